Context: an optimization exercise on an open-source flow, tuned for small area, a short achievable clock period and few clock cycles. The choices shown serve that exercise and are no tape-out recipe.
RTL that was checked went through simulation tests only; none was proved equivalent to the original.
Runs are listed by start time; runs that overlapped did not see each other's results, and the first one shown may already differ from the original design.
Some runs may be left out. An edit can pass the tests and still lose a function that they never use.
The RTL of run 8 was laid out without a check of its function.
No activity file was given, so power comes from the tool's default toggle rates.

[flow/design.v]
module frx_rx (
    input  wire         clk,
    input  wire         rst,
    input  wire         cmd_valid,
    output wire         cmd_ready,
    input  wire [31:0]  cmd_word,
    output reg          rsp_valid,
    output reg  [3:0]   rsp_status,
    output reg  [9:0]   rsp_plen,
    output reg  [15:0]  rsp_rcur,
    output reg  [511:0] rsp_data,
    input  wire         rx_valid,
    output wire         rx_ready,
    input  wire [7:0]   rx_data,
    input  wire         rx_nobyte,
    input  wire         rx_ioerr
);
    localparam MAX_LEN = 64;
    localparam [3:0] ST_OK = 4'd0, ST_TIMEOUT = 4'd1, ST_IO_ERROR = 4'd3,
                     ST_TRUNCATED = 4'd4, ST_INVALID = 4'd5, ST_ILLEGAL = 4'd6;
    localparam [3:0] RS_IDLE = 4'd0, RS_SYNC0 = 4'd1, RS_SYNC1 = 4'd2, RS_SYNC2 = 4'd3,
                     RS_SYNC3 = 4'd4, RS_REQID = 4'd5, RS_LENLO = 4'd6, RS_LENHI = 4'd7,
                     RS_PAYLOAD = 4'd8, RS_CKLO = 4'd9, RS_CKHI = 4'd10;
    localparam [7:0] OP_RECV = 8'h03, OP_SETRCUR = 8'h05;
    localparam [7:0] OP_RD_U8 = 8'h40, OP_RD_STR = 8'h4B, OP_RD_ENTRY = 8'h4D;
    reg  [3:0]   rs;
    reg  [7:0]   exp_id;
    reg  [6:0]   fcnt;
    reg  [15:0]  dlen;
    reg  [7:0]   cklo;
    reg  [15:0]  acc;
    reg  [9:0]   plen;
    reg  [15:0]  rcur;
    reg  [7:0]   pbuf [0:MAX_LEN-1];
    wire busy = (rs != RS_IDLE);
    assign cmd_ready = !busy;
    assign rx_ready  = busy;
    wire [7:0]  opc = cmd_word[7:0];
    wire [7:0]  cid = cmd_word[15:8];
    wire [15:0] imm = cmd_word[31:16];
    wire is_recv    = (opc == OP_RECV);
    wire is_setrcur = (opc == OP_SETRCUR);
    wire is_read    = (opc >= OP_RD_U8) && (opc <= OP_RD_ENTRY);
    wire illegal    = !(is_recv || is_setrcur || is_read)
                      || (!is_recv && cid != 8'd0)
                      || (!is_setrcur && imm != 16'd0);
    reg [8*MAX_LEN-1:0] pbuf_flat;
    integer i;
    always @(*) begin
        for (i = 0; i < MAX_LEN; i = i + 1)
            pbuf_flat[8*i +: 8] = pbuf[i];
    end
    wire [8*MAX_LEN-1:0] win = pbuf_flat >> {rcur[5:0], 3'b000};
    reg [5:0] rd_n;
    always @(*) begin
        case (opc)
            8'h40, 8'h44, 8'h48: rd_n = 6'd1;
            8'h41, 8'h45:        rd_n = 6'd2;
            8'h42, 8'h46, 8'h49: rd_n = 6'd4;
            8'h43, 8'h47, 8'h4A, 8'h4C: rd_n = 6'd8;
            8'h4D:               rd_n = 6'd39;
            default:             rd_n = 6'd1;       
        endcase
    end
    wire [16:0] rd_end   = {1'b0, rcur} + {11'd0, rd_n};
    wire        rd_trunc = rd_end > {7'd0, plen};
    wire [7:0]  str_len   = win[7:0];
    wire [16:0] str_end   = {1'b0, rcur} + 17'd1 + {9'd0, str_len};
    wire        str_trunc = rd_trunc || (str_end > {7'd0, plen});
    reg         utf8_ok;
    reg [1:0]   u_rem;
    reg [7:0]   u_lo, u_hi, u_b;
    integer     k;
    always @(*) begin
        utf8_ok = 1'b1;
        u_rem   = 2'd0;
        u_lo    = 8'h80;
        u_hi    = 8'hBF;
        u_b     = 8'h00;
        for (k = 0; k < MAX_LEN - 1; k = k + 1) begin
            if (k < str_len) begin
                u_b = win[8*(k+1) +: 8];
                if (u_rem == 2'd0) begin
                    u_lo = 8'h80;
                    u_hi = 8'hBF;
                    if (u_b <= 8'h7F) begin
                        u_rem = 2'd0;
                    end else if (u_b >= 8'hC2 && u_b <= 8'hDF) begin
                        u_rem = 2'd1;
                    end else if (u_b == 8'hE0) begin
                        u_rem = 2'd2; u_lo = 8'hA0;
                    end else if (u_b == 8'hED) begin
                        u_rem = 2'd2; u_hi = 8'h9F;
                    end else if (u_b >= 8'hE1 && u_b <= 8'hEF) begin
                        u_rem = 2'd2;
                    end else if (u_b == 8'hF0) begin
                        u_rem = 2'd3; u_lo = 8'h90;
                    end else if (u_b >= 8'hF1 && u_b <= 8'hF3) begin
                        u_rem = 2'd3;
                    end else if (u_b == 8'hF4) begin
                        u_rem = 2'd3; u_hi = 8'h8F;
                    end else begin
                        utf8_ok = 1'b0;
                    end
                end else begin
                    if (u_b < u_lo || u_b > u_hi)
                        utf8_ok = 1'b0;
                    u_rem = u_rem - 2'd1;
                    u_lo  = 8'h80;
                    u_hi  = 8'hBF;
                end
            end
        end
        if (u_rem != 2'd0)
            utf8_ok = 1'b0;
    end
    reg [511:0] str_data;
    integer j;
    always @(*) begin
        str_data = 512'd0;
        for (j = 0; j < MAX_LEN; j = j + 1)
            if (j <= str_len)
                str_data[8*j +: 8] = win[8*j +: 8];
    end
    reg [511:0] rd_data;
    always @(*) begin
        rd_data = 512'd0;
        case (opc)
            8'h40: rd_data[63:0] = {56'd0, win[7:0]};
            8'h41: rd_data[63:0] = {48'd0, win[15:0]};
            8'h42: rd_data[63:0] = {32'd0, win[31:0]};
            8'h43: rd_data[63:0] = win[63:0];
            8'h44: rd_data[63:0] = {{56{win[7]}},  win[7:0]};
            8'h45: rd_data[63:0] = {{48{win[15]}}, win[15:0]};
            8'h46: rd_data[63:0] = {{32{win[31]}}, win[31:0]};
            8'h47: rd_data[63:0] = win[63:0];
            8'h48: rd_data[63:0] = {63'd0, win[7:0] != 8'd0};
            8'h49: rd_data[63:0] = {32'd0, win[31:0]};
            8'h4A: rd_data[63:0] = win[63:0];
            8'h4C: rd_data[63:0] = win[63:0];
            8'h4D: begin
                rd_data[311:0]   = win[311:0];
                rd_data[7:0]     = {7'd0, win[7:0]     != 8'd0};    
                rd_data[207:200] = {7'd0, win[207:200] != 8'd0};    
                rd_data[295:288] = {7'd0, win[295:288] != 8'd0};    
            end
            default: rd_data = 512'd0;
        endcase
    end
    wire        take     = busy && rx_valid;
    wire [7:0]  b        = rx_data;
    wire [15:0] acc_next = (acc + {8'd0, b}) << 1;
    wire [15:0] len_full = {b, dlen[7:0]};
    wire [6:0]  pidx_full = fcnt - 7'd7;
    wire [5:0]  pidx     = pidx_full[5:0];    
    always @(posedge clk) begin
        if (rst) begin
            rs         <= RS_IDLE;
            exp_id     <= 8'd0;
            fcnt       <= 7'd0;
            dlen       <= 16'd0;
            cklo       <= 8'd0;
            acc        <= 16'd0;
            plen       <= 10'd0;
            rcur       <= 16'd0;
            rsp_valid  <= 1'b0;
            rsp_status <= ST_OK;
            rsp_plen   <= 10'd0;
            rsp_rcur   <= 16'd0;
            rsp_data   <= 512'd0;
        end else begin
            rsp_valid <= 1'b0;
            if (!busy) begin
                if (cmd_valid) begin
                    rsp_data <= 512'd0;
                    if (illegal) begin
                        rsp_valid  <= 1'b1;
                        rsp_status <= ST_ILLEGAL;
                        rsp_plen   <= plen;
                        rsp_rcur   <= rcur;
                    end else if (is_recv) begin
                        exp_id <= cid;
                        plen   <= 10'd0;
                        rcur   <= 16'd0;
                        fcnt   <= 7'd0;
                        acc    <= 16'd0;
                        dlen   <= 16'd0;
                        cklo   <= 8'd0;
                        rs     <= RS_SYNC0;
                    end else if (is_setrcur) begin
                        rcur       <= imm;
                        rsp_valid  <= 1'b1;
                        rsp_status <= ST_OK;
                        rsp_plen   <= plen;
                        rsp_rcur   <= imm;
                    end else if (opc == OP_RD_STR) begin
                        rsp_valid <= 1'b1;
                        rsp_plen  <= plen;
                        if (str_trunc) begin
                            rsp_status <= ST_TRUNCATED;
                            rsp_rcur   <= rcur;
                        end else if (!utf8_ok) begin
                            rsp_status <= ST_INVALID;
                            rsp_rcur   <= rcur;
                        end else begin
                            rcur       <= str_end[15:0];
                            rsp_status <= ST_OK;
                            rsp_rcur   <= str_end[15:0];
                            rsp_data   <= str_data;
                        end
                    end else begin
                        rsp_valid <= 1'b1;
                        rsp_plen  <= plen;
                        if (rd_trunc) begin
                            rsp_status <= ST_TRUNCATED;
                            rsp_rcur   <= rcur;
                        end else begin
                            rcur       <= rd_end[15:0];
                            rsp_status <= ST_OK;
                            rsp_rcur   <= rd_end[15:0];
                            rsp_data   <= rd_data;
                        end
                    end
                end
            end else if (take) begin
                case (rs)
                    RS_SYNC0, RS_SYNC1, RS_SYNC2, RS_SYNC3, RS_REQID: begin
                        if ((rs == RS_SYNC0 && b == 8'h0D) ||
                            (rs == RS_SYNC1 && b == 8'hF0) ||
                            (rs == RS_SYNC2 && b == 8'hAD) ||
                            (rs == RS_SYNC3 && b == 8'h8B) ||
                            (rs == RS_REQID && b == exp_id)) begin
                            fcnt <= fcnt + 7'd1;
                            acc  <= acc_next;
                            rs   <= rs + 4'd1;
                        end else begin
                            fcnt <= 7'd0;
                            acc  <= 16'd0;
                            rs   <= RS_SYNC0;
                        end
                    end
                    RS_LENLO: begin
                        fcnt <= fcnt + 7'd1;
                        acc  <= acc_next;
                        dlen <= {8'd0, b};
                        rs   <= RS_LENHI;
                    end
                    RS_LENHI: begin
                        if (len_full >= 16'd1 && len_full <= MAX_LEN) begin
                            fcnt <= fcnt + 7'd1;
                            acc  <= acc_next;
                            dlen <= len_full;
                            rs   <= RS_PAYLOAD;
                        end else begin
                            fcnt <= 7'd0;
                            acc  <= 16'd0;
                            rs   <= RS_SYNC0;
                        end
                    end
                    RS_PAYLOAD: begin
                        pbuf[pidx] <= b;
                        fcnt <= fcnt + 7'd1;
                        acc  <= acc_next;
                        if ({9'd0, fcnt} + 16'd1 == 16'd7 + dlen)
                            rs <= RS_CKLO;
                    end
                    RS_CKLO: begin
                        cklo <= b;
                        rs   <= RS_CKHI;
                    end
                    RS_CKHI: begin
                        if ({b, cklo} == acc) begin
                            plen       <= dlen[9:0];
                            rcur       <= 16'd0;
                            rs         <= RS_IDLE;
                            rsp_valid  <= 1'b1;
                            rsp_status <= ST_OK;
                            rsp_plen   <= dlen[9:0];
                            rsp_rcur   <= 16'd0;
                            rsp_data   <= 512'd0;
                        end else begin
                            fcnt <= 7'd0;
                            acc  <= 16'd0;
                            rs   <= RS_SYNC0;
                        end
                    end
                    default: rs <= RS_IDLE;
                endcase
            end else if (rx_ioerr || rx_nobyte) begin
                rs         <= RS_IDLE;
                rsp_valid  <= 1'b1;
                rsp_status <= rx_ioerr ? ST_IO_ERROR : ST_TIMEOUT;
                rsp_plen   <= plen;
                rsp_rcur   <= rcur;
                rsp_data   <= 512'd0;
            end
        end
    end
endmodule
[flow/constraint.sdc]
create_clock -name core_clock -period 35.0 [get_ports {clk}]
set_input_delay 7.0000 -clock core_clock [delete_from_list [all_inputs] [get_ports {clk}]]
set_output_delay 7.0000 -clock core_clock [all_outputs]
set_load 0.01 [all_outputs]
[flow/run.sh]
#!/bin/bash
# synth_recipe.tcl (not shown) runs the flow's synth.tcl, then flattens the netlist and writes it again
# the make line also repeats each setting of config.mk as NAME=value (left out here)
make -C /OpenROAD-flow-scripts/flow DESIGN_CONFIG=/design/flow/config.mk WORK_HOME=/design/flow/orfs CLKGATE_MAP_FILE= SYNTH_SCRIPT=/design/flow/synth_recipe.tcl finish
[flow/config.mk]
export PLATFORM = sky130hd
export DESIGN_NAME = frx_rx
export DESIGN_NICKNAME = frx_rx
export VERILOG_FILES = /design/flow/design.v
export SDC_FILE = /design/flow/constraint.sdc
export NUM_CORES = 4
export LEC_CHECK = 0
export CAP_MARGIN = 40
export CORE_MARGIN = 2
export CORE_UTILIZATION = 30
export SLEW_MARGIN = 40
==> results of run 1 <==
-- flip-flops by register name, summed over array words and instances, names as in the netlist --
name        count
rcur           16
rsp_data      512
fcnt            7
rsp_status      3
pbuf          512
rs              4
acc            15
plen           10
cklo            8
exp_id          8
rsp_valid       1
rsp_rcur       16
rsp_plen       10
dlen           16
-- path summary, 6_finish.rpt --
kind	from	endpoint	slack, ns	depth (start not counted)
setup reg to reg	rcur[1]	rsp_data[484]	1.88	94
hold reg to reg	rsp_data[121]	rsp_data[121]	0.44	2
hold / removal	rsp_data[121]	rsp_data[121]	0.44	2
setup / recovery	rcur[1]	rsp_data[484]	1.88	94
-- per-layer routing --
layer  up-vias  share of wire [%]  global-route usage, %  routed length, um
met2      8231                 40                  62.55             309900
li1      45190                  -                      -                  -
met1     56500                 39                  55.99             301000
met5         -              0.040                      0                304
met4        44                8.5                  31.41              65570
met3      1928                 12                  14.98              90860
-- kinds of logic after synthesis --
| logic type | after synthesis |
|---|---|
| flops | 1138 |
| buf+inv | 1059 |
| xor+xnor | 77 |
| fa+ha+maj | 236 |
| compound gates | 3452 |
| mux | 1372 |
| other cells | 1 |
| simple gates | 4115 |
-- Yosys cell counts (65+ instances only) --
cell type  count
nand2_1     1478
nor2_1      1197
a21oi_1      769
dfxtp_1      626
mux2i_1      604
o21ai_0      534
edfxtp_1     512
mux4_2       461
clkbuf_1     329
a22o_1       262
buf_2        262
o21ai_1      255
mux2_2       250
inv_1        249
nor3_1       246
nand3_1      242
ha_1         233
o22ai_1      148
and2_1       141
and3_1       122
a31oi_1      121
a22oi_1      113
a211oi_1     111
nor2b_1      106
buf_1        101
a21o_1        96
a32o_1        95
o211ai_1      95
nand2b_1      92
nor4_1        81
o31ai_1       80
nand4_1       79
buf_4         71
or2_2         65
-- worst reg2reg max path, delay by kind of cell, from the launching register on --
kind            cells  cell delay (ns)
buf+inv             4             1.42
mux                 7             3.23
compound gates     54            19.54
fa+ha+maj           1             0.14
simple gates       28             7.92
flops               1             0.68
-- per-stage QoR --
step | instance area, um^2 | hold WS, ns | setup WS (ns)
global route | 119800 | 0.4608 | 0.3199
global placement | 112500 | 0.4358 | 2.850
finish | 120000 | 0.4441 | 1.884
floorplan | 98880 | 0.4269 | 10.24
CTS | 119400 | 0.4465 | 3.194
detailed placement | 114100 | 0.4392 | 3.365
-- cell type report --
type | instances | area [um^2] | area share [%]
Multi-Input combinational cell | 9253 | 68480 | 57.07
Sequential cell | 1138 | 27930 | 23.28
Timing Repair Buffer | 1275 | 11580 | 9.651
Tap cell | 4346 | 5438 | 4.532
Clock buffer | 195 | 4257 | 3.548
Clock inverter | 81 | 1111 | 0.9260
Inverter | 260 | 1013 | 0.8447
Antenna cell | 72 | 180.2 | 0.1502
==> out/summary.txt, run 1 <==
Fraction of the yosys area taken by sequential cells: 28.22%
HPWL Detailed: 627,300 um
Initial core utilization: 30.18%
Synthesized-area fraction occupied by xor and xnor cells: 0.6821%
DP Cell Count: 16,260
Max_slew headroom: 22.28%
Simple-gate portion of the synthesized area: 19.05%
Mapped Area: 0.09888 mm^2
RSZ-0062 raised after global routing: false
Crit-path max cell delay: 0.71 ns
Worst slew pin tran: 1.133 ns
Layout Nets: 12,360
Resize count post-CTS: 0
Die X: 578.1 um
Cell Rows: 210
CTS Root Buffer Type: clkbuf_16
Commonest non-fill, non-tap cell in the layout: nand2_1
Final TNS setup: 0 ns
Crit-path slowest cell: a222oi_1
Ys Warns: 1
Mean Syn Cell Area: 8.636 um^2
Crit Path Class: register to register
CTS Buffer Depth: 4
Core Box Area: 0.3277 mm^2
Fraction of layout cells with a size suffix above 1: 18.59%
Fin cells: 16,620
Worst path buffer plus inverter count: 4
Main combinational cell family by area after synthesis: compound AO/OA/AOI/OAI gates
Synth-to-Final Area Change: 21.35%
Most frequent cells in the layout: 1,465 x nand2_1, 1,134 x nor2_1, 690 x a21oi_1
Ys flop type: dfxtp_1
Post-synthesis mux area share: 20.16%
Clock-pin slew on the worst setup and hold paths: 0.06 ns
Vias in the first global route: 101,500
Die H: 578.1 um
Post-synthesis register bit count: 1,138
Max Fclk: 0.03020 GHz
Req. time, crit path: 35.79 ns
CP arrival: 33.91 ns
Min-delay worst type: register to register
Worst Path Max Fanout: 86
CTS tree: built
Crit end category: register
CP Launch Type: register
Congestion Overflow GR: 0
Placer Congestion: 1.098
Synth top area cells: edfxtp_1 16%, dfxtp_1 13%, mux4_2 11%
Area share of the largest cell type after synthesis: 15.55%
Fraction of registers with async set/reset: 0%
Period minus WS final: 33.12 ns
Initial drt markers: 18,020
Fin crit share: 94.62%
First-pass GRT wire length: 992,000 um
Fill cell count: 33,890
H-tree depth: 4
Largest net degree at the start of global routing: 138
Num CTS Buffers: 153
Max-cap viol count: 0
Pins Over Slew Limit: 0
GRT Total Usage: 44.22%
Post-route ant nets: 0
Die area: 0.3342 mm^2
CP top delay family: compound AO/OA/AOI/OAI gates
Vias per cell: 6.732
Hold Vio Cnt, Final: 0
Post-Route Utilization: 36.62%
Area share of fa/ha/maj cells after synthesis: 3.009%
Hold Buf Count CTS: 0
IO Port Bufs: 589
Cell taking the most area after synthesis: edfxtp_1
Num Clock Sinks: 1,138
WL final: 767,600 um
Skew final: 0.1412 ns
Post-synth EDFFs: 512
First-pass detailed-route iteration total: 6
Synth cell types: 149
Status: complete, no violations
I/O Pins: 591
Count of final setup violators: 0
Initial antenna violation count: 110
Synth Instances: 11,450
Setup bufs post-CTS: 0
Compound-gate portion of the synthesized area: 23.98%
DR WL/cell: 46.19 um
Drt drc: 0
Clk Latency, worst-skew pair: 0.96 ns
Via Count: 111,900
Testbench counts, summed over its fixed seeds: cycles 31,628.
Power of run 1 is not shown: the default activity estimate is doubtful for this run.
==> run 2: changes to the inputs <==
==> flow/design.v (replaced) <==
module frx_rx (
    input  wire         clk,
    input  wire         rst,
    input  wire         cmd_valid,
    output wire         cmd_ready,
    input  wire [31:0]  cmd_word,
    output reg          rsp_valid,
    output reg  [3:0]   rsp_status,
    output wire [9:0]   rsp_plen,
    output wire [15:0]  rsp_rcur,
    output reg  [511:0] rsp_data,
    input  wire         rx_valid,
    output wire         rx_ready,
    input  wire [7:0]   rx_data,
    input  wire         rx_nobyte,
    input  wire         rx_ioerr
);
    localparam [3:0] ST_OK = 4'd0, ST_TIMEOUT = 4'd1, ST_IO_ERROR = 4'd3,
                     ST_TRUNCATED = 4'd4, ST_INVALID = 4'd5, ST_ILLEGAL = 4'd6;
    localparam [3:0] RS_SYNC0 = 4'd0, RS_SYNC1 = 4'd1, RS_SYNC2 = 4'd2, RS_SYNC3 = 4'd3,
                     RS_REQID = 4'd4, RS_LENLO = 4'd5, RS_LENHI = 4'd6,
                     RS_PAYLOAD = 4'd7, RS_CKLO = 4'd8, RS_CKHI = 4'd9;
    reg          busy;           
    reg  [3:0]   rs;
    reg  [7:0]   exp_id;
    reg  [7:0]   lenlo;
    reg  [6:0]   dlen;           
    reg  [5:0]   widx;           
    reg  [7:0]   cklo;
    reg  [15:0]  acc;
    reg  [7:0]   breg;           
    reg          acc_add, acc_clr;
    reg  [6:0]   plen;           
    reg  [15:0]  rcur;
    reg  [7:0]   pbuf [0:63];
    reg          mchk;           
    reg          mdat;           
    reg          ment;           
    reg          uerr;           
    reg  [1:0]   pc;             
    reg  [1:0]   nlast;          
    reg  [5:0]   slen_q;         
    reg  [9:0]   ctx;            
    reg          mfirst;         
    wire         mp = mchk | mdat;
    reg  [5:0]   sel;
    reg          rdy;
    reg  [19:0]  e_q;            
    reg  [19:1]  ge_q;           
    reg          sfit_q;         
    reg          sone_q;         
    assign cmd_ready = rdy;
    assign rx_ready  = busy;
    assign rsp_plen  = {3'd0, plen};
    assign rsp_rcur  = rcur;
    wire [511:0] st0;
    genvar g;
    generate
        for (g = 0; g < 64; g = g + 1) begin : g_flat
            assign st0[8*g +: 8] = pbuf[g];
        end
    endgenerate
    wire [511:0] st1, st2, st3, st4, st5, st6;
    assign st1 = sel[5] ? {st0[511:256], st0[511:256]} : st0;
    assign st2 = sel[4] ? {st1[511:384], st1[511:128]} : st1;
    assign st3 = sel[3] ? {st2[511:448], st2[511:64]}  : st2;
    assign st4 = sel[2] ? {st3[511:480], st3[511:32]}  : st3;
    assign st5 = sel[1] ? {st4[511:496], st4[511:16]}  : st4;
    assign st6 = sel[0] ? {st5[511:504], st5[511:8]}   : st5;
    wire [159:0] out = st6[159:0];
    wire        rc_small = (rcur[15:7] == 9'd0);
    wire [6:0]  rc = rcur[6:0];
    wire [7:0]  rc1  = {1'b0, rc} + 8'd1;
    wire [7:0]  rc2  = {1'b0, rc} + 8'd2;
    wire [7:0]  rc4  = {1'b0, rc} + 8'd4;
    wire [7:0]  rc8  = {1'b0, rc} + 8'd8;
    wire [7:0]  rc39 = {1'b0, rc} + 8'd39;
    wire ok1  = rc_small && (rc1  <= {1'b0, plen});
    wire ok2  = rc_small && (rc2  <= {1'b0, plen});
    wire ok4  = rc_small && (rc4  <= {1'b0, plen});
    wire ok8  = rc_small && (rc8  <= {1'b0, plen});
    wire ok39 = rc_small && (rc39 <= {1'b0, plen});
    wire [7:0]  slen   = out[7:0];
    wire [8:0]  rcs    = {1'b0, rc1} + {1'b0, slen};
    wire        s_fit  = ok1 && sfit_q;
    wire        s_one  = sone_q;                      
    wire [1:0]  s_nlast = (slen <= 8'd38) ? 2'd1 : (slen <= 8'd57) ? 2'd2 : 2'd3;
    wire [6:0]  rcm    = rc + {1'b0, slen_q} + 7'd1;  
    wire [5:0] rem_c = slen_q - {pc, 4'd0} - {2'd0, pc, 1'b0} - {4'd0, pc};
    wire [7:0] remv  = mp ? {2'd0, rem_c} : slen;
    wire [18:0] ct, c0, e0g, f0g, xe0, xed, xf0, xf4, bad;
    generate
        for (g = 0; g < 19; g = g + 1) begin : g_cls
            wire [7:0] c = out[8*(g+1) +: 8];
            assign ct[g]  = c[7] & ~c[6];
            assign c0[g]  = c[7] & c[6];
            assign e0g[g] = c[7] & c[6] & c[5];
            assign f0g[g] = c[7] & c[6] & c[5] & c[4];
            assign xe0[g] = (c == 8'hE0);
            assign xed[g] = (c == 8'hED);
            assign xf0[g] = (c == 8'hF0);
            assign xf4[g] = (c == 8'hF4);
            assign bad[g] = (c[7:1] == 7'h60) | (f0g[g] & (c[3] | (c[2] & (c[1] | c[0]))));
        end
    endgenerate
    wire [21:0] ac0  = {c0,  ctx[0], 2'b00};
    wire [21:0] ae0g = {e0g, ctx[1], ctx[7], 1'b0};
    wire [21:0] af0g = {f0g, ctx[2], ctx[8], ctx[9]};
    wire [19:0] axe0 = {xe0, ctx[3]};
    wire [19:0] axed = {xed, ctx[4]};
    wire [19:0] axf0 = {xf0, ctx[5]};
    wire [19:0] axf4 = {xf4, ctx[6]};
    wire [19:0] expc;
    wire [18:0] perr;
    generate
        for (g = 0; g < 20; g = g + 1) begin : g_exp
            assign expc[g] = ac0[g+2] | ae0g[g+1] | af0g[g];
        end
        for (g = 0; g < 19; g = g + 1) begin : g_err
            wire [7:0] c = out[8*(g+1) +: 8];
            wire pe = (axe0[g] & ~c[5]) | (axed[g] & c[5]) |
                      (axf0[g] & ~c[5] & ~c[4]) | (axf4[g] & (c[5] | c[4]));
            assign perr[g] = bad[g] | (ct[g] ^ expc[g]) | pe;
        end
    endgenerate
    wire [18:0] lt_r;
    wire [19:0] eq_r;
    generate
        for (g = 0; g < 20; g = g + 1) begin : g_pos
            if (g < 19) begin : g_lt
                assign lt_r[g] = (remv > g);
            end
            assign eq_r[g] = (remv == g);
        end
    endgenerate
    wire [19:0] e_now = {1'b0, perr & lt_r} | (expc & eq_r);
    wire u_err = |e_q;
    wire [9:0] ctx_new = {f0g[16], f0g[17], e0g[17], xf4[18], xf0[18], xed[18], xe0[18],
                          f0g[18], e0g[18], c0[18]};
    wire [7:0]  opc = cmd_word[7:0];
    wire [7:0]  cid = cmd_word[15:8];
    wire [15:0] imm = cmd_word[31:16];
    wire cid_z = (cid == 8'd0);
    wire imm_z = (imm == 16'd0);
    wire fire  = cmd_valid && rdy;
    wire is_recv = (opc == 8'h03) && imm_z;
    wire is_set  = (opc == 8'h05) && cid_z;
    wire rd_any  = fire && (opc[7:4] == 4'h4) && (opc[3:0] <= 4'hD) && cid_z && imm_z;
    wire [15:0] d;
    generate
        for (g = 0; g < 16; g = g + 1) begin : g_dec
            assign d[g] = rd_any && (opc[3:0] == g);
        end
    endgenerate
    wire r1  = (d[0] | d[4] | d[8]) & ok1;
    wire r2  = (d[1] | d[5]) & ok2;
    wire r4  = (d[2] | d[6] | d[9]) & ok4;
    wire r8  = (d[3] | d[7] | d[10] | d[12]) & ok8;
    wire rs1 = d[11] & s_fit & s_one & ~u_err;
    wire rd_ok = r1 | r2 | r4 | r8 | rs1;
    wire rd_tr = (d[0] | d[4] | d[8]) & ~ok1 | (d[1] | d[5]) & ~ok2 |
                 (d[2] | d[6] | d[9]) & ~ok4 | (d[3] | d[7] | d[10] | d[12]) & ~ok8 |
                 d[13] & ~ok39 | d[11] & ~s_fit;
    wire rd_inv = d[11] & s_fit & s_one & u_err;
    wire go_ent = d[13] & ok39;
    wire go_str = d[11] & s_fit & ~s_one;
    wire uerr_eff = uerr | mfirst & u_err;
    wire mload = mchk & (pc == nlast) | mdat & ~uerr_eff;
    wire mfull = mload & (pc == 2'd0);                   
    wire mpart = mload & (pc != 2'd0);                   
    wire mflg1 = mload & ment & (pc == 2'd1);            
    wire mflg0 = mfull & ment;                           
    wire mshift = mdat & ~uerr_eff & ~(ment & (pc == 2'd1));
    wire sx8  = d[4] & ok1 & out[7];
    wire sx16 = d[5] & ok2 & out[15];
    wire sx32 = d[6] & ok4 & out[31];
    reg [511:0] dnext;
    reg         mk;
    integer k;
    always @(*) begin
        dnext = 512'd0;
        dnext[7:0] = out[7:0] & {8{r1 & ~d[8] | r2 | r4 | r8 | rs1 | mfull & ~ment}};
        dnext[0]   = dnext[0] | ((r1 & d[8] | mflg0) & (out[7:0] != 8'd0));
        for (k = 1; k < 20; k = k + 1) begin
            mk = mfull | mpart & ({2'd0, rem_c} >= k) & ~(mflg1 & (k == 6 || k == 17));
            if (k < 2)
                mk = mk | r2 | r4 | r8 | rs1 & ge_q[k];
            else if (k < 4)
                mk = mk | r4 | r8 | rs1 & ge_q[k];
            else if (k < 8)
                mk = mk | r8 | rs1 & ge_q[k];
            else
                mk = mk | rs1 & ge_q[k];
            dnext[8*k +: 8] = out[8*k +: 8] & {8{mk}};
            if (k < 8)
                dnext[8*k +: 8] = dnext[8*k +: 8] |
                    {8{sx8 | (k >= 2) & sx16 | (k >= 4) & sx32}};
        end
        dnext[48] = dnext[48] | (mflg1 & (out[55:48] != 8'd0));
        dnext[136] = dnext[136] | (mflg1 & (out[143:136] != 8'd0));
        dnext[511:160] = rsp_data[359:8] & {352{mshift}};
    end
    wire [6:0] rc_next = r1 ? rc1[6:0] : r2 ? rc2[6:0] : r4 ? rc4[6:0] :
                         r8 ? rc8[6:0] : rcs[6:0];
    wire [5:0] rc19 = rc[5:0] + 6'd19;
    wire [5:0] rc38 = rc[5:0] + 6'd38;
    wire [5:0] rc57 = rc[5:0] + 6'd57;
    wire       take = busy && rx_valid;
    wire [7:0] b    = rx_data;
    reg  [7:0] expb;
    always @(*) begin
        case (rs)
            RS_SYNC0: expb = 8'h0D;
            RS_SYNC1: expb = 8'hF0;
            RS_SYNC2: expb = 8'hAD;
            RS_SYNC3: expb = 8'h8B;
            default:  expb = exp_id;
        endcase
    end
    wire b_match  = (b == expb);
    wire len_ok   = (lenlo != 8'd0) && (lenlo <= 8'd64);
    wire last_pl  = ({1'b0, widx} == dlen - 7'd1);
    wire lo_match = (cklo == acc[7:0]);
    wire ck_ok    = lo_match && (b == acc[15:8]);
    always @(posedge clk) begin
        rsp_data <= dnext;
    end
    integer m;
    always @(posedge clk) begin
        if (busy && rs == RS_PAYLOAD) begin
            for (m = 0; m < 64; m = m + 1)
                if (widx == m) pbuf[m] <= b;
        end
    end
    always @(posedge clk) begin
        e_q    <= e_now;
        sfit_q <= (rcs <= {2'b0, plen});
        sone_q <= (slen <= 8'd19);
        for (m = 1; m < 20; m = m + 1)
            ge_q[m] <= (slen >= m);
    end
    always @(posedge clk) begin
        ctx    <= 10'd0;
        mfirst <= 1'b0;
        if (acc_clr)
            acc <= 16'd0;
        else if (acc_add)
            acc <= (acc + {8'd0, breg}) << 1;
        breg    <= b;
        acc_add <= 1'b0;
        acc_clr <= 1'b0;
        if (rst) begin
            busy      <= 1'b0;
            mchk      <= 1'b0;
            mdat      <= 1'b0;
            rdy       <= 1'b1;
            rsp_valid <= 1'b0;
            plen      <= 7'd0;
            rcur      <= 16'd0;
            sel       <= 6'd0;
            pc        <= 2'd0;
        end else begin
            rsp_valid <= 1'b0;
            if (rsp_valid)
                rdy <= 1'b1;
            if (fire) begin
                rdy       <= 1'b0;
                rsp_valid <= !(is_recv | go_ent | go_str);
                if (is_recv) begin
                    busy    <= 1'b1;
                    exp_id  <= cid;
                    plen    <= 7'd0;
                    rcur    <= 16'd0;
                    sel     <= 6'd0;
                    rs      <= RS_SYNC0;
                    acc_clr <= 1'b1;
                end else if (is_set) begin
                    rcur       <= imm;
                    sel        <= imm[5:0];
                    rsp_status <= ST_OK;
                end else if (go_ent) begin
                    mdat   <= 1'b1;
                    ment   <= 1'b1;
                    uerr   <= 1'b0;
                    pc     <= 2'd1;
                    sel    <= rc19;
                    nlast  <= 2'd1;
                    slen_q <= 6'd38;
                end else if (go_str) begin
                    mchk   <= 1'b1;
                    ment   <= 1'b0;
                    uerr   <= u_err;
                    ctx    <= ctx_new;
                    pc     <= 2'd1;
                    sel    <= rc19;
                    nlast  <= s_nlast;
                    slen_q <= slen[5:0];
                end else if (rd_ok) begin
                    rcur       <= {9'd0, rc_next};
                    sel        <= rc_next[5:0];
                    rsp_status <= ST_OK;
                end else if (rd_tr) begin
                    rsp_status <= ST_TRUNCATED;
                end else if (rd_inv) begin
                    rsp_status <= ST_INVALID;
                end else begin
                    rsp_status <= ST_ILLEGAL;
                end
            end else if (mchk) begin
                uerr <= uerr | u_err;
                if (pc == nlast) begin
                    mchk   <= 1'b0;
                    mdat   <= 1'b1;
                    mfirst <= 1'b1;
                    pc     <= pc - 2'd1;
                    sel    <= (pc == 2'd3) ? rc38 : (pc == 2'd2) ? rc19 : rc[5:0];
                end else begin
                    ctx <= ctx_new;
                    pc  <= pc + 2'd1;
                    sel <= (pc == 2'd1) ? rc38 : rc57;
                end
            end else if (mdat) begin
                if (uerr_eff) begin
                    mdat       <= 1'b0;
                    pc         <= 2'd0;
                    sel        <= rc[5:0];
                    rsp_valid  <= 1'b1;
                    rsp_status <= ST_INVALID;
                end else if (pc == 2'd0) begin
                    mdat       <= 1'b0;
                    rsp_valid  <= 1'b1;
                    rsp_status <= ST_OK;
                    rcur       <= {9'd0, rcm};
                    sel        <= rcm[5:0];
                end else begin
                    pc  <= pc - 2'd1;
                    sel <= (pc == 2'd2) ? rc19 : rc[5:0];
                end
            end else if (take) begin
                case (rs)
                    RS_SYNC0, RS_SYNC1, RS_SYNC2, RS_SYNC3, RS_REQID: begin
                        if (b_match) begin
                            acc_add <= 1'b1;
                            rs      <= rs + 4'd1;
                        end else begin
                            acc_clr <= 1'b1;
                            rs      <= RS_SYNC0;
                        end
                    end
                    RS_LENLO: begin
                        acc_add <= 1'b1;
                        lenlo   <= b;
                        rs      <= RS_LENHI;
                    end
                    RS_LENHI: begin
                        if (len_ok && b == 8'd0) begin
                            acc_add <= 1'b1;
                            dlen    <= lenlo[6:0];
                            widx    <= 6'd0;
                            rs      <= RS_PAYLOAD;
                        end else begin
                            acc_clr <= 1'b1;
                            rs      <= RS_SYNC0;
                        end
                    end
                    RS_PAYLOAD: begin
                        acc_add <= 1'b1;
                        widx    <= widx + 6'd1;
                        if (last_pl)
                            rs <= RS_CKLO;
                    end
                    RS_CKLO: begin
                        cklo <= b;
                        rs   <= RS_CKHI;
                    end
                    default: begin    
                        if (ck_ok) begin
                            busy       <= 1'b0;
                            plen       <= dlen;
                            rcur       <= 16'd0;
                            rsp_valid  <= 1'b1;
                            rsp_status <= ST_OK;
                        end else begin
                            acc_clr <= 1'b1;
                            rs      <= RS_SYNC0;
                        end
                    end
                endcase
            end else if (busy && (rx_ioerr || rx_nobyte)) begin
                busy       <= 1'b0;
                rsp_valid  <= 1'b1;
                rsp_status <= rx_ioerr ? ST_IO_ERROR : ST_TIMEOUT;
            end
        end
    end
endmodule
==> flow/flow/run.sh (new file) <==
#!/bin/bash
# Standard ORFS layout (standard.sh, unchanged synthesis), with
# timing repair aiming at a tighter setup margin and small port buffers.
set -euo pipefail
bash standard.sh SETUP_SLACK_MARGIN=25 \
    "BUFFER_PORTS_ARGS=-buffer_cell sky130_fd_sc_hd__buf_2" \
    finish > standard.log 2>&1
==> flow/standard.sh (new file) <==
#!/bin/bash
# synth_recipe.tcl (not shown) runs the flow's synth.tcl, then flattens the netlist and writes it again
# the make line also repeats each setting of config.mk as NAME=value (left out here)
make -C /OpenROAD-flow-scripts/flow DESIGN_CONFIG=/design/flow/config.mk WORK_HOME=/design/flow/orfs CLKGATE_MAP_FILE= SYNTH_SCRIPT=/design/flow/synth_recipe.tcl "${@:-finish}"
removed: flow/run.sh
==> run 2 against run 1 <==
Die area is 39% lower; design area is 42% lower; largest cell class is now registers; critical endpoint is now sel[4]; hold slack worse by 0.015 ns; highest routed layer unchanged; first-iteration DRC count is 66% lower.
==> out/summary.txt, run 2 <==
Largest net degree at the start of global routing: 129 (-6.5%)
Core Box Area: 0.1974 mm^2 (-40%)
VDD IR-drop max: 0.00004542 V
Share of power burned in registers: 36.9%
CP top delay family: simple AND/OR/NAND/NOR gates
Post-route ant nets: 0 (unchanged)
Commonest cells post-synth: 625 x dfxtp_1, 566 x edfxtp_1, 419 x nor2_1
Synth Instances: 5,033 (-56%)
Die area: 0.2024 mm^2 (-39%)
Via Count: 46,330 (-59%)
H-tree depth: 3 (-1)
Max_slew headroom: 37.45% (+15 points)
Cell taking the most area after synthesis: edfxtp_1
Synth-to-Final Area Change: 17.13%
CP dominant cell by count: nor4_1
Count of final setup violators: 0 (unchanged)
CP Cell Sequence: buf_2 > nor4_1 > nand4_1 > or3_1 > nor3_1 > o211ai_1 > a21oi_1 > nor4_1 > a31oi_4 > nor2_1 > a311oi_1
Die X: 449.9 um (-22%)
Placer Congestion: 1.044 (-4.9%)
HPWL Detailed: 185,500 um (-70%)
Clock-pin slew on the worst setup and hold paths: 0.07 ns (about the same)
Mapped Area: 0.05965 mm^2 (-40%)
Num CTS Buffers: 119 (-22%)
Crit Path Class: primary input to register
WL final: 242,600 um (-68%)
Clock power share: 34.1%
Fraction of layout cells with a size suffix above 1: 28.13% (+9.5 points)
Crit-path slowest cell: or3_1
Hold Buf Count CTS: 0 (unchanged)
Fin crit share: 27.75% (-67 points)
Logic pwr share: 29.0%
Initial drt markers: 6,075 (-66%)
Period minus WS final: 9.712 ns (-23.40 ns)
Synth top area cells: edfxtp_1 28%, dfxtp_1 21%, mux4_2 11%
Critical path depth in cells: 11 (-88%)
Worst setup path start: cmd_word[27]
Worst Path Max Fanout: 12 (-86%)
Ys flop type: dfxtp_1
Net Switching: 1414 uW
Most frequently used cell type in the post-synthesis netlist: dfxtp_1
Skew final: 0.07081 ns (-0.07037 ns)
Setup bufs post-CTS: 0 (unchanged)
Vias per cell: 5.592 (-17%)
Worst Reg-to-Reg Cells: 21 (-78%)
Final TNS setup: 0 ns (unchanged)
Min-delay worst type: register to register
Hold Vio Cnt, Final: 0 (unchanged)
Reg2reg start: sel[4]
Mean Syn Cell Area: 11.85 um^2 (+37%)
Worst setup path end: sel[4]
Post-Route Utilization: 35.39% (-1.2 points)
DR WL/cell: 29.28 um (-37%)
Switching Share: 34.49%
Fraction of the yosys area taken by sequential cells: 49.47% (+21 points)
CP arrival: 10.39 ns (-23.52 ns)
Max-cap viol count: 0 (unchanged)
Crit-path max cell delay: 0.57 ns (-0.14 ns)
CTS Root Buffer Type: clkbuf_16
Regs by FF count: pbuf x512, rsp_data x512, e_q x20
Post-synthesis register bit count: 1,191 (+4.7%)
Worst reg2reg path endpoint: sfit_q
First-pass detailed-route iteration total: 12 (+6)
Initial core utilization: 30.22% (+0.039 points)
Clk Latency, worst-skew pair: 0.82 ns (-0.14 ns)
Layout Nets: 5,672 (-54%)
Power Density: 58.68 mW/mm^2
Leakage: 0.02720 uW
CP Launch Type: primary input
Worst slew pin tran: 0.9122 ns (-0.2212 ns)
Commonest non-fill, non-tap cell in the layout: dfxtp_1
Multi-input logic area: 0.02854 mm^2 (-58%)
IO Port Bufs: 586 (-0.51%)
Worst path buffer plus inverter count: 1 (-3)
Crit end category: register
Ys Warns: 2 (+1)
Drt drc: 0 (unchanged)
Post-synth EDFFs: 566 (+11%)
Cell Rows: 163 (-22%)
Pins Over Slew Limit: 0 (unchanged)
Internal: 2686 uW
Num Clock Sinks: 1,191 (+4.7%)
Status: complete, no violations
Area share of the largest cell type after synthesis: 28.49% (+13 points)
CTS tree: built
Fill cell count: 19,460 (-43%)
Vias in the first global route: 44,500 (-56%)
Initial antenna violation count: 17 (-85%)
Register area: 0.02953 mm^2 (+5.7%)
CTS Buffer Depth: 3 (-1)
RSZ-0062 raised after global routing: true
Congestion Overflow GR: 0 (unchanged)
GRT Total Usage: 23.07% (-21 points)
Max Fclk: 0.1030 GHz (+240%)
R2R Setup Slk: 27.47 ns (+25.59 ns)
Die H: 449.9 um (-22%)
Synth cell types: 99 (-34%)
Fraction of registers with async set/reset: 0% (unchanged)
Req. time, crit path: 35.68 ns (-0.11 ns)
First-pass GRT wire length: 339,200 um (-66%)
I/O Pins: 591 (unchanged)
Most frequent cells in the layout: 618 x dfxtp_1, 586 x buf_2, 566 x edfxtp_1
Hold slack: 0.4290 ns (-0.01512 ns)
[run 2: kinds of logic (layout without fill, tap and decap cells)]
kind of cell | Yosys count | after routing | synth area share, %
fa+ha+maj | 95 | 95 | 2.043
buf+inv | 424 | 1022 | 3.348
flops | 1191 | 1191 | 49.47
simple gates | 1519 | 1519 | 12.79
mux | 859 | 859 | 21.36
xor+xnor | 107 | 107 | 1.571
compound gates | 837 | 837 | 9.416
other cells | 1 | 15 | 0.006286
[run 2: power by group through the flow]
stage	logic (uW)	clock network (uW)	registers, uW
after floorplan	705	0	1530
after global placement	1130	0	1540
after detailed placement	1130	0	1540
after CTS	1140	1420	1510
after global routing	1220	1470	1510
final	1190	1400	1510
[run 2: stage by stage]
step	setup WS (ns)	std cells	instance area [um^2]	power [uW]
final	25.29	8285	69870	4100
after global routing	24.99	8282	69870	4203
after CTS	25.15	8272	69710	4070
after detailed placement	24.08	8048	65410	2678
after global placement	24.03	8047	65140	2671
after floorplan	25.13	5036	59660	2231
[run 2: worst min-delay path by stage]
stage / from / to / slack, ns / depth (start not counted)
global placement: rsp_data[175] / rsp_data[327] / 0.43 / 1
detailed placement: lenlo[4] / dlen[4] / 0.43 / 0
global route: rsp_data[222] / rsp_data[374] / 0.45 / 1
CTS: rsp_data[290] / rsp_data[442] / 0.43 / 1
finish: rsp_data[222] / rsp_data[374] / 0.43 / 1
floorplan: lenlo[4] / dlen[4] / 0.42 / 0
[run 2: area by class of cell]
type                            count  share of cell area [%]
Multi-Input combinational cell   3421                   40.84
Clock buffer                      145                   4.727
Inverter                          116                  0.6536
Clock inverter                     79                   1.411
Sequential cell                  1191                   42.26
Antenna cell                       11                 0.03939
Tap cell                         2640                   4.727
Timing Repair Buffer              682                   5.338
[run 2: metal layers]
metal / routed length [um] / share of wire (%) / track usage [%] / vias to the layer above
met5: 121 / 0.050 / 0 / -
met4: 13510 / 5.6 / 11.73 / 14
met3: 23740 / 9.8 / 5.901 / 585
met2: 114600 / 47 / 38.14 / 2744
met1: 90610 / 37 / 27.68 / 23150
li1: - / - / - / 19850
[run 2: repair_timing]
| action | in CTS | in global routing |
|---|---|---|
| endpoints found under the setup margin | 29 | 39 |
| pin swaps | 0 | 1 |
| hold endpoints to repair | 0 | 0 |
| resized for setup | 2 | 5 |
Testbench counts for the RTL of run 2, summed over its fixed seeds: cycles 31,876.
==> run 3: changes to the inputs <==
==> flow/run.sh (new file) <==
#!/bin/bash
# synth_recipe.tcl (not shown) runs the flow's synth.tcl, then flattens the netlist and writes it again
# the make line also repeats each setting of config.mk as NAME=value (left out here)
make -C /OpenROAD-flow-scripts/flow DESIGN_CONFIG=/design/flow/config.mk WORK_HOME=/design/flow/orfs CLKGATE_MAP_FILE= SYNTH_SCRIPT=/design/flow/synth_recipe.tcl finish
removed: flow/flow/run.sh
removed: flow/standard.sh
==> run 3 against run 2 <==
Count of clock-buffer cells in the layout grew 20; sequential share of layout area shrank 1.5 points; design area grew 3.7%; routed wire length grew 2.0%; flip-flop and latch count is the same; still clean on timing, DRC and antenna; critical path type unchanged; hold slack gained 0.021 ns; die area is the same; area after synthesis is the same; largest power group unchanged.
==> out/summary.txt, run 3 <==
Synth cell types: 99 (unchanged)
Placed cell area: 0.06844 mm^2 (+4.6%)
First-pass GRT wire length: 345,400 um (+1.8%)
Max_slew headroom: 35.34% (-2.1 points)
Setup bufs post-CTS: 0 (unchanged)
HPWL Detailed: 191,300 um (+3.1%)
Initial drt markers: 5,807 (-4.4%)
Crit end category: register
Most frequent cells in the layout: 618 x dfxtp_1, 577 x clkdlybuf4s50_1, 566 x edfxtp_1
Fraction of the yosys area taken by sequential cells: 49.47% (unchanged)
Req. time, crit path: 35.67 ns (about the same)
CTS Buffer Depth: 3 (unchanged)
Post-synth EDFFs: 566 (unchanged)
Pre-CTS setup slack: 23.78 ns (-0.2992 ns)
Clock-pin slew on the worst setup and hold paths: 0.06 ns (about the same)
CTS Root Buffer Type: clkbuf_16
Synth top area cells: edfxtp_1 28%, dfxtp_1 21%, mux4_2 11%
Initial antenna violation count: 13 (-4)
Fin area: 0.07248 mm^2 (+3.7%)
Hold Vio Cnt, Final: 0 (unchanged)
Placer Congestion: 1.007 (-3.5%)
Min-delay worst type: register to register
I/O Pins: 591 (unchanged)
Most frequently used cell type in the post-synthesis netlist: dfxtp_1
Worst slew pin tran: 0.9429 ns (+0.03074 ns)
Cell taking the most area after synthesis: edfxtp_1
VDD IR-drop max: 0.00004341 V (-4.4%)
Hold slack: 0.4497 ns (+0.02071 ns)
Mean Syn Cell Area: 11.85 um^2 (unchanged)
RSZ-0062 raised after global routing: false
Count of final setup violators: 0 (unchanged)
Resize count post-CTS: 0 (-2)
Cell Rows: 163 (unchanged)
Synth-to-Final Area Change: 21.51%
Fin cells: 8,286 (+0.012%)
CTS tree: built
Vias per cell: 5.559 (-0.59%)
Die area: 0.2024 mm^2 (unchanged)
H-tree depth: 3 (unchanged)
Pins Over Slew Limit: 0 (unchanged)
Via Count: 46,060 (-0.58%)
Fraction of layout cells with a size suffix above 1: 17.52% (-11 points)
Die H: 449.9 um (unchanged)
Fin crit share: 30.33% (+2.6 points)
Layout Nets: 5,685 (+0.23%)
Crit Path Class: primary input to register
CP arrival: 11.28 ns (+0.89 ns)
Power Density: 55.53 mW/mm^2 (-5.4%)
Post-synthesis register bit count: 1,191 (unchanged)
Regs by FF count: pbuf x512, rsp_data x512, e_q x20
Largest net degree at the start of global routing: 133 (+3.1%)
Fraction of registers with async set/reset: 0% (unchanged)
Core Box Area: 0.1974 mm^2 (unchanged)
GRT Total Usage: 23.62% (+0.55 points)
Area share of the largest cell type after synthesis: 28.49% (unchanged)
Status: complete, no violations
Ys flop type: dfxtp_1
Max-cap viol count: 0 (unchanged)
First-pass detailed-route iteration total: 6 (-6)
Final TNS setup: 0 ns (unchanged)
DR WL/cell: 29.87 um (+2.0%)
Setup ws final: 24.39 ns (-0.9016 ns)
Congestion Overflow GR: 0 (unchanged)
Initial core utilization: 30.22% (unchanged)
Commonest non-fill, non-tap cell in the layout: dfxtp_1
Mapped Area: 0.05965 mm^2 (unchanged)
Ys Warns: 2 (unchanged)
CP Launch Type: primary input
DP Cell Count: 8,063 (+0.19%)
Commonest cells post-synth: 625 x dfxtp_1, 566 x edfxtp_1, 419 x nor2_1
Num Clock Sinks: 1,191 (unchanged)
Die X: 449.9 um (unchanged)
Worst Path Max Fanout: 12 (unchanged)
Synth Instances: 5,033 (unchanged)
Skew final: 0.03113 ns (-0.03967 ns)
R2R Setup Slk: 27.70 ns (+0.23 ns)
Post-route ant nets: 0 (unchanged)
Drt drc: 0 (unchanged)
Max Fclk: 0.09422 GHz (-8.5%)
Period minus WS final: 10.61 ns (+0.9016 ns)
Clk Latency, worst-skew pair: 0.79 ns (-0.03 ns)
IO Port Bufs: 586 (unchanged)
Vias in the first global route: 44,250 (-0.55%)
Leakage: 0.02592 uW (-4.7%)
Num CTS Buffers: 119 (unchanged)
WL final: 247,500 um (+2.0%)
Hold Buf Count CTS: 0 (unchanged)
-- run 3: changes by cell type in the layout (fill, tap and decap cells not counted), moves of 6 or more --
cell | before | now
clkbuf_1 | 10 | 34
buf_4 | 86 | 99
bufinv_16 | 17 | 11
clkinvlp_4 | 11 | 2
buf_2 | 586 | 9
clkdlybuf4s50_1 | 0 | 577
-- run 3: worst paths after layout --
path | startpoint | endpoint | cells past startpoint
max | cmd_word[13] | sel[5] | 11
min | rsp_data[190] | rsp_data[342] | 1
max reg2reg | sel[5] | sfit_q | 20
min reg2reg | rsp_data[190] | rsp_data[342] | 1
-- run 3: layout make-up --
| type | count | area, um^2 |
|---|---|---|
| flip-flops and latches | 1191 | 29530 |
| well taps | 2640 | 3303 |
| diodes | 7 | 17.52 |
| fillers | 19350 | 124900 |
| inverters | 116 | 456.7 |
| clock inverters | 51 | 670.6 |
| repair buffers | 695 | 6703 |
| multi-input cells | 3421 | 28510 |
| clock buffers | 165 | 3293 |
-- run 3: kinds of logic (layout without fill, tap and decap cells) --
kind of cell | count (synthesis) | in the layout | share of synthesized area (%)
simple gates | 1519 | 1519 | 12.79
other cells | 1 | 11 | 0.006286
mux | 859 | 859 | 21.36
fa+ha+maj | 95 | 95 | 2.043
buf+inv | 424 | 1027 | 3.348
flops | 1191 | 1191 | 49.47
xor+xnor | 107 | 107 | 1.571
compound gates | 837 | 837 | 9.416
-- run 3: worst max-delay path, stage by stage --
cell and delay, ns:
clkdlybuf4s50_1 0.42, nor4_1 0.73, nand4_1 0.38, or3_1 0.54, nor3_1 0.33, o211ai_1 0.26
a21oi_1 0.48, nor4_1 0.14, a31oi_2 0.64, nor2_1 0.08, a311oi_1 0.28
-- run 3: where the power goes --
group          switching [uW]  internal (uW)  total (uW)
Sequential               25.2           1480        1510
Clock                     568            740        1310
Combinational             797            410        1210
Total                    1390           2630        4030
-- run 3: metal layers --
| layer | wire length, um | global-route usage (%) | vias up |
|---|---|---|---|
| met1 | 95250 | 29.06 | 23160 |
| met2 | 117300 | 39.26 | 2529 |
| li1 | - | - | 19890 |
| met3 | 21820 | 5.061 | 483 |
| met4 | 13090 | 11.30 | 2 |
| met5 | 8 | 0 | - |
-- run 3: metrics by stage --
stage / util [%] / power (uW)
finish: 36.71 / 4025
global route: 36.71 / 4141
CTS: 36.68 / 4012
detailed placement: 34.67 / 2704
global placement: 34.51 / 2698
floorplan: - / 2231
==> run 4: changes to the inputs <==
--- a/flow/design.v
+++ b/flow/design.v
@@ -75,11 +75,10 @@
     wire [7:0]  rc4  = {1'b0, rc} + 8'd4;
     wire [7:0]  rc8  = {1'b0, rc} + 8'd8;
     wire [7:0]  rc39 = {1'b0, rc} + 8'd39;
-    wire ok1  = rc_small && (rc1  <= {1'b0, plen});
-    wire ok2  = rc_small && (rc2  <= {1'b0, plen});
-    wire ok4  = rc_small && (rc4  <= {1'b0, plen});
-    wire ok8  = rc_small && (rc8  <= {1'b0, plen});
-    wire ok39 = rc_small && (rc39 <= {1'b0, plen});
+    reg  ok1, ok2, ok4, ok8, ok39;
+    reg  [6:0] nr1, nr2, nr4, nr8, nrs;      
+    reg  [5:0] rc19_q;
+    reg  [1:0] nlast_q;
     wire [7:0]  slen   = out[7:0];
     wire [8:0]  rcs    = {1'b0, rc1} + {1'b0, slen};
     wire        s_fit  = ok1 && sfit_q;
@@ -103,13 +102,14 @@
             assign bad[g] = (c[7:1] == 7'h60) | (f0g[g] & (c[3] | (c[2] & (c[1] | c[0]))));
         end
     endgenerate
-    wire [21:0] ac0  = {c0,  ctx[0], 2'b00};
-    wire [21:0] ae0g = {e0g, ctx[1], ctx[7], 1'b0};
-    wire [21:0] af0g = {f0g, ctx[2], ctx[8], ctx[9]};
-    wire [19:0] axe0 = {xe0, ctx[3]};
-    wire [19:0] axed = {xed, ctx[4]};
-    wire [19:0] axf0 = {xf0, ctx[5]};
-    wire [19:0] axf4 = {xf4, ctx[6]};
+    wire [9:0]  cx   = ctx & {10{mchk}};
+    wire [21:0] ac0  = {c0,  cx[0], 2'b00};
+    wire [21:0] ae0g = {e0g, cx[1], cx[7], 1'b0};
+    wire [21:0] af0g = {f0g, cx[2], cx[8], cx[9]};
+    wire [19:0] axe0 = {xe0, cx[3]};
+    wire [19:0] axed = {xed, cx[4]};
+    wire [19:0] axf0 = {xf0, cx[5]};
+    wire [19:0] axf4 = {xf4, cx[6]};
     wire [19:0] expc;
     wire [18:0] perr;
     generate
@@ -200,8 +200,7 @@
         dnext[136] = dnext[136] | (mflg1 & (out[143:136] != 8'd0));
         dnext[511:160] = rsp_data[359:8] & {352{mshift}};
     end
-    wire [6:0] rc_next = r1 ? rc1[6:0] : r2 ? rc2[6:0] : r4 ? rc4[6:0] :
-                         r8 ? rc8[6:0] : rcs[6:0];
+    wire [6:0] rc_next = r1 ? nr1 : r2 ? nr2 : r4 ? nr4 : r8 ? nr8 : nrs;
     wire [5:0] rc19 = rc[5:0] + 6'd19;
     wire [5:0] rc38 = rc[5:0] + 6'd38;
     wire [5:0] rc57 = rc[5:0] + 6'd57;
@@ -235,12 +234,38 @@
     always @(posedge clk) begin
         e_q    <= e_now;
         sfit_q <= (rcs <= {2'b0, plen});
+        nr1     <= rc1[6:0];
+        nr2     <= rc2[6:0];
+        nr4     <= rc4[6:0];
+        nr8     <= rc8[6:0];
+        nrs     <= rcs[6:0];
+        rc19_q  <= rc19;
+        nlast_q <= s_nlast;
+        if (rst) begin
+            ok1  <= 1'b0;
+            ok2  <= 1'b0;
+            ok4  <= 1'b0;
+            ok8  <= 1'b0;
+            ok39 <= 1'b0;
+        end else begin
+            ok1  <= rc_small && (rc1  <= {1'b0, plen});
+            ok2  <= rc_small && (rc2  <= {1'b0, plen});
+            ok4  <= rc_small && (rc4  <= {1'b0, plen});
+            ok8  <= rc_small && (rc8  <= {1'b0, plen});
+            ok39 <= rc_small && (rc39 <= {1'b0, plen});
+        end
         sone_q <= (slen <= 8'd19);
         for (m = 1; m < 20; m = m + 1)
             ge_q[m] <= (slen >= m);
     end
     always @(posedge clk) begin
-        ctx    <= 10'd0;
+        ctx    <= ctx_new;
+        if (!mp) begin
+            ment   <= (opc[3:0] == 4'hD);
+            nlast  <= (opc[3:0] == 4'hD) ? 2'd1 : nlast_q;
+            slen_q <= (opc[3:0] == 4'hD) ? 6'd38 : slen[5:0];
+            uerr   <= (opc[3:0] != 4'hD) & u_err;
+        end
         mfirst <= 1'b0;
         if (acc_clr)
             acc <= 16'd0;
@@ -280,23 +305,14 @@
                     rsp_status <= ST_OK;
                 end else if (go_ent) begin
                     mdat   <= 1'b1;
-                    ment   <= 1'b1;
-                    uerr   <= 1'b0;
                     pc     <= 2'd1;
-                    sel    <= rc19;
-                    nlast  <= 2'd1;
-                    slen_q <= 6'd38;
+                    sel    <= rc19_q;
                 end else if (go_str) begin
                     mchk   <= 1'b1;
-                    ment   <= 1'b0;
-                    uerr   <= u_err;
-                    ctx    <= ctx_new;
                     pc     <= 2'd1;
-                    sel    <= rc19;
-                    nlast  <= s_nlast;
-                    slen_q <= slen[5:0];
+                    sel    <= rc19_q;
                 end else if (rd_ok) begin
-                    rcur       <= {9'd0, rc_next};
+                    rcur[6:0]  <= rc_next;
                     sel        <= rc_next[5:0];
                     rsp_status <= ST_OK;
                 end else if (rd_tr) begin
@@ -315,7 +331,6 @@
                     pc     <= pc - 2'd1;
                     sel    <= (pc == 2'd3) ? rc38 : (pc == 2'd2) ? rc19 : rc[5:0];
                 end else begin
-                    ctx <= ctx_new;
                     pc  <= pc + 2'd1;
                     sel <= (pc == 2'd1) ? rc38 : rc57;
                 end
@@ -330,7 +345,7 @@
                     mdat       <= 1'b0;
                     rsp_valid  <= 1'b1;
                     rsp_status <= ST_OK;
-                    rcur       <= {9'd0, rcm};
+                    rcur[6:0]  <= rcm;
                     sel        <= rcm[5:0];
                 end else begin
                     pc  <= pc - 2'd1;
@@ -376,8 +391,7 @@
                     default: begin    
                         if (ck_ok) begin
                             busy       <= 1'b0;
-                            plen       <= dlen;
-                            rcur       <= 16'd0;
+                            plen       <= dlen;    
                             rsp_valid  <= 1'b1;
                             rsp_status <= ST_OK;
                         end else begin
==> flow/flow/run.sh (new file) <==
#!/bin/bash
# The standard layout (standard.sh, unchanged synthesis, power grid and
# tap cells), with two changes to how it is made:
#  - timing repair aims at 26.5 ns of setup slack instead of 0, so the
#    resizer upsizes and buffers the longest paths;
#  - ports are buffered with buf_2 instead of the default delay buffer.
# The full ORFS/make output goes to standard.log in this folder.
set -euo pipefail
bash standard.sh SETUP_SLACK_MARGIN=26.5 \
    "BUFFER_PORTS_ARGS=-buffer_cell sky130_fd_sc_hd__buf_2" \
    finish > standard.log 2>&1
==> flow/standard.sh (new file) <==
#!/bin/bash
# synth_recipe.tcl (not shown) runs the flow's synth.tcl, then flattens the netlist and writes it again
# the make line also repeats each setting of config.mk as NAME=value (left out here)
make -C /OpenROAD-flow-scripts/flow DESIGN_CONFIG=/design/flow/config.mk WORK_HOME=/design/flow/orfs CLKGATE_MAP_FILE= SYNTH_SCRIPT=/design/flow/synth_recipe.tcl "${@:-finish}"
removed: flow/run.sh
==> run 4 against run 3 <==
Via count down 0.97%; count of clock-buffer cells in the layout rose by 6; register-to-register slack better by 0.48 ns; routed wire length shrank 3.6%; clock power rose by 8%; flip-flop and latch count increased by 44; critical endpoint unchanged; largest cell class unchanged; largest power group unchanged.
==> out/summary.txt, run 4 <==
Layout Nets: 5,675 (-0.18%)
Crit-path slowest cell: or4_4
Commonest non-fill, non-tap cell in the layout: dfxtp_1
Crit end category: register
Die X: 454.9 um (+1.1%)
Num CTS Buffers: 131 (+10%)
Worst Path Max Fanout: 7 (-5)
Cell Rows: 165 (+1.2%)
Fraction of the yosys area taken by sequential cells: 49.81% (+0.34 points)
Placed cell area: 0.06692 mm^2 (-2.2%)
Synth-to-Final Area Change: 19.94%
Post-synthesis register bit count: 1,235 (+3.7%)
Fin area: 0.07315 mm^2 (+0.92%)
Commonest cells post-synth: 670 x dfxtp_1, 565 x edfxtp_1, 402 x mux2i_1
Status: complete, no violations
Die area: 0.2069 mm^2 (+2.2%)
Synth Instances: 4,943 (-1.8%)
Mapped Area: 0.06099 mm^2 (+2.2%)
Hold Vio Cnt, Final: 0 (unchanged)
Ys flop type: dfxtp_1
Vias in the first global route: 43,790 (-1.0%)
Congestion Overflow GR: 0 (unchanged)
Crit Path Class: primary input to register
Max Fclk: 0.1095 GHz (+16%)
First-pass detailed-route iteration total: 5 (-1)
I/O Pins: 591 (unchanged)
Largest net degree at the start of global routing: 221 (+66%)
Req. time, crit path: 35.68 ns (about the same)
Power Density: 57.69 mW/mm^2 (+3.9%)
Initial drt markers: 5,307 (-8.6%)
Post-synth EDFFs: 565 (-0.18%)
Fraction of layout cells with a size suffix above 1: 32.37% (+15 points)
Initial antenna violation count: 12 (-1)
HPWL Detailed: 179,600 um (-6.1%)
Leakage: 0.02883 uW (+11%)
Mean Syn Cell Area: 12.34 um^2 (+4.1%)
Period minus WS final: 9.129 ns (-1.485 ns)
Post-route ant nets: 0 (unchanged)
Clock-pin slew on the worst setup and hold paths: 0.06 ns (about the same)
WL final: 238,500 um (-3.6%)
Count of final setup violators: 0 (unchanged)
Vias per cell: 5.489 (-1.3%)
First-pass GRT wire length: 329,100 um (-4.7%)
CP arrival: 9.81 ns (-1.47 ns)
Max_slew headroom: 33.27% (-2.1 points)
Die H: 454.9 um (+1.1%)
Most frequent cells in the layout: 639 x dfxtp_1, 585 x buf_2, 565 x edfxtp_1
Synth top area cells: edfxtp_1 28%, dfxtp_1 22%, mux4_2 12%
Regs by FF count: pbuf x512, rsp_data x512, e_q x20
Max-cap viol count: 0 (unchanged)
Fraction of registers with async set/reset: 0% (unchanged)
Drt drc: 0 (unchanged)
Worst slew pin tran: 0.9732 ns (+0.03026 ns)
Initial core utilization: 30.18% (-0.041 points)
VDD IR-drop max: 0.00005733 V (+32%)
Clk Latency, worst-skew pair: 0.81 ns (+0.02 ns)
DR WL/cell: 28.70 um (-3.9%)
Num Clock Sinks: 1,235 (+3.7%)
Ys Warns: 2 (unchanged)
Crit-path max cell delay: 0.52 ns (-0.21 ns)
CP Cell Sequence: buf_6 > or4_4 > or3_4 > or3_4 > or2_4 > nor2_4 > a211oi_2 > a211oi_2 > nor3_2 > mux2_4 > o31a_1
CP Launch Type: primary input
IO Port Bufs: 586 (unchanged)
Cell taking the most area after synthesis: edfxtp_1
Most frequently used cell type in the post-synthesis netlist: dfxtp_1
GRT Total Usage: 22.23% (-1.4 points)
Fin crit share: 26.08% (-4.2 points)
RSZ-0062 raised after global routing: true
Tot Pwr: 4220 uW (+4.8%)
Synth cell types: 100 (+1.0%)
CTS Root Buffer Type: clkbuf_16
Skew final: 0.03535 ns (+0.004213 ns)
Final TNS setup: 0 ns (unchanged)
Area share of the largest cell type after synthesis: 27.82% (-0.67 points)
Placer Congestion: 1.001 (-0.59%)
Pins Over Slew Limit: 0 (unchanged)
Min-delay worst type: register to register
Core Box Area: 0.2021 mm^2 (+2.4%)
CTS Buffer Depth: 3 (unchanged)
Hold Buf Count CTS: 0 (unchanged)
H-tree depth: 4 (+1)
Via Count: 45,620 (-0.97%)
CTS tree: built
run 4: cell types whose count changed after synthesis, moves of 15 or more:
cell and change:
mux2i_1 +106, o21ai_0 -51, nand2_1 -50, dfxtp_1 +45
nor2_1 -43, o22ai_1 -40, mux4_2 +33, o211ai_1 +25
nor3_1 -23, nand3_1 -21, o21ai_1 -17, clkbuf_1 -16
o221ai_1 -15
run 4: final timing paths:
path | from | endpoint | slack, ns | depth (start not counted)
setup reg to reg | sel[4] | sfit_q | 28.18 | 21
hold reg to reg | lenlo[3] | dlen[3] | 0.44 | 0
setup / recovery | cmd_word[8] | sel[5] | 25.87 | 11
hold / removal | lenlo[3] | dlen[3] | 0.44 | 0
run 4: timing repair:
item                                    4_1_cts  5_1_grt
gates resized for setup                     188       99
endpoints found under the setup margin      258      238
cloned                                        7        2
setup buffers                                53       17
pin swaps                                   142       58
run 4: power by group:
part	internal (uW)	total, uW	switching (uW)
sequential	1550	1590	39.0
clock	781	1410	624
combinational	428	1230	800
total	2760	4220	1460
run 4: cell families after synthesis:
group / share of synthesized area, %
AO/OA/AOI/OAI: 7.847
XOR/XNOR: 1.479
adder cells (fa/ha/maj): 2.019
buffers and inverters: 3.206
flip-flops: 49.81
multiplexers: 24.13
other: 0.006149
AND/OR/NAND/NOR: 11.50
run 4: through the flow:
step	utilization (%)	setup slack, ns	hold slack, ns	instances
after global routing	36.19	25.83	0.4503	8307
after floorplan	-	25.30	0.4169	4946
after global placement	32.95	23.77	0.4281	7985
after detailed placement	33.11	24.37	0.4268	7990
after CTS	35.89	25.94	0.4377	8285
final	36.19	25.87	0.4359	8311
run 4: critical path, delay by kind of cell:
| kind | cells | cell delay, ns |
|---|---|---|
| muxes | 1 | 0.26 |
| buffers and inverters | 1 | 0.09 |
| AOI/OAI and AO/OA | 3 | 0.52 |
| and+or+nand+nor | 6 | 1.92 |
run 4: layer usage:
metal	routed length [um]	GRT usage, %	vias to the layer above
li1	-	-	19730
met1	87830	25.72	22880
met2	113200	37.01	2416
met3	19660	4.997	583
met4	17840	14.49	4
met5	33	0	-
run 4: cell type report:
type                    count  area [um^2]
diodes                      4        10.01
clock buffers             171         3623
clock inverters            64        669.4
fillers                 19600       129000
inverters                 119        484.2
multi-input cells        3301        29890
flip-flops and latches   1235        30440
well taps                2672         3343
repair buffers            745         4698
Testbench counts for the RTL of run 4, summed over its fixed seeds: cycles 31,876.
==> run 5: changes to the inputs <==
--- a/flow/design.v
+++ b/flow/design.v
@@ -45,8 +45,8 @@
     wire         mp = mchk | mdat;
     reg  [5:0]   sel;
     reg          rdy;
-    reg  [19:0]  e_q;            
-    reg  [19:1]  ge_q;           
+    reg  [16:0]  e_q;            
+    reg  [16:1]  ge_q;           
     reg          sfit_q;         
     reg          sone_q;         
     assign cmd_ready = rdy;
@@ -67,7 +67,7 @@
     assign st4 = sel[2] ? {st3[511:480], st3[511:32]}  : st3;
     assign st5 = sel[1] ? {st4[511:496], st4[511:16]}  : st4;
     assign st6 = sel[0] ? {st5[511:504], st5[511:8]}   : st5;
-    wire [159:0] out = st6[159:0];
+    wire [135:0] out = st6[135:0];
     wire        rc_small = (rcur[15:7] == 9'd0);
     wire [6:0]  rc = rcur[6:0];
     wire [7:0]  rc1  = {1'b0, rc} + 8'd1;
@@ -77,19 +77,19 @@
     wire [7:0]  rc39 = {1'b0, rc} + 8'd39;
     reg  ok1, ok2, ok4, ok8, ok39;
     reg  [6:0] nr1, nr2, nr4, nr8, nrs;      
-    reg  [5:0] rc19_q;
+    reg  [5:0] rc16_q, rc32_q;
     reg  [1:0] nlast_q;
     wire [7:0]  slen   = out[7:0];
     wire [8:0]  rcs    = {1'b0, rc1} + {1'b0, slen};
     wire        s_fit  = ok1 && sfit_q;
     wire        s_one  = sone_q;                      
-    wire [1:0]  s_nlast = (slen <= 8'd38) ? 2'd1 : (slen <= 8'd57) ? 2'd2 : 2'd3;
+    wire [1:0]  s_nlast = (slen <= 8'd32) ? 2'd1 : (slen <= 8'd48) ? 2'd2 : 2'd3;
     wire [6:0]  rcm    = rc + {1'b0, slen_q} + 7'd1;  
-    wire [5:0] rem_c = slen_q - {pc, 4'd0} - {2'd0, pc, 1'b0} - {4'd0, pc};
+    wire [5:0] rem_c = slen_q - {pc, 4'd0};
     wire [7:0] remv  = mp ? {2'd0, rem_c} : slen;
-    wire [18:0] ct, c0, e0g, f0g, xe0, xed, xf0, xf4, bad;
+    wire [15:0] ct, c0, e0g, f0g, xe0, xed, xf0, xf4, bad;
     generate
-        for (g = 0; g < 19; g = g + 1) begin : g_cls
+        for (g = 0; g < 16; g = g + 1) begin : g_cls
             wire [7:0] c = out[8*(g+1) +: 8];
             assign ct[g]  = c[7] & ~c[6];
             assign c0[g]  = c[7] & c[6];
@@ -103,40 +103,40 @@
         end
     endgenerate
     wire [9:0]  cx   = ctx & {10{mchk}};
-    wire [21:0] ac0  = {c0,  cx[0], 2'b00};
-    wire [21:0] ae0g = {e0g, cx[1], cx[7], 1'b0};
-    wire [21:0] af0g = {f0g, cx[2], cx[8], cx[9]};
-    wire [19:0] axe0 = {xe0, cx[3]};
-    wire [19:0] axed = {xed, cx[4]};
-    wire [19:0] axf0 = {xf0, cx[5]};
-    wire [19:0] axf4 = {xf4, cx[6]};
-    wire [19:0] expc;
-    wire [18:0] perr;
+    wire [18:0] ac0  = {c0,  cx[0], 2'b00};
+    wire [18:0] ae0g = {e0g, cx[1], cx[7], 1'b0};
+    wire [18:0] af0g = {f0g, cx[2], cx[8], cx[9]};
+    wire [16:0] axe0 = {xe0, cx[3]};
+    wire [16:0] axed = {xed, cx[4]};
+    wire [16:0] axf0 = {xf0, cx[5]};
+    wire [16:0] axf4 = {xf4, cx[6]};
+    wire [16:0] expc;
+    wire [15:0] perr;
     generate
-        for (g = 0; g < 20; g = g + 1) begin : g_exp
+        for (g = 0; g < 17; g = g + 1) begin : g_exp
             assign expc[g] = ac0[g+2] | ae0g[g+1] | af0g[g];
         end
-        for (g = 0; g < 19; g = g + 1) begin : g_err
+        for (g = 0; g < 16; g = g + 1) begin : g_err
             wire [7:0] c = out[8*(g+1) +: 8];
             wire pe = (axe0[g] & ~c[5]) | (axed[g] & c[5]) |
                       (axf0[g] & ~c[5] & ~c[4]) | (axf4[g] & (c[5] | c[4]));
             assign perr[g] = bad[g] | (ct[g] ^ expc[g]) | pe;
         end
     endgenerate
-    wire [18:0] lt_r;
-    wire [19:0] eq_r;
+    wire [15:0] lt_r;
+    wire [16:0] eq_r;
     generate
-        for (g = 0; g < 20; g = g + 1) begin : g_pos
-            if (g < 19) begin : g_lt
+        for (g = 0; g < 17; g = g + 1) begin : g_pos
+            if (g < 16) begin : g_lt
                 assign lt_r[g] = (remv > g);
             end
             assign eq_r[g] = (remv == g);
         end
     endgenerate
-    wire [19:0] e_now = {1'b0, perr & lt_r} | (expc & eq_r);
+    wire [16:0] e_now = {1'b0, perr & lt_r} | (expc & eq_r);
     wire u_err = |e_q;
-    wire [9:0] ctx_new = {f0g[16], f0g[17], e0g[17], xf4[18], xf0[18], xed[18], xe0[18],
-                          f0g[18], e0g[18], c0[18]};
+    wire [9:0] ctx_new = {f0g[13], f0g[14], e0g[14], xf4[15], xf0[15], xed[15], xe0[15],
+                          f0g[15], e0g[15], c0[15]};
     wire [7:0]  opc = cmd_word[7:0];
     wire [7:0]  cid = cmd_word[15:8];
     wire [15:0] imm = cmd_word[31:16];
@@ -169,8 +169,9 @@
     wire mfull = mload & (pc == 2'd0);                   
     wire mpart = mload & (pc != 2'd0);                   
     wire mflg1 = mload & ment & (pc == 2'd1);            
+    wire mflg2 = mload & ment & (pc == 2'd2);            
     wire mflg0 = mfull & ment;                           
-    wire mshift = mdat & ~uerr_eff & ~(ment & (pc == 2'd1));
+    wire mshift = mdat & ~uerr_eff & ~(ment & (pc == 2'd2));
     wire sx8  = d[4] & ok1 & out[7];
     wire sx16 = d[5] & ok2 & out[15];
     wire sx32 = d[6] & ok4 & out[31];
@@ -181,8 +182,8 @@
         dnext = 512'd0;
         dnext[7:0] = out[7:0] & {8{r1 & ~d[8] | r2 | r4 | r8 | rs1 | mfull & ~ment}};
         dnext[0]   = dnext[0] | ((r1 & d[8] | mflg0) & (out[7:0] != 8'd0));
-        for (k = 1; k < 20; k = k + 1) begin
-            mk = mfull | mpart & ({2'd0, rem_c} >= k) & ~(mflg1 & (k == 6 || k == 17));
+        for (k = 1; k < 17; k = k + 1) begin
+            mk = mfull | mpart & ({2'd0, rem_c} >= k) & ~(mflg1 & (k == 9) | mflg2 & (k == 4));
             if (k < 2)
                 mk = mk | r2 | r4 | r8 | rs1 & ge_q[k];
             else if (k < 4)
@@ -196,14 +197,14 @@
                 dnext[8*k +: 8] = dnext[8*k +: 8] |
                     {8{sx8 | (k >= 2) & sx16 | (k >= 4) & sx32}};
         end
-        dnext[48] = dnext[48] | (mflg1 & (out[55:48] != 8'd0));
-        dnext[136] = dnext[136] | (mflg1 & (out[143:136] != 8'd0));
-        dnext[511:160] = rsp_data[359:8] & {352{mshift}};
+        dnext[72] = dnext[72] | (mflg1 & (out[79:72] != 8'd0));
+        dnext[32] = dnext[32] | (mflg2 & (out[39:32] != 8'd0));
+        dnext[511:136] = rsp_data[383:8] & {376{mshift}};
     end
     wire [6:0] rc_next = r1 ? nr1 : r2 ? nr2 : r4 ? nr4 : r8 ? nr8 : nrs;
-    wire [5:0] rc19 = rc[5:0] + 6'd19;
-    wire [5:0] rc38 = rc[5:0] + 6'd38;
-    wire [5:0] rc57 = rc[5:0] + 6'd57;
+    wire [5:0] rc16 = rc[5:0] + 6'd16;
+    wire [5:0] rc32 = rc[5:0] + 6'd32;
+    wire [5:0] rc48 = rc[5:0] + 6'd48;
     wire       take = busy && rx_valid;
     wire [7:0] b    = rx_data;
     reg  [7:0] expb;
@@ -239,7 +240,8 @@
         nr4     <= rc4[6:0];
         nr8     <= rc8[6:0];
         nrs     <= rcs[6:0];
-        rc19_q  <= rc19;
+        rc16_q  <= rc16;
+        rc32_q  <= rc32;
         nlast_q <= s_nlast;
         if (rst) begin
             ok1  <= 1'b0;
@@ -254,15 +256,15 @@
             ok8  <= rc_small && (rc8  <= {1'b0, plen});
             ok39 <= rc_small && (rc39 <= {1'b0, plen});
         end
-        sone_q <= (slen <= 8'd19);
-        for (m = 1; m < 20; m = m + 1)
+        sone_q <= (slen <= 8'd16);
+        for (m = 1; m < 17; m = m + 1)
             ge_q[m] <= (slen >= m);
     end
     always @(posedge clk) begin
         ctx    <= ctx_new;
         if (!mp) begin
             ment   <= (opc[3:0] == 4'hD);
-            nlast  <= (opc[3:0] == 4'hD) ? 2'd1 : nlast_q;
+            nlast  <= (opc[3:0] == 4'hD) ? 2'd2 : nlast_q;
             slen_q <= (opc[3:0] == 4'hD) ? 6'd38 : slen[5:0];
             uerr   <= (opc[3:0] != 4'hD) & u_err;
         end
@@ -305,12 +307,12 @@
                     rsp_status <= ST_OK;
                 end else if (go_ent) begin
                     mdat   <= 1'b1;
-                    pc     <= 2'd1;
-                    sel    <= rc19_q;
+                    pc     <= 2'd2;
+                    sel    <= rc32_q;
                 end else if (go_str) begin
                     mchk   <= 1'b1;
                     pc     <= 2'd1;
-                    sel    <= rc19_q;
+                    sel    <= rc16_q;
                 end else if (rd_ok) begin
                     rcur[6:0]  <= rc_next;
                     sel        <= rc_next[5:0];
@@ -329,10 +331,10 @@
                     mdat   <= 1'b1;
                     mfirst <= 1'b1;
                     pc     <= pc - 2'd1;
-                    sel    <= (pc == 2'd3) ? rc38 : (pc == 2'd2) ? rc19 : rc[5:0];
+                    sel    <= (pc == 2'd3) ? rc32 : (pc == 2'd2) ? rc16 : rc[5:0];
                 end else begin
                     pc  <= pc + 2'd1;
-                    sel <= (pc == 2'd1) ? rc38 : rc57;
+                    sel <= (pc == 2'd1) ? rc32 : rc48;
                 end
             end else if (mdat) begin
                 if (uerr_eff) begin
@@ -349,7 +351,7 @@
                     sel        <= rcm[5:0];
                 end else begin
                     pc  <= pc - 2'd1;
-                    sel <= (pc == 2'd2) ? rc19 : rc[5:0];
+                    sel <= (pc == 2'd2) ? rc16 : rc[5:0];
                 end
             end else if (take) begin
                 case (rs)
==> run 5 against run 4 <==
Largest power group unchanged; via count down 4.9%; first-iteration DRC count down 18%; power is 5.2% lower; sequential power is essentially flat; still clean on timing, DRC and antenna; non-clock buffer count decreased by 20; synthesized cell count decreased by 4.3%; sequential share of layout area is 2.0 points higher; register-to-register slack worse by 0.47 ns; routed wire length down 6.4%; highest routed layer unchanged.
==> out/summary.txt, run 5 <==
CTS Root Buffer Type: clkbuf_16
I/O Pins: 591 (unchanged)
Largest net degree at the start of global routing: 117 (-47%)
Ys Warns: 2 (unchanged)
Layout Nets: 5,426 (-4.4%)
Logic pwr share: 26.2% (-2.9 points)
Post-Route Utilization: 36.18% (about the same)
Worst Reg-to-Reg Cells: 20 (-4.8%)
Tot Pwr: 4002 uW (-5.2%)
CP Launch Type: primary input
Switching Share: 32.89% (-1.8 points)
Die H: 444.0 um (-2.4%)
Share of power burned in registers: 39.5% (+1.9 points)
Commonest non-fill, non-tap cell in the layout: dfxtp_1
Req. time, crit path: 35.69 ns (about the same)
Num Clock Sinks: 1,229 (-0.49%)
Reg2reg start: sel[5]
Worst slew pin tran: 0.9858 ns (+0.01266 ns)
Synth-to-Final Area Change: 19.82% (about the same)
Max Fclk: 0.1146 GHz (+4.6%)
Initial core utilization: 30.19% (about the same)
Max_slew headroom: 33.58% (+0.32 points)
Pre-CTS setup slack: 24.35 ns (-0.02900 ns)
Worst reg2reg path endpoint: sfit_q
Clock-pin slew on the worst setup and hold paths: 0.07 ns (about the same)
Post-route ant nets: 0 (unchanged)
CTS Buffer Depth: 3 (unchanged)
Hold Vio Cnt, Final: 0 (unchanged)
R2R Setup Slk: 27.71 ns (-0.47 ns)
Regs by FF count: pbuf x512, rsp_data x512, e_q x17
Max-cap viol count: 0 (unchanged)
HPWL Detailed: 167,400 um (-6.8%)
Fraction of layout cells with a size suffix above 1: 31.81% (-0.56 points)
IO Port Bufs: 586 (unchanged)
Crit end category: register
CTS tree: built
Clk Latency, worst-skew pair: 0.80 ns (about the same)
Skew final: 0.05426 ns (+0.01891 ns)
Mapped Area: 0.05808 mm^2 (-4.8%)
Fraction of registers with async set/reset: 0% (unchanged)
Worst Min Path Start: rsp_data[216]
Cell Rows: 161 (-2.4%)
VDD IR-drop max: 0.00004551 V (-21%)
Worst Path Max Fanout: 6 (-1)
H-tree depth: 3 (-1)
Initial antenna violation count: 5 (-7)
Congestion Overflow GR: 0 (unchanged)
Synth cell types: 105 (+5.0%)
Post-synth EDFFs: 565 (unchanged)
Highest metal used: met5
Hold Buf Count CTS: 0 (unchanged)
Fraction of the yosys area taken by sequential cells: 52.10% (+2.3 points)
Setup ws final: 26.27 ns (+0.4001 ns)
First-pass detailed-route iteration total: 8 (+3)
Vias in the first global route: 41,840 (-4.5%)
Ys flop type: dfxtp_1
Leakage: 0.02722 uW (-5.6%)
Pins Over Slew Limit: 0 (unchanged)
RSZ-0062 raised after global routing: true
WL final: 223,400 um (-6.4%)
CP arrival: 9.41 ns (-0.40 ns)
Final TNS setup: 0 ns (unchanged)
Initial drt markers: 4,368 (-18%)
Synth top area cells: edfxtp_1 29%, dfxtp_1 23%, mux4_2 11%
Net Switching: 1316 uW (-10%)
Via Count: 43,400 (-4.9%)
Cell taking the most area after synthesis: edfxtp_1
Metal1 wirelength: 84,040 um (-4.3%)
Hold Path Sink: rsp_data[344]
Hold-critical path depth: 1 (+1)
Most frequently used cell type in the post-synthesis netlist: dfxtp_1
GRT Total Usage: 21.67% (-0.56 points)
DR WL met2: 107,200 um (-5.2%)
Commonest cells post-synth: 664 x dfxtp_1, 565 x edfxtp_1, 404 x and2_1
Min-delay worst type: register to register
Met3 wire length: 18,480 um (-6.0%)
First-pass GRT wire length: 310,700 um (-5.6%)
Post-synthesis register bit count: 1,229 (-0.49%)
Drt drc: 0 (unchanged)
DR WL/cell: 28.18 um (-1.8%)
Power Density: 57.50 mW/mm^2 (-0.34%)
Clock power share: 34.3% (+1.0 points)
Vias per cell: 5.476 (-0.23%)
Die X: 444.0 um (-2.4%)
Most frequent cells in the layout: 631 x dfxtp_1, 570 x buf_2, 565 x edfxtp_1
Internal: 2686 uW (-2.6%)
Placer Congestion: 0.9707 (-3.0%)
Status: complete, no violations
Crit Path Class: primary input to register
Mean Syn Cell Area: 12.28 um^2 (-0.48%)
Num CTS Buffers: 120 (-8.4%)
Core Box Area: 0.1924 mm^2 (-4.8%)
Fin crit share: 24.94% (-1.1 points)
Die area: 0.1971 mm^2 (-4.7%)
Synth Instances: 4,730 (-4.3%)
Count of final setup violators: 0 (unchanged)
Area share of the largest cell type after synthesis: 29.21% (+1.4 points)
Period minus WS final: 8.729 ns (-0.4001 ns)
[run 5: cell types whose count changed after synthesis, moves of 17 or more]
cell	previous run	this run
mux4_2	337	279
a211oi_1	62	44
nand3_1	72	55
mux2i_1	402	292
and2_1	376	404
xnor2_1	66	44
mux2_2	240	221
[run 5: cell type report]
cell class	instances	area (um^2)
fill	18750	122800
sequential	1229	30320
multi-input combinational	3108	27070
timing repair buffer	725	4398
clock buffer	166	3387
tap	2526	3161
clock inverter	60	820.8
inverter	110	435.4
antenna	2	5.005
[run 5: repair_timing]
action                                 in CTS  in global routing
setup endpoints to repair                 222                117
setup buffers                              30                 24
pin swaps                                  33                 33
cloned                                      2                  7
resized for setup                         135                 87
endpoints found under the hold margin       0                  0
[run 5: how the worst max path moves through the flow]
| stage | startpoint | to | slack [ns] | cells after the start |
|---|---|---|---|---|
| global route | cmd_word[30] | sel[2] | 26.17 | 15 |
| detailed placement | cmd_word[16] | rcur[4] | 24.35 | 11 |
| global placement | cmd_word[25] | rcur[4] | 24.46 | 11 |
| finish | cmd_word[30] | sel[2] | 26.27 | 15 |
| CTS | cmd_word[14] | sel[5] | 26.39 | 11 |
| floorplan | cmd_word[19] | sel[5] | 25.81 | 9 |
[run 5: critical path, stage by stage]
cell and delay (ns):
buf_8 0.10, nor4_4 0.27, nand4_1 0.14, buf_6 0.17, nor3_4 0.30, buf_4 0.17, nor4b_4 0.28, buf_4 0.22
nand2_1 0.06, o31ai_1 0.06, mux2i_1 0.11, buf_4 0.16, nor2_1 0.08, nor3_1 0.05, a211oi_1 0.22
[run 5: per-layer routing]
metal | up-vias | GRT usage (%)
met5 | - | 0
met4 | 2 | 11.20
li1 | 18800 | -
met1 | 21880 | 25.97
met3 | 505 | 4.525
met2 | 2217 | 36.64
[run 5: cell families after synthesis]
family | after synthesis | share of synthesized area (%)
and+or+nand+nor | 1408 | 12.54
DFF | 1229 | 52.10
muxes | 810 | 20.57
AOI/OAI and AO/OA | 713 | 8.378
buffers and inverters | 398 | 3.238
adders and majority gates | 86 | 1.891
xor gates and xnor gates | 85 | 1.282
other | 1 | 0.006456
[run 5: power groups by stage]
stage | Combinational, uW | Sequential, uW | Clock, uW
global route | 1090 | 1580 | 1450
floorplan | 639 | 1580 | 0
finish | 1050 | 1580 | 1370
global placement | 975 | 1610 | 0
detailed placement | 987 | 1610 | 0
CTS | 1000 | 1580 | 1390
[run 5: through the flow]
stage               area, um^2  std cells  hold WS [ns]
global route             69590       7924        0.4351
CTS                      68840       7893        0.3896
finish                   69600       7926        0.4054
detailed placement       63890       7635        0.4314
floorplan                58380       4733        0.4123
global placement         63610       7631        0.4267
Testbench counts for the RTL of run 5, summed over its fixed seeds: cycles 32,000.
==> run 6: changes to the inputs <==
--- a/flow/design.v
+++ b/flow/design.v
@@ -45,7 +45,7 @@
     wire         mp = mchk | mdat;
     reg  [5:0]   sel;
     reg          rdy;
-    reg  [16:0]  e_q;            
+    reg          u_q;            
     reg  [16:1]  ge_q;           
     reg          sfit_q;         
     reg          sone_q;         
@@ -134,7 +134,7 @@
         end
     endgenerate
     wire [16:0] e_now = {1'b0, perr & lt_r} | (expc & eq_r);
-    wire u_err = |e_q;
+    wire u_err = u_q;
     wire [9:0] ctx_new = {f0g[13], f0g[14], e0g[14], xf4[15], xf0[15], xed[15], xe0[15],
                           f0g[15], e0g[15], c0[15]};
     wire [7:0]  opc = cmd_word[7:0];
@@ -145,11 +145,12 @@
     wire fire  = cmd_valid && rdy;
     wire is_recv = (opc == 8'h03) && imm_z;
     wire is_set  = (opc == 8'h05) && cid_z;
-    wire rd_any  = fire && (opc[7:4] == 4'h4) && (opc[3:0] <= 4'hD) && cid_z && imm_z;
+    wire rd_cmd  = (opc[7:4] == 4'h4) && (opc[3:0] <= 4'hD);
+    wire rdv     = fire && rd_cmd && cid_z && imm_z;
     wire [15:0] d;
     generate
         for (g = 0; g < 16; g = g + 1) begin : g_dec
-            assign d[g] = rd_any && (opc[3:0] == g);
+            assign d[g] = (opc[3:0] == g);
         end
     endgenerate
     wire r1  = (d[0] | d[4] | d[8]) & ok1;
@@ -161,7 +162,6 @@
     wire rd_tr = (d[0] | d[4] | d[8]) & ~ok1 | (d[1] | d[5]) & ~ok2 |
                  (d[2] | d[6] | d[9]) & ~ok4 | (d[3] | d[7] | d[10] | d[12]) & ~ok8 |
                  d[13] & ~ok39 | d[11] & ~s_fit;
-    wire rd_inv = d[11] & s_fit & s_one & u_err;
     wire go_ent = d[13] & ok39;
     wire go_str = d[11] & s_fit & ~s_one;
     wire uerr_eff = uerr | mfirst & u_err;
@@ -172,26 +172,26 @@
     wire mflg2 = mload & ment & (pc == 2'd2);            
     wire mflg0 = mfull & ment;                           
     wire mshift = mdat & ~uerr_eff & ~(ment & (pc == 2'd2));
-    wire sx8  = d[4] & ok1 & out[7];
-    wire sx16 = d[5] & ok2 & out[15];
-    wire sx32 = d[6] & ok4 & out[31];
+    wire sx8  = rdv & d[4] & ok1 & out[7];
+    wire sx16 = rdv & d[5] & ok2 & out[15];
+    wire sx32 = rdv & d[6] & ok4 & out[31];
     reg [511:0] dnext;
     reg         mk;
     integer k;
     always @(*) begin
         dnext = 512'd0;
-        dnext[7:0] = out[7:0] & {8{r1 & ~d[8] | r2 | r4 | r8 | rs1 | mfull & ~ment}};
-        dnext[0]   = dnext[0] | ((r1 & d[8] | mflg0) & (out[7:0] != 8'd0));
+        dnext[7:0] = out[7:0] & {8{rdv & (r1 & ~d[8] | r2 | r4 | r8 | rs1) | mfull & ~ment}};
+        dnext[0]   = dnext[0] | ((rdv & r1 & d[8] | mflg0) & (out[7:0] != 8'd0));
         for (k = 1; k < 17; k = k + 1) begin
             mk = mfull | mpart & ({2'd0, rem_c} >= k) & ~(mflg1 & (k == 9) | mflg2 & (k == 4));
             if (k < 2)
-                mk = mk | r2 | r4 | r8 | rs1 & ge_q[k];
+                mk = mk | rdv & (r2 | r4 | r8 | rs1 & ge_q[k]);
             else if (k < 4)
-                mk = mk | r4 | r8 | rs1 & ge_q[k];
+                mk = mk | rdv & (r4 | r8 | rs1 & ge_q[k]);
             else if (k < 8)
-                mk = mk | r8 | rs1 & ge_q[k];
+                mk = mk | rdv & (r8 | rs1 & ge_q[k]);
             else
-                mk = mk | rs1 & ge_q[k];
+                mk = mk | rdv & rs1 & ge_q[k];
             dnext[8*k +: 8] = out[8*k +: 8] & {8{mk}};
             if (k < 8)
                 dnext[8*k +: 8] = dnext[8*k +: 8] |
@@ -233,7 +233,7 @@
         end
     end
     always @(posedge clk) begin
-        e_q    <= e_now;
+        u_q    <= |e_now;
         sfit_q <= (rcs <= {2'b0, plen});
         nr1     <= rc1[6:0];
         nr2     <= rc2[6:0];
@@ -290,22 +290,10 @@
             rsp_valid <= 1'b0;
             if (rsp_valid)
                 rdy <= 1'b1;
-            if (fire) begin
+            if (rdv) begin
                 rdy       <= 1'b0;
-                rsp_valid <= !(is_recv | go_ent | go_str);
-                if (is_recv) begin
-                    busy    <= 1'b1;
-                    exp_id  <= cid;
-                    plen    <= 7'd0;
-                    rcur    <= 16'd0;
-                    sel     <= 6'd0;
-                    rs      <= RS_SYNC0;
-                    acc_clr <= 1'b1;
-                end else if (is_set) begin
-                    rcur       <= imm;
-                    sel        <= imm[5:0];
-                    rsp_status <= ST_OK;
-                end else if (go_ent) begin
+                rsp_valid <= !(go_ent | go_str);
+                if (go_ent) begin
                     mdat   <= 1'b1;
                     pc     <= 2'd2;
                     sel    <= rc32_q;
@@ -319,8 +307,24 @@
                     rsp_status <= ST_OK;
                 end else if (rd_tr) begin
                     rsp_status <= ST_TRUNCATED;
-                end else if (rd_inv) begin
+                end else begin
                     rsp_status <= ST_INVALID;
+                end
+            end else if (fire) begin
+                rdy       <= 1'b0;
+                rsp_valid <= !is_recv;
+                if (is_recv) begin
+                    busy    <= 1'b1;
+                    exp_id  <= cid;
+                    plen    <= 7'd0;
+                    rcur    <= 16'd0;
+                    sel     <= 6'd0;
+                    rs      <= RS_SYNC0;
+                    acc_clr <= 1'b1;
+                end else if (is_set) begin
+                    rcur       <= imm;
+                    sel        <= imm[5:0];
+                    rsp_status <= ST_OK;
                 end else begin
                     rsp_status <= ST_ILLEGAL;
                 end
==> flow/flow/run.sh (replaced) <==
#!/bin/bash
# The standard layout (standard.sh, unchanged synthesis, power grid and
# tap cells), with two changes to how it is made:
#  - timing repair aims at 26.4 ns of setup slack instead of 0, so the
#    resizer upsizes and buffers the longest paths;
#  - ports are buffered with buf_2 instead of the default delay buffer.
# The full ORFS/make output goes to standard.log in this folder.
set -euo pipefail
bash standard.sh SETUP_SLACK_MARGIN=26.4 \
    "BUFFER_PORTS_ARGS=-buffer_cell sky130_fd_sc_hd__buf_2" \
    finish > standard.log 2>&1
==> run 6 against run 5 <==
Still clean; sequential power shrank 3%; sequential share of layout area grew 0.099 points; design area shrank 1.4%; global-route usage grew 0.54 points; area after synthesis shrank 0.88%; clock power grew 4%; routed wire length grew 1.0%; critical path depth shrank 4; cell count shrank 0.90%; non-clock buffer count shrank 24; utilization shrank 0.13 points; highest routed layer is now met4.
==> out/summary.txt, run 6 <==
Status: complete, no violations
Multi-input logic area: 0.02668 mm^2 (-1.4%)
Max-cap viol count: 0 (unchanged)
Worst reg2reg path endpoint: u_q
Pins Over Slew Limit: 0 (unchanged)
Worst setup path start: cmd_word[10]
Die area: 0.1954 mm^2 (-0.87%)
First-pass GRT wire length: 313,900 um (+1.0%)
Fraction of registers with async set/reset: 0% (unchanged)
Synth Instances: 4,691 (-0.82%)
Final TNS setup: 0 ns (unchanged)
Skew final: 0.04672 ns (-0.007542 ns)
Layout Nets: 5,375 (-0.94%)
DR WL/cell: 28.73 um (+1.9%)
Min-delay worst type: register to register
Worst slew pin tran: 0.9881 ns (+0.002233 ns)
Initial drt markers: 4,742 (+8.6%)
I/O Pins: 591 (unchanged)
Vias in the first global route: 40,920 (-2.2%)
Worst Path Max Fanout: 8 (+2)
Initial antenna violation count: 2 (-3)
Die H: 442.1 um (-0.44%)
Vias per cell: 5.444 (-0.59%)
Cell taking the most area after synthesis: edfxtp_1
Period minus WS final: 8.653 ns (-0.07560 ns)
CTS Root Buffer Type: clkbuf_16
IO Port Bufs: 586 (unchanged)
RSZ-0062 raised after global routing: true
DP Cell Count: 7,582 (-0.69%)
CP Launch Type: primary input
Worst Reg-to-Reg Cells: 14 (-30%)
Commonest cells post-synth: 648 x dfxtp_1, 565 x edfxtp_1, 395 x and2_1
Ys flop type: dfxtp_1
Drt drc: 0 (unchanged)
Hold Vio Cnt, Final: 0 (unchanged)
Ys Warns: 2 (unchanged)
Via Count: 42,760 (-1.5%)
Largest net degree at the start of global routing: 213 (+82%)
Num Clock Sinks: 1,213 (-1.3%)
Mapped Area: 0.05757 mm^2 (-0.88%)
Post-synthesis register bit count: 1,213 (-1.3%)
Crit end category: register
Fin area: 0.06863 mm^2 (-1.4%)
Crit Path Class: primary input to register
Regs by FF count: pbuf x512, rsp_data x512
Register area: 0.02997 mm^2 (-1.2%)
HPWL Detailed: 171,200 um (+2.3%)
Leakage: 0.02702 uW (-0.75%)
Max_slew headroom: 32.24% (-1.3 points)
CP arrival: 9.36 ns (-0.05 ns)
Post-synth EDFFs: 565 (unchanged)
Max Fclk: 0.1156 GHz (+0.87%)
Congestion Overflow GR: 0 (unchanged)
Synth-to-Final Area Change: 19.21%
Synth cell types: 101 (-3.8%)
Cell Rows: 160 (-0.62%)
CTS Buffer Depth: 3 (unchanged)
Fraction of layout cells with a size suffix above 1: 30.39% (-1.4 points)
GRT Total Usage: 22.22% (+0.54 points)
Placed cell area: 0.06336 mm^2 (-0.83%)
VDD IR-drop max: 0.00005514 V (+21%)
Tot Pwr: 3882 uW (-3.0%)
Placer Congestion: 1.012 (+4.3%)
Die X: 442.1 um (-0.44%)
Worst Min Path Start: rsp_data[302]
Num CTS Buffers: 130 (+8.3%)
Power Density: 56.57 mW/mm^2 (-1.6%)
First-pass detailed-route iteration total: 7 (-1)
Clk Latency, worst-skew pair: 0.81 ns (about the same)
CTS tree: built
Post-route ant nets: 0 (unchanged)
Core Box Area: 0.1904 mm^2 (-1.0%)
Synth top area cells: edfxtp_1 29%, dfxtp_1 23%, mux4_2 11%
WL final: 225,700 um (+1.0%)
Clock-pin slew on the worst setup and hold paths: 0.06 ns (about the same)
Initial core utilization: 30.24% (+0.048 points)
Worst setup path end: rsp_data[33]
R2R Setup Slk: 27.82 ns (+0.11 ns)
Req. time, crit path: 35.71 ns (+0.02 ns)
Reg2reg start: sel[4]
Fin cells: 7,855 (-0.90%)
Commonest non-fill, non-tap cell in the layout: dfxtp_1
# diodes: 0 (-2)
Hold Buf Count CTS: 0 (unchanged)
Fill cell count: 18,450 (-1.6%)
Fin crit share: 24.72% (-0.22 points)
H-tree depth: 4 (+1)
Area share of the largest cell type after synthesis: 29.47% (+0.26 points)
Most frequent cells in the layout: 635 x dfxtp_1, 583 x buf_2, 565 x edfxtp_1
Count of final setup violators: 0 (unchanged)
Fraction of the yosys area taken by sequential cells: 52.00% (-0.093 points)
Most frequently used cell type in the post-synthesis netlist: dfxtp_1
Mean Syn Cell Area: 12.27 um^2 (about the same)
[run 6: cell count changes after synthesis, moves of 14 or more]
cell	previous run	this run
mux2_1	8	26
mux2i_1	292	271
o22ai_1	42	59
mux2_2	221	195
buf_2	69	49
a21oi_1	123	137
dfxtp_1	664	648
[run 6: critical path, stage by stage]
cell and delay, ns:
buf_6 0.09, or4_4 0.54, nor2_4 0.21, nand3_4 0.12, nor3_4 0.23, buf_6 0.15
or4b_4 0.48, inv_4 0.09, a41oi_4 0.08, o21a_4 0.28, o21ai_2 0.07
[run 6: what timing repair did]
item,in CTS,in global routing
pin swaps,8,23
endpoints found under the setup margin,207,109
resized for setup,48,117
setup buffers,9,22
cloned,2,3
[run 6: layout make-up]
type                            count  area share (%)
Clock inverter                     61          0.9863
Sequential cell                  1213           43.67
Tap cell                         2511           4.578
Inverter                          117          0.6800
Timing Repair Buffer              701           5.841
Multi-Input combinational cell   3080           38.87
Clock buffer                      172           5.376
[run 6: kinds of logic after synthesis]
family                     Yosys count  synth area share, %
adders and majority gates           86                1.908
xor gates and xnor gates           102                1.552
muxes                              787                20.56
and+or+nand+nor                   1378                12.33
AOI/OAI and AO/OA                  719                8.372
other                                1             0.006514
DFF                               1213                52.00
buffers and inverters              405                3.269
[run 6: worst min path at each step]
stage / depth (start not counted) / slack (ns) / endpoint
6_report: 1 / 0.44 / rsp_data[430]
5_1_grt: 0 / 0.45 / dlen[5]
4_1_cts: 0 / 0.44 / dlen[5]
3_5_place_dp: 0 / 0.43 / dlen[5]
3_3_place_gp: 1 / 0.43 / rsp_data[288]
2_1_floorplan: 0 / 0.41 / rc32_q[2]
[run 6: layer usage]
layer,wire length (um),share of wire (%),global-route usage [%]
met1,87760,39,27.33
met2,107300,48,36.68
met3,16670,7.4,4.185
met4,13940,6.2,12.27
met5,0,0,0
[run 6: power by group]
part / internal, uW / leakage [uW] / switching [uW]
registers: 1510 / 0.0103 / 29.4
logic: 315 / 0.0145 / 608
clock network: 823 / 0.00215 / 600
[run 6: through the flow]
stage | util, % | setup WS, ns | hold slack (ns)
3_3_place_gp | 33.13 | 24.73 | 0.4302
4_1_cts | 35.70 | 26.39 | 0.4389
5_1_grt | 36.05 | 26.26 | 0.4534
2_1_floorplan | - | 25.82 | 0.4123
3_5_place_dp | 33.28 | 24.60 | 0.4287
6_report | 36.05 | 26.35 | 0.4381
Testbench counts for the RTL of run 6, summed over its fixed seeds: cycles 32,000.
==> run 7: changes to the inputs <==
==> flow/flow/run.sh (replaced) <==
#!/bin/bash
# The standard layout (standard.sh, unchanged synthesis, power grid and
# tap cells), with two changes to how it is made:
#  - timing repair aims at 26.4 ns of setup slack instead of 0, so the
#    resizer upsizes and buffers the longest paths;
#  - ports are buffered with buf_1 instead of the default delay buffer.
# The full ORFS/make output goes to standard.log in this folder.
set -euo pipefail
bash standard.sh SETUP_SLACK_MARGIN=26.4 \
    "BUFFER_PORTS_ARGS=-buffer_cell sky130_fd_sc_hd__buf_1" \
    finish > standard.log 2>&1
==> run 7 against run 6 <==
Still clean on timing, DRC and antenna; die area is the same; power shrank 3.8%; count of clock-buffer cells in the layout shrank 14; global-route usage shrank 0.57 points; synthesized cell count is the same; area after synthesis is the same.
==> out/summary.txt, run 7 <==
Status: complete, no violations
I/O Pins: 591 (unchanged)
Fin crit share: 24.58% (-0.14 points)
Area share of the largest cell type after synthesis: 29.47% (unchanged)
Via Count: 42,760 (-0.0023%)
Most frequent cells in the layout: 634 x dfxtp_1, 565 x edfxtp_1, 558 x buf_1
Vias in the first global route: 41,180 (+0.64%)
Synth top area cells: edfxtp_1 29%, dfxtp_1 23%, mux4_2 11%
Final TNS setup: 0 ns (unchanged)
Synth-to-Final Area Change: 16.82%
Count of final setup violators: 0 (unchanged)
First-pass GRT wire length: 308,600 um (-1.7%)
Fill cell count: 18,610 (+0.89%)
CTS Buffer Depth: 3 (unchanged)
Initial antenna violation count: 7 (+5)
Max Fclk: 0.1162 GHz (+0.59%)
Clk Latency, worst-skew pair: 0.80 ns (about the same)
Post-synth EDFFs: 565 (unchanged)
Net Switching: 1205 uW (-2.7%)
Num CTS Buffers: 119 (-8.5%)
HPWL Detailed: 165,800 um (-3.2%)
Die H: 442.1 um (unchanged)
CTS Root Buffer Type: clkbuf_16
Commonest non-fill, non-tap cell in the layout: dfxtp_1
Die area: 0.1954 mm^2 (unchanged)
Post-route ant nets: 0 (unchanged)
Core Box Area: 0.1904 mm^2 (unchanged)
Synthesized-area fraction occupied by xor and xnor cells: 1.552% (unchanged)
Worst setup path end: rsp_data[52]
Fraction of registers with async set/reset: 0% (unchanged)
Largest net degree at the start of global routing: 225 (+5.6%)
Ys Warns: 2 (unchanged)
CP Launch Type: primary input
Area share of fa/ha/maj cells after synthesis: 1.908% (unchanged)
Cell Rows: 160 (unchanged)
Synth Instances: 4,691 (unchanged)
RSZ-0062 raised after global routing: true
Hold slack: 0.4431 ns (+0.004968 ns)
Worst setup path start: cmd_word[9]
Skew final: 0.05545 ns (+0.008739 ns)
Pins Over Slew Limit: 0 (unchanged)
Layout Nets: 5,358 (-0.32%)
First-pass detailed-route iteration total: 8 (+1)
DR WL/cell: 28.16 um (-2.0%)
Commonest cells post-synth: 648 x dfxtp_1, 565 x edfxtp_1, 395 x and2_1
Post-Route Utilization: 35.33% (-0.72 points)
Worst Path Max Fanout: 8 (unchanged)
Vias per cell: 5.452 (+0.15%)
Post-synthesis register bit count: 1,213 (unchanged)
Req. time, crit path: 35.69 ns (-0.02 ns)
Placer Congestion: 0.9971 (-1.5%)
Leakage: 0.02426 uW (-10%)
Worst Reg-to-Reg Cells: 22 (+8)
H-tree depth: 3 (-1)
Hold Vio Cnt, Final: 0 (unchanged)
Most frequently used cell type in the post-synthesis netlist: dfxtp_1
Die X: 442.1 um (unchanged)
CTS tree: built
Worst reg2reg path endpoint: sfit_q
Initial drt markers: 4,641 (-2.1%)
R2R Setup Slk: 27.33 ns (-0.49 ns)
Simple-gate portion of the synthesized area: 12.33% (unchanged)
Max-cap viol count: 0 (unchanged)
Min-delay worst type: register to register
Clock-pin slew on the worst setup and hold paths: 0.06 ns (about the same)
Mean Syn Cell Area: 12.27 um^2 (unchanged)
Fraction of the yosys area taken by sequential cells: 52.00% (unchanged)
Num Clock Sinks: 1,213 (unchanged)
Register area: 0.02997 mm^2 (about the same)
Worst slew pin tran: 1.029 ns (+0.04045 ns)
GRT Total Usage: 21.65% (-0.57 points)
Crit Path Class: primary input to register
Logic pwr share: 24.1% (+0.3 points)
Cell taking the most area after synthesis: edfxtp_1
Fraction of layout cells with a size suffix above 1: 18.94% (-11 points)
Drt drc: 0 (unchanged)
Mapped Area: 0.05757 mm^2 (unchanged)
Regs by FF count: pbuf x512, rsp_data x512
Congestion Overflow GR: 0 (unchanged)
Main combinational cell family by area after synthesis: multiplexers
Ys flop type: dfxtp_1
Max_slew headroom: 31.43% (-0.81 points)
Share of power burned in registers: 41.2% (+1.6 points)
Power Density: 55.52 mW/mm^2 (-1.9%)
Synth cell types: 101 (unchanged)
Crit end category: register
CP arrival: 9.29 ns (-0.07 ns)
WL final: 220,800 um (-2.1%)
Clock power share: 34.7% (-1.9 points)
IO Port Bufs: 586 (unchanged)
Reg2reg start: sel[5]
Switching Share: 32.26% (+0.39 points)
Period minus WS final: 8.602 ns (-0.05070 ns)
Compound-gate portion of the synthesized area: 8.372% (unchanged)
Hold Buf Count CTS: 0 (unchanged)
VDD IR-drop max: 0.00003694 V (-33%)
Post-synthesis mux area share: 20.56% (unchanged)
Multi-input logic area: 0.02651 mm^2 (-0.61%)
Internal: 2529 uW (-4.4%)
Initial core utilization: 30.24% (unchanged)
## run 7: kinds of logic after synthesis
family	after synthesis
other	1
AO/OA/AOI/OAI	719
buffers and inverters	405
multiplexers	787
flip-flops	1213
AND/OR/NAND/NOR	1378
XOR/XNOR	102
adder cells (fa/ha/maj)	86
## run 7: metal layers
metal	GRT usage, %	part of all wire (%)
met1	25.39	37
met2	36.23	48
met3	5.444	8.8
met4	11.86	6.3
met5	0	0.0059
## run 7: worst min-delay path by stage
stage                   from       endpoint  slack, ns  cells past startpoint
2_1_floorplan        rcur[2]      rc32_q[2]       0.41                      0
3_3_place_gp        lenlo[2]        dlen[2]       0.43                      0
3_5_place_dp        lenlo[5]        dlen[5]       0.43                      0
4_1_cts        rsp_data[262]  rsp_data[390]       0.43                      1
5_1_grt        rsp_data[262]  rsp_data[390]       0.45                      1
6_report       rsp_data[371]  rsp_data[499]       0.44                      1
## run 7: what timing repair did
item,in CTS,in global routing
gates cloned,2,3
setup buffers,7,15
setup endpoints to repair,201,97
endpoints found under the hold margin,0,0
gates resized for setup,60,84
pin swaps,5,12
## run 7: per-stage QoR
stage | area (um^2) | total power (uW) | worst slack (ns) | cells
CTS | 66750 | 3719 | 26.40 | 7817
finish | 67260 | 3734 | 26.40 | 7843
global route | 67240 | 3842 | 26.24 | 7838
floorplan | 57880 | 2103 | 25.82 | 4694
global placement | 62400 | 2415 | 24.78 | 7587
detailed placement | 62560 | 2421 | 24.67 | 7587
## run 7: critical path, cell delays in order
cell and delay (ns):
buf_6 0.09, or4_4 0.53, nor2_4 0.22, nand3_4 0.12
nor3_4 0.13, buf_6 0.14, or4b_4 0.49, clkinv_4 0.08
a41oi_4 0.08, o21a_4 0.30, o21ai_1 0.09
## run 7: layout make-up
type / instances / share of cell area (%)
clock inverters: 63 / 0.8706
multi-input cells: 3081 / 39.42
inverters: 117 / 0.6939
flip-flops and latches: 1213 / 44.56
repair buffers: 694 / 4.789
well taps: 2511 / 4.671
diodes: 6 / 0.02232
clock buffers: 158 / 4.971
## run 7: power groups by stage
stage	sequential, uW	combinational [uW]	clock (uW)
floorplan	1550	555	0
global placement	1570	847	0
detailed placement	1570	854	0
CTS	1540	861	1320
global route	1540	930	1370
finish	1540	898	1300
==> run 8: changes to the inputs <==
--- a/flow/design.v
+++ b/flow/design.v
@@ -23,7 +23,7 @@
     reg          busy;           
     reg  [3:0]   rs;
     reg  [7:0]   exp_id;
-    reg  [7:0]   lenlo;
+    reg          len_ok;         
     reg  [6:0]   dlen;           
     reg  [5:0]   widx;           
     reg  [7:0]   cklo;
@@ -218,7 +218,6 @@
         endcase
     end
     wire b_match  = (b == expb);
-    wire len_ok   = (lenlo != 8'd0) && (lenlo <= 8'd64);
     wire last_pl  = ({1'b0, widx} == dlen - 7'd1);
     wire lo_match = (cklo == acc[7:0]);
     wire ck_ok    = lo_match && (b == acc[15:8]);
@@ -269,6 +268,7 @@
             uerr   <= (opc[3:0] != 4'hD) & u_err;
         end
         mfirst <= 1'b0;
+        rsp_status <= ST_OK;
         if (acc_clr)
             acc <= 16'd0;
         else if (acc_add)
@@ -370,13 +370,13 @@
                     end
                     RS_LENLO: begin
                         acc_add <= 1'b1;
-                        lenlo   <= b;
+                        dlen    <= b[6:0];
+                        len_ok  <= (b != 8'd0) && (b <= 8'd64);
                         rs      <= RS_LENHI;
                     end
                     RS_LENHI: begin
                         if (len_ok && b == 8'd0) begin
                             acc_add <= 1'b1;
-                            dlen    <= lenlo[6:0];
                             widx    <= 6'd0;
                             rs      <= RS_PAYLOAD;
                         end else begin
==> run 8 against run 7 <==
Still clean on timing, DRC and antenna; clock power rose by 12%; hold slack worse by 0.0068 ns; utilization rose by 0.36 points; non-clock buffer count increased by 27; routed wire length grew 9.9%; via count grew 5.4%; count of clock-buffer cells in the layout up 3; largest cell class unchanged; largest power group unchanged; highest routed layer unchanged.
==> out/summary.txt, run 8 <==
Status: complete, no violations
RSZ-0062 raised after global routing: true
Skew final: 0.03105 ns (-0.02441 ns)
Share of power burned in registers: 39.2% (-2.0 points)
Worst reg2reg path endpoint: u_q
CTS tree: built
Fill cell count: 18,720 (+0.56%)
IO Port Bufs: 586 (unchanged)
Synth cell types: 109 (+7.9%)
WL final: 242,700 um (+9.9%)
Commonest cells post-synth: 651 x dfxtp_1, 555 x edfxtp_1, 408 x and2_1
I/O Pins: 591 (unchanged)
Num Clock Sinks: 1,206 (-0.58%)
Hold-critical path depth: 1 (unchanged)
Count of final setup violators: 0 (unchanged)
Crit Path Class: primary input to register
Ys flop type: dfxtp_1
Fin area: 0.06787 mm^2 (+0.92%)
H-tree depth: 4 (+1)
Internal: 2629 uW (+4.0%)
Pins Over Slew Limit: 0 (unchanged)
Fraction of layout cells with a size suffix above 1: 18.14% (-0.80 points)
Synth top area cells: edfxtp_1 29%, dfxtp_1 23%, mux4_2 8.3%
Most frequent cells in the layout: 630 x dfxtp_1, 563 x buf_1, 555 x edfxtp_1
Num CTS Buffers: 131 (+10%)
Clock power share: 37.3% (+2.6 points)
Post-Route Utilization: 35.69% (+0.36 points)
Commonest non-fill, non-tap cell in the layout: dfxtp_1
Net Switching: 1262 uW (+4.8%)
Die H: 441.5 um (-0.13%)
Power Density: 57.33 mW/mm^2 (+3.3%)
Cell Rows: 160 (unchanged)
Max-cap viol count: 0 (unchanged)
Mean Syn Cell Area: 11.65 um^2 (-5.0%)
Fraction of the yosys area taken by sequential cells: 51.73% (-0.28 points)
Pre-CTS setup slack: 24.80 ns (+0.1317 ns)
Post-synth EDFFs: 555 (-1.8%)
Reg2reg start: sel[5]
Clock-pin slew on the worst setup and hold paths: 0.06 ns (about the same)
Initial core utilization: 30.19% (-0.050 points)
GRT Total Usage: 23.97% (+2.3 points)
Vias in the first global route: 42,860 (+4.1%)
Die X: 441.5 um (-0.13%)
HPWL Detailed: 182,200 um (+9.9%)
Max_slew headroom: 31.52% (+0.086 points)
Drt drc: 0 (unchanged)
Synth-to-Final Area Change: 18.22%
Most frequently used cell type in the post-synthesis netlist: dfxtp_1
Hold Buf Count CTS: 0 (unchanged)
Worst slew pin tran: 1.021 ns (-0.007445 ns)
CTS Buffer Depth: 3 (unchanged)
Final TNS setup: 0 ns (unchanged)
Area share of the largest cell type after synthesis: 29.03% (-0.44 points)
Worst Reg-to-Reg Cells: 15 (-32%)
VDD IR-drop max: 0.00005717 V (+55%)
Period minus WS final: 8.631 ns (+0.02880 ns)
Hold Path Sink: rsp_data[453]
Layout Nets: 5,609 (+4.7%)
Core Box Area: 0.1902 mm^2 (-0.11%)
Worst Min Path Start: rsp_data[325]
Vias per cell: 5.568 (+2.1%)
Leakage: 0.02437 uW (+0.43%)
Switching Share: 32.43% (+0.17 points)
Regs by FF count: pbuf x512, rsp_data x512
Placer Congestion: 1.029 (+3.2%)
First-pass GRT wire length: 332,700 um (+7.8%)
Req. time, crit path: 35.64 ns (-0.05 ns)
Post-synthesis register bit count: 1,206 (-0.58%)
CP arrival: 9.27 ns (-0.02 ns)
Largest net degree at the start of global routing: 256 (+14%)
Mapped Area: 0.05742 mm^2 (-0.27%)
Initial antenna violation count: 8 (+1)
First-pass detailed-route iteration total: 7 (-1)
CTS Root Buffer Type: clkbuf_16
Worst Path Max Fanout: 7 (-1)
Max Fclk: 0.1159 GHz (-0.33%)
Fraction of registers with async set/reset: 0% (unchanged)
Hold Vio Cnt, Final: 0 (unchanged)
Post-route ant nets: 0 (unchanged)
Placed cell area: 0.06279 mm^2 (+0.36%)
R2R Setup Slk: 27.06 ns (-0.27 ns)
Via Count: 45,080 (+5.4%)
Cell taking the most area after synthesis: edfxtp_1
Congestion Overflow GR: 0 (unchanged)
Synth Instances: 4,927 (+5.0%)
Min-delay worst type: register to register
Ys Warns: 2 (unchanged)
Setup ws final: 26.37 ns (-0.02880 ns)
Fin crit share: 24.66% (+0.082 points)
DR WL/cell: 29.98 um (+6.5%)
CP Launch Type: primary input
Crit end category: register
Clk Latency, worst-skew pair: 0.80 ns (about the same)
Die area: 0.1949 mm^2 (-0.27%)
Initial drt markers: 5,300 (+14%)
Logic pwr share: 23.5% (-0.6 points)
-- run 8: critical path, stage by stage --
cell	delay (ns)
buf_6	0.09
or4_4	0.53
nor2_4	0.25
nand3_4	0.13
or3_4	0.49
nor4_2	0.26
nor2_2	0.12
nand2_1	0.18
buf_4	0.15
a211oi_1	0.06
-- run 8: routing by layer --
| layer | global-route usage (%) | vias to the layer above | wire (um) |
|---|---|---|---|
| met2 | 37.85 | 2530 | 110500 |
| met1 | 29.43 | 22450 | 92940 |
| met4 | 14.21 | 12 | 15930 |
| met3 | 6.245 | 583 | 23270 |
| met5 | 0 | - | 72 |
| li1 | - | 19500 | - |
-- run 8: power by group through the flow --
stage	Clock, uW	Sequential [uW]	Combinational [uW]
after global routing	1520	1530	942
after CTS	1470	1520	873
after detailed placement	0	1560	868
after floorplan	0	1540	520
final	1450	1530	916
after global placement	0	1560	861
-- run 8: worst max-delay path by stage --
stage | slack [ns] | cells after the start | endpoint | start
after floorplan | 25.97 | 12 | sel[5] | cmd_word[9]
after global placement | 24.91 | 8 | rsp_data[32] | cmd_word[1]
after detailed placement | 24.80 | 8 | rsp_data[32] | cmd_word[1]
after CTS | 26.34 | 11 | rsp_data[32] | cmd_word[9]
after global routing | 26.29 | 11 | rsp_data[32] | cmd_word[12]
final | 26.37 | 10 | sel[1] | cmd_word[12]
-- run 8: cells by family (layout without fill, tap and decap cells) --
group	count (synthesis)	after routing	share of synthesized area, %
simple gates	1545	1546	13.76
flops	1206	1206	51.73
compound gates	932	933	11.30
mux	650	650	16.42
buf+inv	399	1050	3.223
xor+xnor	108	108	1.647
fa+ha+maj	86	86	1.913
other cells	1	6	0.006531
-- run 8: per-stage QoR --
stage	hold WS, ns	total power (uW)	instances
3_3_place_gp	0.4307	2416	7819
2_1_floorplan	0.4123	2056	4930
6_report	0.4364	3891	8096
3_5_place_dp	0.4359	2423	7826
4_1_cts	0.4335	3872	8075
5_1_grt	0.4566	3992	8094
-- run 8: cell type report --
class                           count  area [um^2]  area share (%)
Antenna cell                        2        5.005        0.007374
Clock buffer                      161         3523           5.191
Clock inverter                     78        962.2           1.418
Inverter                           90        346.6          0.5106
Multi-Input combinational cell   3327        26630           39.23
Sequential cell                  1206        29740           43.82
Tap cell                         2511         3142           4.629
Timing Repair Buffer              721         3526           5.195
-- run 8: repair_timing --
| item | 4_1_cts | 5_1_grt |
|---|---|---|
| resized for setup | 45 | 34 |
| endpoints found under the hold margin | 0 | 0 |
| setup buffers | 9 | 16 |
| cloned | 1 | 1 |
| endpoints found under the setup margin | 152 | 95 |
| pin swaps | 4 | 17 |

[what the ideal ports hide]
The flow's constraints put no driver on any port. The routed layouts listed below were extracted and timed again, unchanged, in two steps.
Step 1: set_driving_cell puts a clkbuf_16 on clk and a buf_2 on each other input, an assumption about the parent block.
Step 2 times the ports against the registers' clock, not the clock port: input delays grow and output delays shrink by t, the midpoint of the rising clock arrivals with the driver on.
Slacks: no drivers / after step 1 / after step 2; pairs: no drivers / after step 1.
| run | t (ns) | slack for setup (ns) | hold slack, ns | worst setup path after step 2 | worst register clock-pin slew, ns |
|---|---|---|---|---|---|
| run 1 | 0.996 | 1.884 / 1.884 / 1.884 | 0.444 / 0.444 / 0.444 | register to register | 0.08 / 0.08 |
| run 2 | 0.882 | 25.288 / 25.359 / 24.477 | 0.429 / 0.429 / 0.429 | input to register | 0.09 / 0.09 |
| run 3 | 0.867 | 24.386 / 24.457 / 23.591 | 0.450 / 0.450 / 0.450 | input to register | 0.07 / 0.07 |
| run 4 | 0.886 | 25.871 / 25.932 / 25.046 | 0.436 / 0.436 / 0.436 | input to register | 0.07 / 0.07 |
| run 5 | 0.867 | 26.271 / 26.323 / 25.455 | 0.405 / 0.405 / 0.405 | input to register | 0.07 / 0.07 |
| run 6 | 0.879 | 26.347 / 26.372 / 25.530 | 0.438 / 0.438 / 0.438 | input to register | 0.07 / 0.07 |
| run 7 | 0.855 | 26.398 / 26.377 / 25.590 | 0.443 / 0.443 / 0.443 | input to register | 0.08 / 0.08 |
| run 8 | 0.881 | 26.369 / 26.372 / 25.548 | 0.436 / 0.436 / 0.436 | input to register | 0.07 / 0.07 |
After both steps setup and hold are still met in every run listed. The setup slack of run 4, which loses most, moves by +0.061 ns with the drivers and by -0.825 ns with both steps.
